This is an optimization exercise on Yosys and OpenROAD, whose aim is small area and few clock cycles, not a production implementation.
Where RTL was checked, it was by simulation tests only, not by an equivalence proof against the original.
Runs are listed by start time; runs that overlapped did not see each other's results, and the first one shown may already differ from the original design.
Some runs may be left out. An edit can pass the tests and still lose a function that they never use.
For run 7, only the layout was checked, not whether the RTL still works.
No activity file was given, so power comes from the tool's default toggle rates.

$ cat design/flow/design.v
module mpd_core (
    input  wire        clk,
    input  wire        rst,         
    input  wire        step,        
    input  wire        load,        
    input  wire [8:0]  load_len,
    input  wire [7:0]  sw,          
    output wire        ready,
    output wire [7:0]  imem_addr,
    input  wire [15:0] imem_data,
    output wire [7:0]  rs_out,
    output wire        halted,
    input  wire [4:0]  dbg_sel,
    output reg  [7:0]  dbg_data
);
    localparam [2:0] I_AC = 3'd4, I_PC = 3'd5, I_RS = 3'd6, I_SP = 3'd7;
    localparam [4:0] OP_ADD = 5'h00, OP_SUB = 5'h01, OP_INC = 5'h02, OP_DEC = 5'h03,
                     OP_CPL = 5'h04, OP_AND = 5'h05, OP_OR  = 5'h06, OP_XOR = 5'h07,
                     OP_RR  = 5'h08, OP_RL  = 5'h09, OP_CALL = 5'h16, OP_RET = 5'h17,
                     OP_JZ  = 5'h18, OP_STORE = 5'h19, OP_LOAD = 5'h1A, OP_OUT = 5'h1B,
                     OP_IN  = 5'h1C, OP_SET = 5'h1D, OP_JMP = 5'h1E, OP_MOV = 5'h1F;
    reg [7:0] rf  [0:7];    
    reg [7:0] mem [0:15];
    reg       zf;
    reg [8:0] len;          
    wire [7:0] pc = rf[I_PC];
    assign ready     = 1'b1;
    assign imem_addr = pc;
    assign rs_out    = rf[I_RS];
    assign halted    = ({1'b0, pc} >= len);
    wire [4:0] op   = imem_data[12:8];
    wire [3:0] dn   = imem_data[7:4];
    wire [3:0] sn   = imem_data[3:0];
    wire [7:0] data = imem_data[7:0];
    wire       d_ok = (dn < 4'd8);      
    wire       s_ok = (sn < 4'd8);
    wire [2:0] di   = dn[2:0];
    wire [2:0] si   = sn[2:0];
    wire [7:0] pc_next = pc + 8'd1;
    wire [7:0] a = (di == I_PC) ? pc_next : rf[di];
    wire [7:0] b = (si == I_PC) ? pc_next : rf[si];
    reg [7:0] alu_r;
    always @(*) begin
        case (op)
            OP_ADD:  alu_r = a + b;
            OP_SUB:  alu_r = a - b;
            OP_INC:  alu_r = a + 8'd1;
            OP_DEC:  alu_r = a - 8'd1;
            OP_CPL:  alu_r = ~a;
            OP_AND:  alu_r = a & b;
            OP_OR:   alu_r = a | b;
            OP_XOR:  alu_r = a ^ b;
            OP_RR:   alu_r = {1'b0, a[7:1]};
            OP_RL:   alu_r = {a[6:0], 1'b0};
            default: alu_r = 8'h00;
        endcase
    end
    reg       wr_en;
    reg [2:0] wr_idx;
    reg [7:0] wr_val;
    reg       z_en;
    reg       m_en;
    reg       pc_set;
    reg [7:0] pc_val;
    always @(*) begin
        wr_en  = 1'b0;
        wr_idx = di;
        wr_val = alu_r;
        z_en   = 1'b0;
        m_en   = 1'b0;
        pc_set = 1'b0;
        pc_val = data;
        case (op)
            OP_ADD, OP_SUB, OP_AND, OP_OR, OP_XOR: begin
                wr_en = d_ok && s_ok;
                z_en  = d_ok && s_ok;
            end
            OP_INC, OP_DEC, OP_CPL, OP_RR, OP_RL: begin
                wr_en = d_ok;
                z_en  = d_ok;
            end
            OP_MOV: begin
                wr_en  = d_ok && s_ok;
                wr_val = b;
            end
            OP_LOAD: begin
                wr_en  = d_ok && s_ok;
                wr_val = mem[b[3:0]];
            end
            OP_STORE: begin
                m_en = d_ok && s_ok;
            end
            OP_SET: begin
                wr_en  = 1'b1;
                wr_idx = I_AC;
                wr_val = data;
            end
            OP_IN: begin
                wr_en  = 1'b1;
                wr_idx = I_AC;
                wr_val = sw;
            end
            OP_OUT: begin
                wr_en  = 1'b1;
                wr_idx = I_RS;
                wr_val = rf[I_AC];
            end
            OP_JMP: begin
                pc_set = 1'b1;
            end
            OP_JZ: begin
                pc_set = zf;
            end
            OP_CALL: begin
                wr_en  = 1'b1;
                wr_idx = I_SP;
                wr_val = pc_next;
                pc_set = 1'b1;
            end
            OP_RET: begin
                pc_set = 1'b1;
                pc_val = rf[I_SP];
            end
            default: ;
        endcase
    end
    wire do_step = step && !halted;
    integer i;
    always @(posedge clk) begin
        if (rst) begin
            for (i = 0; i < 8; i = i + 1)
                rf[i] <= 8'h00;
            for (i = 0; i < 16; i = i + 1)
                mem[i] <= 8'h00;
            zf <= 1'b0;
        end else if (load) begin
            len      <= load_len;
            rf[I_PC] <= 8'h00;
        end else if (do_step) begin
            if (wr_en)
                rf[wr_idx] <= wr_val;
            if (z_en)
                zf <= (alu_r == 8'h00);
            if (m_en)
                mem[a[3:0]] <= b;
            if (pc_set)
                rf[I_PC] <= pc_val;
            else if (!(wr_en && wr_idx == I_PC))
                rf[I_PC] <= pc_next;
        end
    end
    always @(*) begin
        case (dbg_sel[4:3])
            2'b00:   dbg_data = rf[dbg_sel[2:0]];
            2'b01: begin
                case (dbg_sel[2:0])
                    3'd0:    dbg_data = {7'b0, zf};
                    3'd1:    dbg_data = len[7:0];
                    3'd2:    dbg_data = {7'b0, len[8]};
                    default: dbg_data = 8'h00;
                endcase
            end
            default: dbg_data = mem[dbg_sel[3:0]];
        endcase
    end
endmodule
$ cat design/flow/run.sh
#!/bin/bash
# synth_recipe.tcl (not shown) runs the flow's synth.tcl, then flattens the netlist and writes it again
# the make line also repeats each setting of config.mk as NAME=value (left out here)
make -C /OpenROAD-flow-scripts/flow DESIGN_CONFIG=/design/flow/config.mk WORK_HOME=/design/flow/orfs CLKGATE_MAP_FILE= SYNTH_SCRIPT=/design/flow/synth_recipe.tcl finish
$ cat design/flow/config.mk
export PLATFORM = sky130hd
export DESIGN_NAME = mpd_core
export DESIGN_NICKNAME = mpd_core
export VERILOG_FILES = /design/flow/design.v
export SDC_FILE = /design/flow/constraint.sdc
export NUM_CORES = 4
export LEC_CHECK = 0
export ABC_AREA = 1
export CAP_MARGIN = 20
export CORE_MARGIN = 2
export CORE_UTILIZATION = 40
export SLEW_MARGIN = 20
$ cat design/flow/constraint.sdc
create_clock -name core_clock -period 8.0 [get_ports {clk}]
set_input_delay 1.6000 -clock core_clock [delete_from_list [all_inputs] [get_ports {clk}]]
set_output_delay 1.6000 -clock core_clock [all_outputs]
set_load 0.01 [all_outputs]
==> results.sh, run 1 <==
export IMPL_status="complete, no violations"
export IMPL_worst_slew_pin_slew_ps=1080
export IMPL_ff2ff_setup_slack_ps=3580
export IMPL_detailroute_via_count=13900
export IMPL_routed_wire_length_per_instance_um=22.9
export IMPL_postSynthNetCount=1938
export IMPL_groute_usage_overall=0.288
export IMPL_setup_worst_path_class="input port to primary output"
export IMPL_via_count_of_the_first_global_routing_pass=12700
export IMPL_cts_reportedPaths_clkPinSlew_ps=60
export IMPL_dieHeight_um=192
export IMPL_max_cap_violations=0
export IMPL_worstPathRequired_ps=6400
export IMPL_maxClockFrequency_mhz=159
export IMPL_place_detailed_hpwl_um=37400
export IMPL_place_ws_ps=1780
export IMPL_drc=0
export IMPL_drt_vias_per_instance=5.92
export IMPL_finalSetupViolCount=0
export IMPL_timing_clock_skew_ps=19.5
export IMPL_synth_ff_type="sky130_fd_sc_hd__edfxtp_1"
export IMPL_critical_path_max_stage_delay_ps=530
export IMPL_cts_root_buffer_cell="sky130_fd_sc_hd__clkbuf_16"
export IMPL_average_cell_area_after_synthesis_sq_um=7.62
export IMPL_synth_yosys_seq_area_share=0.427
export IMPL_cts_buffers_inserted=25
export IMPL_worst_min_path_class="register to register"
export IMPL_design_die_area_sq_um=37000
export IMPL_synth_area_sq_um=14200
export IMPL_synth_yosys_warnings=1
export IMPL_p_leak_nw=6.38
export IMPL_timing_rr_start="rf[5][0]"
export IMPL_slew_hr=0.276
export IMPL_fin_crit_sh=0.787
export IMPL_setup_tns_final_ps=0
export IMPL_report_final_slew_viol_count=0
export IMPL_timing_final_ws_setup_ps=1710
export IMPL_grt_remaining_overflow=0
export IMPL_critPathLaunch="dbg_sel[1]"
export IMPL_finalNetCount=1949
export IMPL_critical_path_startpoint_type="input port"
export IMPL_antenna_found_initial=0
export IMPL_num_io_pins=68
export IMPL_io_buffers=63
export IMPL_syn_to_final_growth_pct=11.4
export IMPL_synth_distinct_cells=52
export IMPL_setup_repair_after_global_routing_missed_its_margin="no"
export IMPL_clock_insertion_delay_worst_skew_ps=540
export IMPL_postSynthCellCount=1862
export IMPL_worst_r2r_endpoint="rf[5][7]"
export IMPL_diodes=0
export IMPL_synth_edf_count=201
export IMPL_timing_critical_path_arrival_ps=4690
export IMPL_drt_iter0_drc=2012
export IMPL_worstRegToRegCells=23
export IMPL_ant_nets=0
export IMPL_htreeDepth=1
export IMPL_ctsResizeCount=0
export IMPL_maximum_number_of_pins_on_one_net_before_global_route_repair=78
export IMPL_dr_pass1_iters=6
export IMPL_grt_pass1_wl_um=79000
export IMPL_cells_along_the_critical_path="clkdlybuf4s50_1 -> buf_4 -> nor2_2 -> inv_1 -> o221ai_1 -> o221ai_1 -> o311ai_0 -> clkdlybuf4s50_1"
export IMPL_tritoncts="done"
export IMPL_number_of_buffers_between_clock_root_and_the_deepest_sink=3
export IMPL_final_core_utilization=0.455
export IMPL_post_cts_buffers=0
export IMPL_share_of_final_layout_standard_cells_stronger_than_drive_strength_1=0.0704
export IMPL_hold_slack_ps=469
export IMPL_initial_utilization=0.409
export IMPL_final_weighted_congestion_of_routability_driven_global_placement=0.941
export IMPL_cp_endpoint="dbg_data[0]"
export IMPL_holdBufCountCts=0
export IMPL_synth_async_reset_ratio=0
export IMPL_finalWirelength_um=53600
export IMPL_cpMaxStageDelayCell="sky130_fd_sc_hd__inv_1"
export IMPL_standard_cell_rows=68
export IMPL_core_sq_um=34700
export IMPL_hold_viol_final=0
export IMPL_power_density_nw_per_um2=194
export IMPL_post_layout_total_power_w=0.00307
export IMPL_clock_sink_count=202
export IMPL_vdd_ir_drop_max_mv=0.171
export IMPL_setup_worst_path_end_class="primary output"
export IMPL_fp_dieW_um=192
export IMPL_synth_seq_cells=202
export IMPL_filler_cell_count=3533
export IMPL_crit_fanout=50
export IMPL_timing_final_crit_period_ps=6290
placed cells by master, fill, tap and decap left out, types with 40 or more instances in the layout:
master                            count
sky130_fd_sc_hd__edfxtp_1           201
sky130_fd_sc_hd__o211ai_1            46
sky130_fd_sc_hd__nor2_1             264
sky130_fd_sc_hd__clkdlybuf4s50_1     62
sky130_fd_sc_hd__a21oi_1            116
sky130_fd_sc_hd__nand2_1            393
sky130_fd_sc_hd__nand3_1            187
sky130_fd_sc_hd__o221ai_1            40
sky130_fd_sc_hd__inv_1              204
sky130_fd_sc_hd__o21ai_0            109
worst max-delay path, delay by kind of cell:
family	cells	cell delay (ps)
compound gates	3	860
buf+inv	4	2060
simple gates	1	120
metal layers:
metal | share of wire | global-route usage | wire (um) | vias up
li1 | - | - | - | 6354
met1 | 0.42 | 0.417 | 22600 | 6486
met2 | 0.42 | 0.425 | 22600 | 906
met3 | 0.11 | 0.0533 | 6090 | 141
met4 | 0.042 | 0.109 | 2280 | 0
met5 | 0 | 0 | 0 | -
sequential cells by signal, indices dropped and copies added, names as in the netlist:
| register | count |
|---|---|
| len | 9 |
| rf | 64 |
| mem | 128 |
| zf | 1 |
layout make-up:
class / instances / area [sq um] / area share
clock inverters: 18 / 214 / 0.0135
well taps: 455 / 569 / 0.0360
flip-flops and latches: 202 / 6060 / 0.383
clock buffers: 26 / 629 / 0.0398
multi-input cells: 1334 / 6700 / 0.424
inverters: 224 / 843 / 0.0533
repair buffers: 86 / 798 / 0.0505
how the worst min path moves through the flow:
stage / start / endpoint / slack [ps] / depth (start not counted)
finish: zf / zf / 470 / 2
global route: zf / zf / 500 / 2
CTS: zf / zf / 470 / 2
detailed placement: zf / zf / 460 / 2
global placement: zf / zf / 450 / 2
floorplan: zf / zf / 440 / 2
stage by stage:
step,std cells,cell area [sq um]
CTS,2345,15800
global placement,2301,15000
floorplan,1862,14200
detailed placement,2301,15000
finish,2345,15800
global route,2345,15800
power by group:
group	internal, W	switching [W]	leakage (nW)
clock network	0.000705	0.000479	0.407
logic	0.000187	0.000470	3.89
registers	0.00120	0.0000314	2.08
total	0.00209	0.000981	6.38
cells by family (layout without fill, tap and decap cells):
family | after synthesis | after routing | share of synthesized area
AO/OA/AOI/OAI | 379 | 379 | 0.160
XOR/XNOR | 4 | 4 | 0.00247
adder cells (fa/ha/maj) | 34 | 34 | 0.0305
buffers and inverters | 326 | 354 | 0.101
flip-flops | 202 | 202 | 0.427
other | 1 | 1 | 0.000264
AND/OR/NAND/NOR | 916 | 916 | 0.278
cells in the mapped netlist, types with 7 or more instances:
master	count	area (sq um)
sky130_fd_sc_hd__clkbuf_1	42	158
sky130_fd_sc_hd__inv_1	205	769
sky130_fd_sc_hd__a21oi_1	116	581
sky130_fd_sc_hd__o221ai_1	40	350
sky130_fd_sc_hd__buf_2	26	130
sky130_fd_sc_hd__inv_2	16	60.1
sky130_fd_sc_hd__nand2_1	394	1480
sky130_fd_sc_hd__edfxtp_1	201	6040
sky130_fd_sc_hd__o22ai_1	7	43.8
sky130_fd_sc_hd__nand2_2	15	93.8
sky130_fd_sc_hd__buf_4	11	82.6
sky130_fd_sc_hd__ha_1	33	413
sky130_fd_sc_hd__nand3_1	187	936
sky130_fd_sc_hd__o21ai_0	110	551
sky130_fd_sc_hd__nor3_1	8	40.0
sky130_fd_sc_hd__nor2_1	265	995
sky130_fd_sc_hd__nand3_2	8	80.1
sky130_fd_sc_hd__nand4_1	13	81.3
sky130_fd_sc_hd__o21ai_1	33	165
sky130_fd_sc_hd__buf_6	17	191
sky130_fd_sc_hd__o211ai_1	46	345
sky130_fd_sc_hd__o2111ai_1	8	70.1
Testbench counts, summed over its fixed seeds: cycles 16,064.
==> run 2, diff against run 1 <==
==> design/flow/design.v (replaced) <==
module mpd_core (
    input  wire        clk,
    input  wire        rst,         
    input  wire        step,        
    input  wire        load,        
    input  wire [8:0]  load_len,
    input  wire [7:0]  sw,          
    output wire        ready,
    output wire [7:0]  imem_addr,
    input  wire [15:0] imem_data,
    output wire [7:0]  rs_out,
    output wire        halted,
    input  wire [4:0]  dbg_sel,
    output reg  [7:0]  dbg_data
);
    reg [7:0] r0, r1, r2, r3, ac, pc, rs, sp;
    reg [7:0] mem [0:15];
    reg       zf;
    reg [8:0] len;          
    assign ready     = 1'b1;
    assign imem_addr = pc;
    assign rs_out    = rs;
    assign halted    = ({1'b0, pc} >= len);
    wire [4:0] op   = imem_data[12:8];
    wire [3:0] dn   = imem_data[7:4];
    wire [3:0] sn   = imem_data[3:0];
    wire [7:0] data = imem_data[7:0];
    wire d_ok = ~dn[3];
    wire s_ok = ~sn[3];
    wire [2:0] di = dn[2:0];
    wire op_add = (op == 5'h00), op_sub = (op == 5'h01), op_inc = (op == 5'h02),
         op_dec = (op == 5'h03), op_cpl = (op == 5'h04), op_and = (op == 5'h05),
         op_or  = (op == 5'h06), op_xor = (op == 5'h07), op_rr  = (op == 5'h08),
         op_rl  = (op == 5'h09), op_call = (op == 5'h16), op_ret = (op == 5'h17),
         op_jz  = (op == 5'h18), op_store = (op == 5'h19), op_load = (op == 5'h1A),
         op_out = (op == 5'h1B), op_in  = (op == 5'h1C), op_set = (op == 5'h1D),
         op_jmp = (op == 5'h1E), op_mov = (op == 5'h1F);
    wire alu2 = op_add | op_sub | op_and | op_or | op_xor;
    wire alu1 = op_inc | op_dec | op_cpl | op_rr | op_rl;
    wire alu_do = (alu2 & d_ok & s_ok) | (alu1 & d_ok);
    wire [7:0] pc_inc = pc + 8'd1;
    reg [2:0] bsel;
    always @(*) begin
        if (op_out)       bsel = 3'd4;
        else if (op_call) bsel = 3'd5;
        else if (op_ret)  bsel = 3'd7;
        else if (alu1)    bsel = di;
        else              bsel = sn[2:0];
    end
    function [7:0] rdreg(input [2:0] i, input [7:0] q0, input [7:0] q1, input [7:0] q2,
                         input [7:0] q3, input [7:0] q4, input [7:0] q5, input [7:0] q6,
                         input [7:0] q7);
        case (i)
            3'd0: rdreg = q0; 3'd1: rdreg = q1; 3'd2: rdreg = q2; 3'd3: rdreg = q3;
            3'd4: rdreg = q4; 3'd5: rdreg = q5; 3'd6: rdreg = q6; default: rdreg = q7;
        endcase
    endfunction
    wire [7:0] a = rdreg(di,   r0, r1, r2, r3, ac, pc_inc, rs, sp);
    wire [7:0] b = rdreg(bsel, r0, r1, r2, r3, ac, pc_inc, rs, sp);
    wire       use_b = op_add | op_sub | op_rl;
    wire       inv   = op_sub | op_dec;
    wire       cin   = op_sub | op_inc;
    wire [7:0] y     = (b & {8{use_b}}) ^ {8{inv}};
    wire [7:0] sum   = a + y + {7'd0, cin};
    wire       arith = op_add | op_sub | op_inc | op_dec | op_rl;
    reg [3:0] tt;
    always @(*) begin
        if (op_and)      tt = 4'b1000;
        else if (op_or)  tt = 4'b1110;
        else if (op_xor) tt = 4'b0110;
        else if (op_cpl) tt = 4'b0011;
        else             tt = 4'b1010;    
    end
    wire [7:0] lg;
    genvar g;
    generate
        for (g = 0; g < 8; g = g + 1) begin : g_lg
            assign lg[g] = tt[{a[g], b[g]}];
        end
    endgenerate
    wire [7:0] r = arith ? sum : op_rr ? {1'b0, a[7:1]} : lg;
    wire [7:0] mrd = mem[b[3:0]];
    wire [7:0] wv = op_load ? mrd : op_set ? data : op_in ? sw : r;
    wire [7:0] wd = rst ? 8'h00 : wv;
    wire do_step = step & ~halted;
    wire rf_we = alu_do | ((op_mov | op_load) & d_ok & s_ok) | op_set | op_in | op_out | op_call;
    reg [2:0] widx;
    always @(*) begin
        if (op_set | op_in) widx = 3'd4;
        else if (op_out)    widx = 3'd6;
        else if (op_call)   widx = 3'd7;
        else                widx = di;
    end
    wire we = do_step & rf_we;
    wire pc_wv   = (we & (widx == 3'd5)) | (do_step & op_ret);
    wire pc_data = do_step & (op_jmp | op_call | (op_jz & zf));
    always @(posedge clk) begin
        if (rst | (we & (widx == 3'd0))) r0 <= wd;
        if (rst | (we & (widx == 3'd1))) r1 <= wd;
        if (rst | (we & (widx == 3'd2))) r2 <= wd;
        if (rst | (we & (widx == 3'd3))) r3 <= wd;
        if (rst | (we & (widx == 3'd4))) ac <= wd;
        if (rst | (we & (widx == 3'd6))) rs <= wd;
        if (rst | (we & (widx == 3'd7))) sp <= wd;
        if (rst | load | do_step)
            pc <= (rst | load) ? 8'h00 : pc_data ? data : pc_wv ? wv : pc_inc;
        if (rst | (do_step & alu_do))
            zf <= ~rst & (r == 8'h00);
        if (~rst & load)
            len <= load_len;
    end
    wire m_we = do_step & op_store & d_ok & s_ok;
    integer i;
    always @(posedge clk) begin
        for (i = 0; i < 16; i = i + 1)
            if (rst | (m_we & (a[3:0] == i)))
                mem[i] <= wd;
    end
    always @(*) begin
        case (dbg_sel[4:3])
            2'b00:   dbg_data = rdreg(dbg_sel[2:0], r0, r1, r2, r3, ac, pc, rs, sp);
            2'b01: begin
                case (dbg_sel[2:0])
                    3'd0:    dbg_data = {7'b0, zf};
                    3'd1:    dbg_data = len[7:0];
                    3'd2:    dbg_data = {7'b0, len[8]};
                    default: dbg_data = 8'h00;
                endcase
            end
            default: dbg_data = mem[dbg_sel[3:0]];
        endcase
    end
endmodule
==> run 2 against run 1 <==
  * Largest cell class is now registers
  * Clock power down 22%
  * Synthesized cell count is 20% lower
  * Critical path depth rose by 3
  * Die area decreased by 12%
  * Combinational power increased by about 40%
  * Routed wire length down 9.3%
  * Power increased by 6.6%
  * Utilization rose by 2.3 points
  * Worst hold slack improved by 430 ps
  * Largest power group unchanged
  * Clock-buffer cell count increased by 1
  * Via count down 15%
  * Register-to-register slack got worse by 830 ps
==> results.sh, run 2 <==
export IMPL_status="complete, no violations"
export IMPL_cts_reportedPaths_clkPinSlew_ps=60
export IMPL_setup_worst_path_end_class="primary output"
export IMPL_hold_path_depth=4
export IMPL_via_count_of_the_first_global_routing_pass=11400
export IMPL_average_cell_area_after_synthesis_sq_um=8.38
export IMPL_most_instantiated_library_cell_after_synthesis="sky130_fd_sc_hd__nand2_1"
export IMPL_fin_crit_sh=0.876
export IMPL_clock_insertion_delay_worst_skew_ps=520
export IMPL_synth_edf_count=202
export IMPL_slew_hr=0.212
export IMPL_biggestRegsByFlops="mem (128), len (9)"
export IMPL_fp_dieW_um=180
export IMPL_finalSetupViolCount=0
export IMPL_groute_usage_overall=0.295
export IMPL_worstPathRequired_ps=6400
export IMPL_synth_async_reset_ratio=0
export IMPL_routed_wire_length_per_instance_um=24.0
export IMPL_fin_area_sq_um=14600
export IMPL_report_final_slew_viol_count=0
export IMPL_maxClockFrequency_mhz=143
export IMPL_cpMaxStageDelayCell="sky130_fd_sc_hd__a2111oi_0"
export IMPL_setup_tns_final_ps=0
export IMPL_dominant_combinational_cell_family_by_area_after_synthesis="simple AND/OR/NAND/NOR gates"
export IMPL_timing_clock_skew_ps=27.8
export IMPL_place_detailed_hpwl_um=37100
export IMPL_setup_repair_after_global_routing_missed_its_margin="no"
export IMPL_post_layout_total_power_w=0.00328
export IMPL_critical_path_startpoint_type="input port"
export IMPL_cts_buffers_inserted=22
export IMPL_post_synth_xor_area_fraction=0.00985
export IMPL_synth_ff_type="sky130_fd_sc_hd__edfxtp_1"
export IMPL_drc=0
export IMPL_postPlaceCellArea_sq_um=14000
export IMPL_yosys_area_top_type="sky130_fd_sc_hd__edfxtp_1"
export IMPL_standard_cell_rows=64
export IMPL_adder_cell_share_of_the_synthesized_area=0.0183
export IMPL_drt_vias_per_instance=5.80
export IMPL_synth_distinct_cells=53
export IMPL_worstRegToRegCells=24
export IMPL_synth_seq_cells=202
export IMPL_max_cap_violations=0
export IMPL_dieHeight_um=180
export IMPL_filler_cell_count=2973
export IMPL_maximum_number_of_pins_on_one_net_before_global_route_repair=25
export IMPL_synth_area_sq_um=12400
export IMPL_power_share_combinational=0.280
export IMPL_io_buffers=63
export IMPL_final_core_utilization=0.478
export IMPL_timing_critical_path_arrival_ps=5410
export IMPL_synth_compound_area_frac=0.122
export IMPL_crit_fanout=17
export IMPL_mostFrequentLayoutCell="sky130_fd_sc_hd__nand2_1"
export IMPL_number_of_buffers_between_clock_root_and_the_deepest_sink=3
export IMPL_intPower_w=0.00214
export IMPL_switching_share=0.347
export IMPL_p_leak_nw=6.19
export IMPL_num_io_pins=68
export IMPL_timing_final_crit_period_ps=7010
export IMPL_htreeDepth=1
export IMPL_syn_to_final_growth_pct=17.5
export IMPL_seqPwrFrac=0.438
export IMPL_share_of_final_layout_standard_cells_stronger_than_drive_strength_1=0.112
export IMPL_finalNetCount=1672
export IMPL_largest_register="mem"
export IMPL_hold_viol_final=0
export IMPL_ant_nets=0
export IMPL_antenna_found_initial=0
export IMPL_buffers_and_inverters_on_the_worst_path=4
export IMPL_dr_pass1_iters=6
export IMPL_max_reg_flops=128
export IMPL_critical_path_max_stage_delay_ps=920
export IMPL_cts_root_buffer_cell="sky130_fd_sc_hd__clkbuf_16"
export IMPL_clkPwrFrac=0.282
export IMPL_postSynthCellCount=1486
export IMPL_finalWirelength_um=48600
export IMPL_synth_top_cells_by_area="sky130_fd_sc_hd__edfxtp_1 (49%), sky130_fd_sc_hd__nand2_1 (12%), sky130_fd_sc_hd__nand3_1 (5.4%)"
export IMPL_worst_path_stages=11
export IMPL_worst_min_path_class="register to register"
export IMPL_synth_yosys_warnings=2
export IMPL_core_sq_um=30600
export IMPL_holdBufCountCts=0
export IMPL_tritoncts="done"
export IMPL_total_switching_power_w=0.00114
export IMPL_final_weighted_congestion_of_routability_driven_global_placement=1.01
export IMPL_synth_mux_area_fraction=0
export IMPL_initial_utilization=0.407
export IMPL_design_die_area_sq_um=32600
export IMPL_detailroute_via_count=11700
export IMPL_ff2ff_setup_slack_ps=2750
export IMPL_post_cts_buffers=0
export IMPL_cpLargestDelayFamily="compound AO/OA/AOI/OAI gates"
export IMPL_drt_iter0_drc=1446
export IMPL_cells_along_the_critical_path="clkdlybuf4s50_1 -> inv_1 -> nor2_1 -> clkinv_1 -> nor2_1 -> a22o_1 -> a221oi_1 -> o2111ai_1 -> a2111oi_0 -> o211ai_1 -> clkdlybuf4s50_1"
export IMPL_synth_commonest_cells="sky130_fd_sc_hd__nand2_1 (392), sky130_fd_sc_hd__edfxtp_1 (202), sky130_fd_sc_hd__inv_1 (163)"
export IMPL_grt_pass1_wl_um=71800
export IMPL_final_cell_mix="sky130_fd_sc_hd__nand2_1 (392), sky130_fd_sc_hd__edfxtp_1 (202), sky130_fd_sc_hd__inv_1 (163), sky130_fd_sc_hd__nor2_1 (144), sky130_fd_sc_hd__nand3_1 (135)"
export IMPL_place_ws_ps=308
export IMPL_worst_slew_pin_slew_ps=1150
export IMPL_postSynthNetCount=1545
export IMPL_setup_worst_path_class="input port to primary output"
export IMPL_timing_final_ws_setup_ps=993
export IMPL_vdd_ir_drop_max_mv=0.189
export IMPL_clock_sink_count=202
export IMPL_synth_yosys_seq_area_share=0.487
export IMPL_grt_remaining_overflow=0
export IMPL_ctsResizeCount=0
export IMPL_yosysTopAreaCellShare=0.487
export IMPL_yosys_area_share_simple=0.291
export IMPL_power_density_nw_per_um2=224
run 2: worst paths after layout:
| path | startpoint | end |
|---|---|---|
| worst max-delay path | dbg_sel[2] | dbg_data[6] |
| worst max register to register | pc[0] | r0[7] |
| worst min-delay path | mem[0][7] | pc[7] |
| worst min register to register | mem[0][7] | pc[7] |
run 2: routing by layer:
| metal | part of all wire | up-vias | track usage |
|---|---|---|---|
| met5 | 0 | - | 0 |
| met4 | 0.061 | 0 | 0.158 |
| met3 | 0.089 | 138 | 0.0319 |
| met2 | 0.47 | 655 | 0.490 |
| met1 | 0.38 | 5524 | 0.379 |
| li1 | - | 5428 | - |
run 2: worst register-to-register path: cells and delay by family, from the launching register on:
family          cells  cell delay (ps)
simple gates       11             1600
compound gates      7             1230
xor+xnor            2              710
fa+ha+maj           2              600
flops               1              580
buf+inv             2              190
run 2: power groups by stage:
| stage | combinational [W] | sequential [W] | clock [W] |
|---|---|---|---|
| floorplan | 0.000512 | 0.00142 | 0 |
| global placement | 0.000894 | 0.00145 | 0 |
| detailed placement | 0.000893 | 0.00145 | 0 |
| CTS | 0.000896 | 0.00143 | 0.000939 |
| global route | 0.000978 | 0.00145 | 0.000982 |
| finish | 0.000917 | 0.00144 | 0.000925 |
run 2: kinds of logic (layout without fill, tap and decap cells):
| kind of cell | after synthesis | count (layout) |
|---|---|---|
| simple gates | 798 | 798 |
| xor+xnor | 14 | 14 |
| buf+inv | 215 | 356 |
| flops | 202 | 202 |
| other cells | 1 | 2 |
| fa+ha+maj | 17 | 17 |
| compound gates | 239 | 239 |
run 2: cell type report:
cell class | count | area (sq um) | share of cell area
Sequential cell | 202 | 6070 | 0.415
Multi-Input combinational cell | 1069 | 5550 | 0.379
Timing Repair Buffer | 139 | 1200 | 0.0821
Inverter | 179 | 674 | 0.0461
Clock buffer | 27 | 591 | 0.0404
Tap cell | 396 | 495 | 0.0339
Clock inverter | 11 | 53.8 | 0.00368
Antenna cell | 1 | 2.50 | 0.000171
run 2: stage by stage:
step | cells | hold slack [ps]
3_3_place_gp | 1985 | 834
6_report | 2024 | 897
4_1_cts | 2023 | 872
2_1_floorplan | 1486 | 726
3_5_place_dp | 1985 | 874
5_1_grt | 2023 | 933
Testbench counts for the RTL of run 2, summed over its fixed seeds: cycles 16,064.
==> run 3, diff against run 2 <==
--- a/design/flow/design.v
+++ b/design/flow/design.v
@@ -41,9 +41,11 @@
     wire [7:0] pc_inc = pc + 8'd1;
-    reg [2:0] bsel;
+    reg [2:0] asel, bsel;
     always @(*) begin
-        if (op_out)       bsel = 3'd4;
-        else if (op_call) bsel = 3'd5;
-        else if (op_ret)  bsel = 3'd7;
-        else if (alu1)    bsel = di;
-        else              bsel = sn[2:0];
+        if (op_mov | op_store) asel = sn[2:0];
+        else if (op_out)       asel = 3'd4;
+        else if (op_call)      asel = 3'd5;
+        else if (op_ret)       asel = 3'd7;
+        else                   asel = di;
+        if (op_store | alu1)   bsel = di;
+        else                   bsel = sn[2:0];
     end
@@ -57,26 +59,22 @@
     endfunction
-    wire [7:0] a = rdreg(di,   r0, r1, r2, r3, ac, pc_inc, rs, sp);
+    wire [7:0] a = rdreg(asel, r0, r1, r2, r3, ac, pc_inc, rs, sp);
     wire [7:0] b = rdreg(bsel, r0, r1, r2, r3, ac, pc_inc, rs, sp);
-    wire       use_b = op_add | op_sub | op_rl;
-    wire       inv   = op_sub | op_dec;
-    wire       cin   = op_sub | op_inc;
-    wire [7:0] y     = (b & {8{use_b}}) ^ {8{inv}};
-    wire [7:0] sum   = a + y + {7'd0, cin};
-    wire       arith = op_add | op_sub | op_inc | op_dec | op_rl;
-    reg [3:0] tt;
-    always @(*) begin
-        if (op_and)      tt = 4'b1000;
-        else if (op_or)  tt = 4'b1110;
-        else if (op_xor) tt = 4'b0110;
-        else if (op_cpl) tt = 4'b0011;
-        else             tt = 4'b1010;    
-    end
-    wire [7:0] lg;
-    genvar g;
+    wire use_b = op_add | op_sub | op_rl | op_xor | op_or | op_and;
+    wire inv   = op_sub | op_dec | op_cpl;
+    wire cin   = op_sub | op_inc;
+    wire kill  = op_xor | op_cpl;
+    wire [7:0] y = (b & {8{use_b}}) ^ {8{inv}};
+    wire [7:0] p = a ^ y;
+    wire [7:0] g = a & y;
+    wire [8:0] c;
+    assign c[0] = cin;
+    genvar k;
     generate
-        for (g = 0; g < 8; g = g + 1) begin : g_lg
-            assign lg[g] = tt[{a[g], b[g]}];
+        for (k = 0; k < 8; k = k + 1) begin : g_cy
+            assign c[k+1] = g[k] | (p[k] & c[k]);
         end
     endgenerate
-    wire [7:0] r = arith ? sum : op_rr ? {1'b0, a[7:1]} : lg;
+    wire [7:0] cc = op_or ? g : kill ? 8'h00 : c[7:0];
+    wire [7:0] s  = p ^ cc;
+    wire [7:0] r  = op_and ? g : op_rr ? {1'b0, a[7:1]} : s;
     wire [7:0] mrd = mem[b[3:0]];
@@ -115,3 +113,3 @@
         for (i = 0; i < 16; i = i + 1)
-            if (rst | (m_we & (a[3:0] == i)))
+            if (rst | (m_we & (b[3:0] == i)))
                 mem[i] <= wd;
==> design/flow/flow/run.sh (new file) <==
#!/bin/bash
# Layout flow: the standard flow (standard.sh) with
#  - synthesis mapped by ABC's &nf area mapper (flow/synth.tcl),
#  - ports buffered with the smallest buffer, sky130_fd_sc_hd__buf_1,
#  - a clock tree of small clock buffers and no dummy loads.
# ORFS writes each step's full log under orfs/logs/; make's own output goes
# to flow_make.log in the work folder.
set -uo pipefail
W=$PWD
CTS_BUFS=${CTS_BUFS:-sky130_fd_sc_hd__clkbuf_4}
bash standard.sh \
  SYNTH_SCRIPT="$W/flow/synth.tcl" \
  BUFFER_PORTS_ARGS="-buffer_cell sky130_fd_sc_hd__buf_1" \
  CTS_ARGS="-sink_clustering_enable -repair_clock_nets -dont_use_dummy_load -buf_list $CTS_BUFS" \
  finish > "$W/flow_make.log" 2>&1
==> design/flow/flow/abc_area_nf.script (new file) <==
&get -n
&st
&dch -f
&nf -R 1000 -C 32
&put
==> design/flow/flow/synth.tcl (new file) <==
# The standard flow's synthesis (synth_recipe.tcl in the work folder), with one change:
# the final technology mapping runs ABC with abc_area_nf.script (the &nf
# area mapper) instead of ORFS's abc_area.script. Everything else, and so
# every register, stays as the standard synthesis makes it.
set flow_dir [file dirname [file normalize [info script]]]
set ::my_abc_script [file join $flow_dir abc_area_nf.script]
proc abc {args} {
  set i [lsearch -exact $args -script]
  if { $i >= 0 } { lset args [expr {$i + 1}] $::my_abc_script }
  yosys abc {*}$args
}
source [file join [file dirname $flow_dir] synth_recipe.tcl]
==> design/flow/standard.sh (new file) <==
#!/bin/bash
# synth_recipe.tcl (not shown) runs the flow's synth.tcl, then flattens the netlist and writes it again
# the make line also repeats each setting of config.mk as NAME=value (left out here)
make -C /OpenROAD-flow-scripts/flow DESIGN_CONFIG=/design/flow/config.mk WORK_HOME=/design/flow/orfs CLKGATE_MAP_FILE= SYNTH_SCRIPT=/design/flow/synth_recipe.tcl "${@:-finish}"
removed: design/flow/run.sh
==> run 3 against run 2 <==
  * Global-route usage decreased by 1.6 points
  * Power decreased by 11%
  * First-iteration DRC count increased by 16%
  * Synthesized cell count decreased by 41%
  * Critical path depth increased by 20
  * Critical endpoint is now r1[6]
  * Cell area decreased by 15%
  * Final cell count decreased by 29%
  * Worst hold slack improved by 140 ps
  * Clock power decreased by 32%
  * Via count decreased by 19%
==> results.sh, run 3 <==
export IMPL_timing_final_ws_setup_ps=606
export IMPL_synth_area_sq_um=10500
export IMPL_synth_distinct_cells=48
export IMPL_design_die_area_sq_um=27400
export IMPL_max_reg_flops=128
export IMPL_worst_slew_pin_slew_ps=1200
export IMPL_worst_path_stages=31
export IMPL_htreeDepth=2
export IMPL_max_cap_violations=0
export IMPL_average_cell_area_after_synthesis_sq_um=11.9
export IMPL_yosysTopAreaCellShare=0.580
export IMPL_synth_yosys_warnings=2
export IMPL_io_buffers=63
export IMPL_share_of_final_layout_standard_cells_stronger_than_drive_strength_1=0.161
export IMPL_drt_iter0_drc=1677
export IMPL_finalNetCount=1167
export IMPL_core_sq_um=25800
export IMPL_maximum_number_of_pins_on_one_net_before_global_route_repair=40
export IMPL_final_core_utilization=0.481
export IMPL_finalSetupViolCount=0
export IMPL_finished_layout_cells=1444
export IMPL_setup_worst_path_end_class="register"
export IMPL_synth_yosys_seq_area_share=0.580
export IMPL_finalWirelength_um=39300
export IMPL_setup_worst_path_class="input port to register"
export IMPL_grt_pass1_wl_um=57700
export IMPL_num_io_pins=68
export IMPL_cts_root_buffer_cell="sky130_fd_sc_hd__clkbuf_4"
export IMPL_drt_vias_per_instance=6.60
export IMPL_syn_to_final_growth_pct=18.8
export IMPL_worst_r2r_endpoint="r1[6]"
export IMPL_initial_utilization=0.405
export IMPL_clock_sink_count=202
export IMPL_antenna_found_initial=5
export IMPL_filler_cell_count=2428
export IMPL_dr_pass1_iters=7
export IMPL_fin_crit_sh=0.924
export IMPL_synth_async_reset_ratio=0
export IMPL_cp_endpoint="r1[6]"
export IMPL_fin_area_sq_um=12400
export IMPL_buffers_and_inverters_on_the_worst_path=3
export IMPL_seqCellArea_sq_um=6070
export IMPL_crit_fanout=23
export IMPL_ff2ff_setup_slack_ps=2420
export IMPL_timing_clock_skew_ps=86.0
export IMPL_largest_register="mem"
export IMPL_postSynthCellCount=877
export IMPL_biggestRegsByFlops="mem (128), len (9)"
export IMPL_groute_usage_overall=0.279
export IMPL_synth_commonest_cells="sky130_fd_sc_hd__edfxtp_1 (202), sky130_fd_sc_hd__nand2_1 (76), sky130_fd_sc_hd__nor2_1 (70)"
export IMPL_critical_path_startpoint_type="input port"
export IMPL_clock_insertion_delay_worst_skew_ps=650
export IMPL_number_of_buffers_between_clock_root_and_the_deepest_sink=3
export IMPL_postSynthNetCount=936
export IMPL_power_density_nw_per_um2=234
export IMPL_setup_tns_final_ps=0
export IMPL_worst_min_path_class="register to register"
export IMPL_vdd_ir_drop_max_mv=0.153
export IMPL_p_leak_nw=4.51
export IMPL_synth_seq_cells=202
export IMPL_report_final_slew_viol_count=0
export IMPL_maxClockFrequency_mhz=135
export IMPL_tritoncts="done"
export IMPL_post_cts_buffers=0
export IMPL_timing_critical_path_arrival_ps=7690
export IMPL_standard_cell_rows=59
export IMPL_dpl_cell_count=1390
export IMPL_fp_dieW_um=166
export IMPL_critPathLaunch="imem_data[10]"
export IMPL_worstRegToRegCells=24
export IMPL_timing_final_crit_period_ps=7390
export IMPL_setup_repair_after_global_routing_missed_its_margin="no"
export IMPL_postPlaceCellArea_sq_um=12000
export IMPL_routed_wire_length_per_instance_um=27.2
export IMPL_cpLargestDelayFamily="compound AO/OA/AOI/OAI gates"
export IMPL_via_count_of_the_first_global_routing_pass=9239
export IMPL_status="complete, no violations"
export IMPL_final_weighted_congestion_of_routability_driven_global_placement=1.00
export IMPL_worstPathRequired_ps=8300
export IMPL_ctsResizeCount=0
export IMPL_grt_remaining_overflow=0
export IMPL_cts_buffers_inserted=51
export IMPL_drc=0
export IMPL_detailroute_via_count=9528
export IMPL_dieHeight_um=166
export IMPL_synth_top_cells_by_area="sky130_fd_sc_hd__edfxtp_1 (58%), sky130_fd_sc_hd__a222oi_1 (5.2%), sky130_fd_sc_hd__a22oi_1 (4.3%)"
export IMPL_synth_edf_count=202
export IMPL_cts_reportedPaths_clkPinSlew_ps=70
export IMPL_hold_viol_final=0
export IMPL_holdBufCountCts=0
export IMPL_multi_input_comb_area_sq_um=4370
export IMPL_timing_rr_start="pc[0]"
export IMPL_most_instantiated_library_cell_after_synthesis="sky130_fd_sc_hd__edfxtp_1"
export IMPL_ant_nets=0
export IMPL_synth_ff_type="sky130_fd_sc_hd__edfxtp_1"
export IMPL_critical_path_max_stage_delay_ps=590
export IMPL_slew_hr=0.202
export IMPL_cpMaxStageDelayCell="sky130_fd_sc_hd__nor2b_4"
export IMPL_place_detailed_hpwl_um=29000
export IMPL_final_cell_mix="sky130_fd_sc_hd__edfxtp_1 (202), sky130_fd_sc_hd__buf_4 (115), sky130_fd_sc_hd__nand2_1 (76), sky130_fd_sc_hd__nor2_1 (66), sky130_fd_sc_hd__buf_1 (62)"
export IMPL_yosys_area_top_type="sky130_fd_sc_hd__edfxtp_1"
export IMPL_mostFrequentLayoutCell="sky130_fd_sc_hd__edfxtp_1"
export IMPL_place_ws_ps=-344
## run 3: changes by cell type after synthesis, sizes merged, moves of 16 or more
cell	delta
a21o	+23
o21ai	-21
a222oi	+54
buf	-20
a22oi	+59
nand3	-115
nor2	-103
nand4	-25
a22o	+16
o22ai	-25
o211ai	-17
nand2	-325
inv	-176
## run 3: how the worst min path moves through the flow
stage,from,to,slack (ps),cells past startpoint
4_1_cts,mem[0][3],pc[3],1000,4
3_3_place_gp,mem[0][3],pc[3],940,4
3_5_place_dp,mem[0][3],pc[3],960,4
5_1_grt,sp[5],zf,1070,5
2_1_floorplan,mem[0][3],pc[3],770,4
6_report,mem[0][3],pc[3],1040,4
## run 3: power breakdown
part	switching, W	leakage [nW]	total, W	internal (W)
Clock	0.000344	0.235	0.000632	0.000288
Combinational	0.000497	2.20	0.000755	0.000258
Sequential	0.000125	2.07	0.00152	0.00140
Total	0.000967	4.51	0.00291	0.00194
## run 3: area by class of cell
type,instances,area share
inverters,17,0.00513
flip-flops and latches,202,0.488
multi-input cells,657,0.351
clock buffers,51,0.0308
diodes,3,0.000604
well taps,335,0.0337
repair buffers,179,0.0902
## run 3: kinds of logic (layout without fill, tap and decap cells)
| kind of cell | after synthesis | count (layout) | share of synthesized area |
|---|---|---|---|
| and+or+nand+nor | 269 | 269 | 0.120 |
| xor gates and xnor gates | 21 | 21 | 0.0176 |
| adders and majority gates | 17 | 17 | 0.0203 |
| buffers and inverters | 18 | 247 | 0.00682 |
| AOI/OAI and AO/OA | 339 | 339 | 0.245 |
| muxes | 10 | 10 | 0.00981 |
| DFF | 202 | 202 | 0.580 |
| other | 1 | 4 | 0.000359 |
## run 3: worst register-to-register path, cell delays in order (launching register included)
cell                       delay, ps
sky130_fd_sc_hd__edfxtp_1        570
sky130_fd_sc_hd__ha_1            390
sky130_fd_sc_hd__clkinv_1         90
sky130_fd_sc_hd__o21ai_0          80
sky130_fd_sc_hd__a221oi_1        340
sky130_fd_sc_hd__and3_1          240
sky130_fd_sc_hd__nor2_1           50
sky130_fd_sc_hd__xnor2_1         130
sky130_fd_sc_hd__ha_1            330
sky130_fd_sc_hd__a21o_1          180
sky130_fd_sc_hd__a21o_1          190
sky130_fd_sc_hd__a21o_1          200
sky130_fd_sc_hd__a21o_1          190
sky130_fd_sc_hd__a21oi_1         150
sky130_fd_sc_hd__a21oi_1          70
sky130_fd_sc_hd__a21oi_1         180
sky130_fd_sc_hd__xor2_1           80
sky130_fd_sc_hd__nand2_1          70
sky130_fd_sc_hd__o21ai_0          80
sky130_fd_sc_hd__o21ai_0         390
sky130_fd_sc_hd__nor2_1          100
sky130_fd_sc_hd__nor3_1          200
sky130_fd_sc_hd__a21oi_1         110
sky130_fd_sc_hd__o22ai_1         250
sky130_fd_sc_hd__nor2b_4         590
## run 3: per-layer routing
metal,wire length [um],global-route usage,share of wire,vias to the layer above
met5,26,0,0.00066,-
met4,2120,0.145,0.054,4
met3,3670,0.0499,0.093,126
met2,18300,0.450,0.47,650
met1,15200,0.360,0.39,4557
li1,-,-,-,4191
## run 3: stage by stage
step | total power (W) | hold WS (ps)
6_report | 0.00291 | 1040
3_5_place_dp | 0.00226 | 962
3_3_place_gp | 0.00226 | 944
5_1_grt | 0.00303 | 1070
4_1_cts | 0.00289 | 998
2_1_floorplan | 0.00185 | 771
Testbench counts for the RTL of run 3, summed over its fixed seeds: cycles 16,064.
==> run 4, diff against run 3 <==
==> design/flow/run.sh (new file) <==
#!/bin/bash
# synth_recipe.tcl (not shown) runs the flow's synth.tcl, then flattens the netlist and writes it again
# the make line also repeats each setting of config.mk as NAME=value (left out here)
make -C /OpenROAD-flow-scripts/flow DESIGN_CONFIG=/design/flow/config.mk WORK_HOME=/design/flow/orfs CLKGATE_MAP_FILE= SYNTH_SCRIPT=/design/flow/synth_recipe.tcl finish
--- a/design/flow/config.mk
+++ b/design/flow/config.mk
@@ -11,2 +11,3 @@
 export CORE_UTILIZATION = 40
+export CTS_BUF_LIST = sky130_fd_sc_hd__clkbuf_4
 export SLEW_MARGIN = 20
removed: design/flow/flow/run.sh
removed: design/flow/flow/abc_area_nf.script
removed: design/flow/flow/synth.tcl
removed: design/flow/standard.sh
==> run 4 against run 3 <==
  * Still clean on timing, DRC and antenna
  * Register-to-register slack better by 1200 ps
  * Combinational power up 25%
  * Worst hold slack worse by 110 ps
  * Utilization down 0.30 points
  * Critical path depth down 18
  * Sequential power about the same
  * Via count up 23%
  * Critical path type is now input port to primary output
  * Critical endpoint is now dbg_data[3]
  * Largest cell class unchanged
  * Largest power group unchanged
==> results.sh, run 4 <==
export IMPL_synth_mux_area_fraction=0
export IMPL_final_weighted_congestion_of_routability_driven_global_placement=0.974
export IMPL_dr_pass1_iters=6
export IMPL_synth_ff_type="sky130_fd_sc_hd__edfxtp_1"
export IMPL_final_cell_mix="sky130_fd_sc_hd__nand2_1 (337), sky130_fd_sc_hd__edfxtp_1 (202), sky130_fd_sc_hd__nand3_1 (158), sky130_fd_sc_hd__inv_1 (152), sky130_fd_sc_hd__nor2_1 (116)"
export IMPL_number_of_buffers_between_clock_root_and_the_deepest_sink=3
export IMPL_drt_vias_per_instance=5.93
export IMPL_worstRegToRegCells=20
export IMPL_synth_async_reset_ratio=0
export IMPL_dominant_combinational_cell_family_by_area_after_synthesis="simple AND/OR/NAND/NOR gates"
export IMPL_ant_nets=0
export IMPL_tritoncts="done"
export IMPL_cells_along_the_critical_path="clkdlybuf4s50_1 -> inv_1 -> nor2_1 -> buf_4 -> inv_1 -> nor2_1 -> buf_4 -> a22o_1 -> a221oi_1 -> nand4_1 -> a2111oi_0 -> o211ai_1 -> clkdlybuf4s50_1"
export IMPL_core_sq_um=29800
export IMPL_fin_crit_sh=0.868
export IMPL_post_cts_buffers=0
export IMPL_finalWirelength_um=47700
export IMPL_biggestRegsByFlops="mem (128), len (9)"
export IMPL_synth_area_sq_um=12200
export IMPL_worst_path_stages=13
export IMPL_power_density_nw_per_um2=234
export IMPL_io_buffers=63
export IMPL_critical_path_max_stage_delay_ps=680
export IMPL_postSynthNetCount=1471
export IMPL_setup_worst_path_class="input port to primary output"
export IMPL_fin_area_sq_um=14200
export IMPL_drc=0
export IMPL_finalNetCount=1607
export IMPL_buffers_and_inverters_on_the_worst_path=6
export IMPL_maxClockFrequency_mhz=144
export IMPL_setup_tns_final_ps=0
export IMPL_p_leak_nw=5.89
export IMPL_synth_edf_count=202
export IMPL_antenna_found_initial=1
export IMPL_yosysTopAreaCellShare=0.498
export IMPL_largest_register="mem"
export IMPL_yosys_area_share_simple=0.271
export IMPL_ctsResizeCount=0
export IMPL_crit_fanout=8
export IMPL_synth_top_cells_by_area="sky130_fd_sc_hd__edfxtp_1 (50%), sky130_fd_sc_hd__nand2_1 (10%), sky130_fd_sc_hd__nand3_1 (6.5%)"
export IMPL_grt_pass1_wl_um=69200
export IMPL_slew_hr=0.344
export IMPL_standard_cell_rows=63
export IMPL_adder_cell_share_of_the_synthesized_area=0.0175
export IMPL_clock_insertion_delay_worst_skew_ps=680
export IMPL_postPlaceCellArea_sq_um=13600
export IMPL_clock_sink_count=202
export IMPL_synth_yosys_warnings=2
export IMPL_timing_clock_skew_ps=49.6
export IMPL_dpl_cell_count=1885
export IMPL_hold_path_depth=6
export IMPL_synth_yosys_seq_area_share=0.498
export IMPL_timing_critical_path_arrival_ps=5350
export IMPL_worstPathRequired_ps=6400
export IMPL_final_core_utilization=0.478
export IMPL_dieHeight_um=179
export IMPL_status="complete, no violations"
export IMPL_postSynthCellCount=1412
export IMPL_groute_usage_overall=0.300
export IMPL_report_final_slew_viol_count=0
export IMPL_filler_cell_count=2930
export IMPL_multi_input_comb_area_sq_um=5310
export IMPL_vdd_ir_drop_max_mv=0.156
export IMPL_share_of_final_layout_standard_cells_stronger_than_drive_strength_1=0.125
export IMPL_grt_remaining_overflow=0
export IMPL_num_io_pins=68
export IMPL_yosys_area_top_type="sky130_fd_sc_hd__edfxtp_1"
export IMPL_via_count_of_the_first_global_routing_pass=11100
export IMPL_synth_distinct_cells=49
export IMPL_maximum_number_of_pins_on_one_net_before_global_route_repair=37
export IMPL_synth_seq_cells=202
export IMPL_max_reg_flops=128
export IMPL_cts_root_buffer_cell="sky130_fd_sc_hd__clkbuf_4"
export IMPL_setup_worst_path_end_class="primary output"
export IMPL_most_instantiated_library_cell_after_synthesis="sky130_fd_sc_hd__nand2_1"
export IMPL_fp_dieW_um=179
export IMPL_average_cell_area_after_synthesis_sq_um=8.63
export IMPL_post_synth_xor_area_fraction=0.0129
export IMPL_initial_utilization=0.409
export IMPL_cpLargestDelayFamily="buffers and inverters"
export IMPL_holdBufCountCts=0
export IMPL_place_detailed_hpwl_um=34800
export IMPL_finalSetupViolCount=0
export IMPL_mostFrequentLayoutCell="sky130_fd_sc_hd__nand2_1"
export IMPL_synth_commonest_cells="sky130_fd_sc_hd__nand2_1 (337), sky130_fd_sc_hd__edfxtp_1 (202), sky130_fd_sc_hd__nand3_1 (158)"
export IMPL_seqCellArea_sq_um=6070
export IMPL_htreeDepth=2
export IMPL_design_die_area_sq_um=31900
export IMPL_max_cap_violations=0
export IMPL_detailroute_via_count=11700
export IMPL_finished_layout_cells=1973
export IMPL_worst_min_path_class="register to register"
export IMPL_cts_reportedPaths_clkPinSlew_ps=70
export IMPL_hold_viol_final=0
export IMPL_timing_final_crit_period_ps=6950
export IMPL_drt_iter0_drc=1251
export IMPL_setup_repair_after_global_routing_missed_its_margin="no"
export IMPL_critical_path_startpoint_type="input port"
export IMPL_cts_buffers_inserted=51
export IMPL_syn_to_final_growth_pct=16.9
export IMPL_synth_compound_area_frac=0.130
export IMPL_routed_wire_length_per_instance_um=24.2
export IMPL_worst_slew_pin_slew_ps=977
export IMPL_cpMaxStageDelayCell="sky130_fd_sc_hd__a2111oi_0"
[run 4: changes by cell type after synthesis, sizes merged, moves of 29 or more]
cell and delta:
o22ai +49, nand4 +44, buf +29, nor2 +60, nand2 +269, a222oi -54
a22oi -58, inv +160, nand3 +132
[run 4: power breakdown]
part | switching (W) | leakage (nW) | internal (W)
Sequential | 0.000107 | 2.07 | 0.00139
Clock | 0.000415 | 0.390 | 0.000477
Combinational | 0.000669 | 3.43 | 0.000275
Total | 0.00119 | 5.89 | 0.00214
[run 4: through the flow]
step	hold slack, ps	total power, W	setup WS (ps)
after floorplan	745	0.00203	2210
after global placement	894	0.00243	911
after detailed placement	893	0.00243	935
after CTS	919	0.00333	1160
after global routing	979	0.00347	827
final	924	0.00333	1050
[run 4: final cells by class]
class / instances / area share
Sequential cell: 202 / 0.426
Multi-Input combinational cell: 1005 / 0.373
Timing Repair Buffer: 125 / 0.0778
Inverter: 163 / 0.0433
Clock buffer: 72 / 0.0380
Tap cell: 390 / 0.0343
Clock inverter: 15 / 0.00791
Antenna cell: 1 / 0.000176
[run 4: logic make-up after synthesis]
| kind of cell | Yosys count |
|---|---|
| XOR/XNOR | 18 |
| AO/OA/AOI/OAI | 247 |
| AND/OR/NAND/NOR | 722 |
| adder cells (fa/ha/maj) | 17 |
| flip-flops | 202 |
| buffers and inverters | 205 |
| other | 1 |
[run 4: metal layers]
| metal | global-route usage | vias up | wire length [um] |
|---|---|---|---|
| li1 | - | 5314 | - |
| met1 | 0.368 | 5542 | 18000 |
| met2 | 0.498 | 693 | 22600 |
| met3 | 0.0497 | 147 | 4230 |
| met4 | 0.175 | 0 | 2930 |
| met5 | 0 | - | 0 |
[run 4: worst reg2reg max path: stages, from the launching register on]
cell                        delay, ps
sky130_fd_sc_hd__edfxtp_1         590
sky130_fd_sc_hd__ha_1             260
sky130_fd_sc_hd__nand3_1          120
sky130_fd_sc_hd__nand3b_1         230
sky130_fd_sc_hd__xnor2_1          250
sky130_fd_sc_hd__inv_1            130
sky130_fd_sc_hd__o22ai_1           70
sky130_fd_sc_hd__a2111oi_0        460
sky130_fd_sc_hd__a21oi_1          210
sky130_fd_sc_hd__xor2_1           190
sky130_fd_sc_hd__ha_1             240
sky130_fd_sc_hd__nand2_1           70
sky130_fd_sc_hd__nand3_1           90
sky130_fd_sc_hd__or2_2            280
sky130_fd_sc_hd__nand3_1           60
sky130_fd_sc_hd__nand2_1          130
sky130_fd_sc_hd__nand2_1           90
sky130_fd_sc_hd__nand2_1           60
sky130_fd_sc_hd__nand2_1          140
sky130_fd_sc_hd__a21oi_2           80
sky130_fd_sc_hd__buf_4            250
[run 4: path summary, 6_finish.rpt]
path	startpoint	end	slack, ps
worst max-delay path	dbg_sel[2]	dbg_data[3]	1050
worst max register to register	pc[0]	mem[3][6]	3660
worst min register to register	mem[0][0]	pc[0]	920
worst min-delay path	mem[0][0]	pc[0]	920
==> run 5, diff against run 4 <==
==> design/flow/flow/run.sh (new file) <==
#!/bin/bash
# Layout flow: the standard flow (standard.sh) with
#  - synthesis mapped by ABC's &nf area mapper (flow/synth.tcl),
#  - ports buffered with the smallest buffer, sky130_fd_sc_hd__buf_1,
#  - a clock tree of small clock buffers and no dummy loads.
# ORFS writes each step's full log under orfs/logs/; make's own output goes
# to flow_make.log in the work folder.
set -uo pipefail
W=$PWD
CTS_OPTS=${CTS_OPTS:--buf_list sky130_fd_sc_hd__clkbuf_4 -sink_clustering_size 8 -sink_clustering_max_diameter 50}
bash standard.sh \
  SYNTH_SCRIPT="$W/flow/synth.tcl" \
  BUFFER_PORTS_ARGS="-buffer_cell sky130_fd_sc_hd__buf_1" \
  CTS_ARGS="-sink_clustering_enable -repair_clock_nets -dont_use_dummy_load $CTS_OPTS" \
  finish > "$W/flow_make.log" 2>&1
==> design/flow/flow/abc_area_nf.script (new file) <==
&get -n
&st
&dch -f
&nf -R 1000 -C 32
&put
==> design/flow/flow/synth.tcl (new file) <==
# The standard flow's synthesis (synth_recipe.tcl in the work folder), with one change:
# the final technology mapping runs ABC with abc_area_nf.script (the &nf
# area mapper) instead of ORFS's abc_area.script. Everything else, and so
# every register, stays as the standard synthesis makes it.
set flow_dir [file dirname [file normalize [info script]]]
set ::my_abc_script [file join $flow_dir abc_area_nf.script]
proc abc {args} {
  set i [lsearch -exact $args -script]
  if { $i >= 0 } { lset args [expr {$i + 1}] $::my_abc_script }
  yosys abc {*}$args
}
source [file join [file dirname $flow_dir] synth_recipe.tcl]
==> design/flow/standard.sh (new file) <==
#!/bin/bash
# synth_recipe.tcl (not shown) runs the flow's synth.tcl, then flattens the netlist and writes it again
# the make line also repeats each setting of config.mk as NAME=value (left out here)
make -C /OpenROAD-flow-scripts/flow DESIGN_CONFIG=/design/flow/config.mk WORK_HOME=/design/flow/orfs CLKGATE_MAP_FILE= SYNTH_SCRIPT=/design/flow/synth_recipe.tcl "${@:-finish}"
--- a/design/flow/config.mk
+++ b/design/flow/config.mk
@@ -10,4 +10,4 @@
 export CORE_MARGIN = 2
-export CORE_UTILIZATION = 40
-export CTS_BUF_LIST = sky130_fd_sc_hd__clkbuf_4
+export CORE_UTILIZATION = 60
+export GPL_TIMING_DRIVEN = 0
 export SLEW_MARGIN = 20
removed: design/flow/run.sh
==> run 5 against run 4 <==
  * Cell area decreased by 19%
  * Final cell count is 39% lower
  * Combinational power is 26% lower
  * Routed wire length fell by 23%
  * Setup slack worse by 840 ps
  * Clock power down 45%
  * Clock-buffer cell count shrank 42
  * Maximum frequency decreased by 11%
==> results.sh, run 5 <==
export IMPL_status="complete, no violations"
export IMPL_worstPathRequired_ps=8510
export IMPL_crit_fanout=16
export IMPL_grt_remaining_overflow=0
export IMPL_grt_met2_usage=0.660
export IMPL_timing_clock_skew_ps=57.7
export IMPL_most_instantiated_library_cell_after_synthesis="sky130_fd_sc_hd__edfxtp_1"
export IMPL_timing_critical_path_arrival_ps=8290
export IMPL_via_count_of_the_first_global_routing_pass=8861
export IMPL_tritoncts="done"
export IMPL_postSynthNetCount=936
export IMPL_postSynthCellCount=877
export IMPL_cp_common_cell="sky130_fd_sc_hd__a21o_1"
export IMPL_initial_utilization=0.609
export IMPL_critical_path_max_stage_delay_ps=600
export IMPL_fraction_of_met3_tracks_used_by_global_routing=0.0757
export IMPL_num_io_pins=68
export IMPL_cts_buffers_inserted=30
export IMPL_post_layout_total_power_w=0.00269
export IMPL_synth_async_reset_ratio=0
export IMPL_mostFrequentLayoutCell="sky130_fd_sc_hd__edfxtp_1"
export IMPL_drt_vias_per_instance=7.75
export IMPL_drt_iter0_drc=1617
export IMPL_hold_viol_final=0
export IMPL_synth_top_cells_by_area="sky130_fd_sc_hd__edfxtp_1 (58%), sky130_fd_sc_hd__a222oi_1 (5.2%), sky130_fd_sc_hd__a22oi_1 (4.3%)"
export IMPL_synth_yosys_warnings=2
export IMPL_routed_wire_length_per_instance_um=30.5
export IMPL_setup_repair_after_global_routing_missed_its_margin="no"
export IMPL_largest_register="mem"
export IMPL_standard_cell_rows=48
export IMPL_synth_area_sq_um=10500
export IMPL_cpMaxStageDelayCell="sky130_fd_sc_hd__nor3_2"
export IMPL_finalNetCount=1042
export IMPL_p_leak_nw=3.91
export IMPL_vdd_ir_drop_max_mv=0.214
export IMPL_final_cell_mix="sky130_fd_sc_hd__edfxtp_1 (202), sky130_fd_sc_hd__nand2_1 (76), sky130_fd_sc_hd__nor2_1 (61), sky130_fd_sc_hd__a22oi_1 (60), sky130_fd_sc_hd__buf_1 (60)"
export IMPL_max_reg_flops=128
export IMPL_clock_insertion_delay_worst_skew_ps=680
export IMPL_fin_crit_sh=0.973
export IMPL_maxClockFrequency_mhz=128
export IMPL_yosysTopAreaCellShare=0.580
export IMPL_gr_busiest_metal="met2"
export IMPL_htreeDepth=1
export IMPL_grt_met1_usage=0.459
export IMPL_synth_edf_count=202
export IMPL_core_sq_um=17200
export IMPL_dpl_cell_count=1176
export IMPL_worst_min_path_class="register to register"
export IMPL_synth_ff_type="sky130_fd_sc_hd__edfxtp_1"
export IMPL_cts_root_buffer_cell="sky130_fd_sc_hd__clkbuf_4"
export IMPL_groute_usage_overall=0.390
export IMPL_report_final_slew_viol_count=0
export IMPL_antenna_found_initial=2
export IMPL_io_buffers=63
export IMPL_cpLargestDelayFamily="compound AO/OA/AOI/OAI gates"
export IMPL_synth_yosys_seq_area_share=0.580
export IMPL_design_die_area_sq_um=18500
export IMPL_clock_sink_count=202
export IMPL_biggestRegsByFlops="mem (128), len (9)"
export IMPL_setup_worst_path_end_class="register"
export IMPL_cts_reportedPaths_clkPinSlew_ps=80
export IMPL_finished_layout_cells=1207
export IMPL_finalSetupViolCount=0
export IMPL_yosys_area_top_type="sky130_fd_sc_hd__edfxtp_1"
export IMPL_final_weighted_congestion_of_routability_driven_global_placement=1.09
export IMPL_filler_cell_count=1311
export IMPL_synth_seq_cells=202
export IMPL_dieHeight_um=136
export IMPL_drc=0
export IMPL_fp_dieW_um=136
export IMPL_maximum_number_of_pins_on_one_net_before_global_route_repair=39
export IMPL_buffers_and_inverters_on_the_worst_path=2
export IMPL_synth_commonest_cells="sky130_fd_sc_hd__edfxtp_1 (202), sky130_fd_sc_hd__nand2_1 (76), sky130_fd_sc_hd__nor2_1 (70)"
export IMPL_grt_pass1_wl_um=52800
export IMPL_timing_final_crit_period_ps=7780
export IMPL_place_detailed_hpwl_um=26900
export IMPL_number_of_buffers_between_clock_root_and_the_deepest_sink=3
export IMPL_slew_hr=0.110
export IMPL_ant_nets=0
export IMPL_syn_to_final_growth_pct=10.1
export IMPL_critical_path_startpoint_type="input port"
export IMPL_detailroute_via_count=9349
export IMPL_setup_worst_path_class="input port to register"
export IMPL_finalWirelength_um=36800
export IMPL_worst_slew_pin_slew_ps=1300
export IMPL_average_cell_area_after_synthesis_sq_um=11.9
export IMPL_share_of_final_layout_standard_cells_stronger_than_drive_strength_1=0.0775
export IMPL_synth_distinct_cells=48
export IMPL_dr_pass1_iters=13
export IMPL_max_cap_violations=0
export IMPL_power_density_nw_per_um2=234
[run 5: power by group]
part | switching [W] | internal [W] | leakage [nW] | total (W)
Combinational | 0.000484 | 0.000212 | 1.70 | 0.000695
Clock | 0.000318 | 0.000171 | 0.138 | 0.000489
Sequential | 0.000119 | 0.00139 | 2.07 | 0.00151
[run 5: kinds of logic (layout without fill, tap and decap cells)]
group	after synthesis	after routing	share of synthesized area
mux	10	10	0.00981
xor+xnor	21	21	0.0176
flops	202	202	0.580
other cells	1	2	0.000359
simple gates	269	269	0.120
buf+inv	18	122	0.00682
compound gates	339	339	0.245
fa+ha+maj	17	17	0.0203
[run 5: timing repair]
| item | 4_1_cts | 5_1_grt |
|---|---|---|
| endpoints found under the setup margin | 72 | 71 |
| endpoints found under the hold margin | 0 | 0 |
| setup buffers | 0 | 0 |
| hold buffers | 0 | 0 |
| gates resized for setup | 10 | 11 |
[run 5: tightest hold or removal path: cells and delay by family (launching register included)]
family                 cells  cell delay [ps]
DFF                        1              540
AOI/OAI and AO/OA          2              260
buffers and inverters      1              120
[run 5: final timing paths]
check                startpoint          to  slack (ps)  cells after the start
setup / recovery  imem_data[11]  mem[12][5]         220                     26
hold / removal            pc[0]       pc[0]        1040                      3
setup reg to reg          pc[0]  mem[12][5]        2430                     21
hold reg to reg           pc[0]       pc[0]        1040                      3
[run 5: area by class of cell]
| type | instances | area [sq um] | area share |
|---|---|---|---|
| diodes | 1 | 2.50 | 0.000217 |
| plain buffers | 1 | 7.51 | 0.000652 |
| clock buffers | 30 | 225 | 0.0196 |
| inverters | 17 | 63.8 | 0.00554 |
| multi-input cells | 657 | 4480 | 0.389 |
| flip-flops and latches | 202 | 6070 | 0.527 |
| well taps | 225 | 282 | 0.0245 |
| repair buffers | 74 | 385 | 0.0335 |
[run 5: layer usage]
layer,part of all wire,vias up
met2,0.48,812
met3,0.11,190
met4,0.078,0
met5,0,-
met1,0.34,4412
li1,-,3935
[run 5: stage by stage]
stage	utilization	hold WS [ps]	TNS [ps]	setup slack [ps]	cell area, sq um
final	0.670	1040	0	217	11500
after global routing	0.670	1060	0	34.5	11500
after CTS	0.666	1020	0	38.2	11400
after detailed placement	0.650	985	-110810	-1360	11200
after global placement	0.639	971	-246620	-2130	11000
after floorplan	-	771	0	484	10500
==> run 6, diff against run 5 <==
--- a/design/flow/config.mk
+++ b/design/flow/config.mk
@@ -10,3 +10,3 @@
 export CORE_MARGIN = 2
-export CORE_UTILIZATION = 60
+export CORE_UTILIZATION = 40
 export GPL_TIMING_DRIVEN = 0
==> run 6 against run 5 <==
  * Largest power group unchanged
  * Synthesized cell count unchanged
  * Highest routed layer unchanged
  * Non-clock buffer count up 3
  * Critical path depth up 9
  * Still clean
  * Clock power up 12%
  * Utilization down 21 points
  * Sequential share of layout area down 1.4 points
  * Power up 4.0%
  * Critical endpoint is now pc[6]
  * Cell area up 2.8%
  * Register-to-register slack better by 30 ps
  * Setup slack better by 54 ps
==> results.sh, run 6 <==
export IMPL_report_final_slew_viol_count=0
export IMPL_cts_reportedPaths_clkPinSlew_ps=80
export IMPL_worst_min_path_class="register to register"
export IMPL_seqCellArea_sq_um=6070
export IMPL_finalNetCount=1051
export IMPL_crit_fanout=8
export IMPL_standard_cell_rows=59
export IMPL_postSynthCellCount=877
export IMPL_groute_usage_overall=0.281
export IMPL_timing_final_crit_period_ps=7730
export IMPL_synth_yosys_warnings=2
export IMPL_design_die_area_sq_um=27400
export IMPL_yosysTopAreaCellShare=0.580
export IMPL_drt_vias_per_instance=7.02
export IMPL_p_leak_nw=3.99
export IMPL_synth_async_reset_ratio=0
export IMPL_max_cap_violations=0
export IMPL_via_count_of_the_first_global_routing_pass=8836
export IMPL_cpMaxStageDelayCell="sky130_fd_sc_hd__a221o_1"
export IMPL_place_detailed_hpwl_um=28300
export IMPL_mostFrequentLayoutCell="sky130_fd_sc_hd__edfxtp_1"
export IMPL_clock_insertion_delay_worst_skew_ps=660
export IMPL_power_density_nw_per_um2=237
export IMPL_htreeDepth=2
export IMPL_fin_crit_sh=0.966
export IMPL_routed_wire_length_per_instance_um=30.2
export IMPL_place_ws_ps=-1510
export IMPL_detailroute_via_count=9334
export IMPL_number_of_buffers_between_clock_root_and_the_deepest_sink=3
export IMPL_finalSetupViolCount=0
export IMPL_grt_pass1_wl_um=57800
export IMPL_timing_critical_path_arrival_ps=8160
export IMPL_hold_slack_ps=1070
export IMPL_final_weighted_congestion_of_routability_driven_global_placement=0.949
export IMPL_share_of_final_layout_standard_cells_stronger_than_drive_strength_1=0.0919
export IMPL_initial_utilization=0.405
export IMPL_maximum_number_of_pins_on_one_net_before_global_route_repair=26
export IMPL_yosys_area_top_type="sky130_fd_sc_hd__edfxtp_1"
export IMPL_synth_area_sq_um=10500
export IMPL_grt_remaining_overflow=0
export IMPL_drc=0
export IMPL_worstPathRequired_ps=8430
export IMPL_slew_hr=0.186
export IMPL_post_layout_total_power_w=0.00280
export IMPL_timing_final_ws_setup_ps=272
export IMPL_synth_top_cells_by_area="sky130_fd_sc_hd__edfxtp_1 (58%), sky130_fd_sc_hd__a222oi_1 (5.2%), sky130_fd_sc_hd__a22oi_1 (4.3%)"
export IMPL_setup_worst_path_class="input port to register"
export IMPL_finalWirelength_um=40100
export IMPL_io_buffers=63
export IMPL_critical_path_max_stage_delay_ps=460
export IMPL_cts_buffers_inserted=34
export IMPL_max_reg_flops=128
export IMPL_multi_input_comb_area_sq_um=4590
export IMPL_vdd_ir_drop_max_mv=0.138
export IMPL_dr_pass1_iters=9
export IMPL_num_io_pins=68
export IMPL_tritoncts="done"
export IMPL_ant_nets=0
export IMPL_timing_clock_skew_ps=85.8
export IMPL_core_sq_um=25800
export IMPL_critical_path_startpoint_type="input port"
export IMPL_cts_root_buffer_cell="sky130_fd_sc_hd__clkbuf_4"
export IMPL_synth_distinct_cells=48
export IMPL_most_instantiated_library_cell_after_synthesis="sky130_fd_sc_hd__edfxtp_1"
export IMPL_maxClockFrequency_mhz=129
export IMPL_synth_ff_type="sky130_fd_sc_hd__edfxtp_1"
export IMPL_synth_seq_cells=202
export IMPL_cp_common_cell="sky130_fd_sc_hd__a21o_1"
export IMPL_setup_tns_final_ps=0
export IMPL_postSynthNetCount=936
export IMPL_syn_to_final_growth_pct=13.2
export IMPL_synth_commonest_cells="sky130_fd_sc_hd__edfxtp_1 (202), sky130_fd_sc_hd__nand2_1 (76), sky130_fd_sc_hd__nor2_1 (70)"
export IMPL_synth_edf_count=202
export IMPL_fp_dieW_um=166
export IMPL_status="complete, no violations"
export IMPL_filler_cell_count=2429
export IMPL_biggestRegsByFlops="mem (128), len (9)"
export IMPL_drt_iter0_drc=1653
export IMPL_worst_slew_pin_slew_ps=1210
export IMPL_final_cell_mix="sky130_fd_sc_hd__edfxtp_1 (202), sky130_fd_sc_hd__nand2_1 (76), sky130_fd_sc_hd__nor2_1 (61), sky130_fd_sc_hd__a22oi_1 (60), sky130_fd_sc_hd__buf_1 (58)"
export IMPL_antenna_found_initial=5
export IMPL_average_cell_area_after_synthesis_sq_um=11.9
export IMPL_synth_yosys_seq_area_share=0.580
export IMPL_holdBufCountCts=0
export IMPL_dieHeight_um=166
export IMPL_hold_viol_final=0
export IMPL_setup_worst_path_end_class="register"
export IMPL_clock_sink_count=202
export IMPL_largest_register="mem"
[run 6: changes by cell type in the layout (fill, tap and decap cells not counted), sizes merged]
cell | before | now
clkbuf | 31 | 37
diode | 1 | 4
nor2b | 12 | 14
buf | 74 | 75
[run 6: what timing repair did]
action | CTS | global route
setup buffers | 2 | 3
hold endpoints to repair | 0 | 0
pin swaps | 0 | 2
resized for setup | 10 | 25
endpoints found under the setup margin | 72 | 72
gates cloned | 1 | 1
[run 6: layout make-up]
type / count / area share
flip-flops and latches: 202 / 0.513
multi-input cells: 659 / 0.388
repair buffers: 77 / 0.0360
well taps: 335 / 0.0354
clock buffers: 34 / 0.0216
inverters: 17 / 0.00539
diodes: 4 / 0.000846
plain buffers: 1 / 0.000634
[run 6: power breakdown]
part / switching, W / internal, W / leakage (nW)
Combinational: 0.000510 / 0.000232 / 1.77
Sequential: 0.000121 / 0.00139 / 2.07
Clock: 0.000352 / 0.000196 / 0.156
[run 6: worst paths after layout]
path                  from  endpoint  slack (ps)  cells after the start
min reg2reg          r2[5]        zf        1070                      5
min                  r2[5]        zf        1070                      5
max reg2reg          pc[0]     pc[6]        2460                     27
max          imem_data[10]     pc[6]         270                     35
[run 6: per-stage QoR]
step | util | cells | instance area [sq um]
after floorplan | - | 877 | 10500
after global placement | 0.430 | 1275 | 11100
after global routing | 0.458 | 1326 | 11800
final | 0.458 | 1329 | 11800
after CTS | 0.451 | 1320 | 11600
after detailed placement | 0.438 | 1283 | 11300
[run 6: cell families (layout without fill, tap and decap cells)]
family	after synthesis	in the layout	synth area share
AO/OA/AOI/OAI	339	339	0.245
XOR/XNOR	21	21	0.0176
adder cells (fa/ha/maj)	17	17	0.0203
buffers and inverters	18	129	0.00682
flip-flops	202	202	0.580
multiplexers	10	10	0.00981
other	1	5	0.000359
AND/OR/NAND/NOR	269	271	0.120
[run 6: worst max-delay path, delay by kind of cell]
family	cells	cell delay [ps]
XOR/XNOR	2	260
buffers and inverters	1	160
multiplexers	2	560
AO/OA/AOI/OAI	17	3410
AND/OR/NAND/NOR	12	1780
adder cells (fa/ha/maj)	1	360
[run 6: layer usage]
metal / global-route usage / up-vias / wire [um]
met5: 0 / - / 0
met4: 0.133 / 0 / 2450
met3: 0.0492 / 159 / 3710
met2: 0.470 / 650 / 18800
met1: 0.355 / 4557 / 15100
li1: - / 3968 / -
==> run 7, diff against run 6 <==
--- a/design/flow/design.v
+++ b/design/flow/design.v
@@ -59,4 +59,12 @@
     endfunction
-    wire [7:0] a = rdreg(asel, r0, r1, r2, r3, ac, pc_inc, rs, sp);
-    wire [7:0] b = rdreg(bsel, r0, r1, r2, r3, ac, pc_inc, rs, sp);
+    function [7:0] ohsel(input [7:0] oh, input [7:0] q0, input [7:0] q1, input [7:0] q2,
+                         input [7:0] q3, input [7:0] q4, input [7:0] q5, input [7:0] q6,
+                         input [7:0] q7);
+        ohsel = ({8{oh[0]}} & q0) | ({8{oh[1]}} & q1) | ({8{oh[2]}} & q2) | ({8{oh[3]}} & q3) |
+                ({8{oh[4]}} & q4) | ({8{oh[5]}} & q5) | ({8{oh[6]}} & q6) | ({8{oh[7]}} & q7);
+    endfunction
+    wire [7:0] aoh = 8'd1 << asel;
+    wire [7:0] boh = 8'd1 << bsel;
+    wire [7:0] a = ohsel(aoh, r0, r1, r2, r3, ac, pc_inc, rs, sp);
+    wire [7:0] b = ohsel(boh, r0, r1, r2, r3, ac, pc_inc, rs, sp);
     wire use_b = op_add | op_sub | op_rl | op_xor | op_or | op_and;
--- a/design/flow/flow/run.sh
+++ b/design/flow/flow/run.sh
@@ -2,3 +2,4 @@
 # Layout flow: the standard flow (standard.sh) with
-#  - synthesis mapped by ABC's &nf area mapper (flow/synth.tcl),
+#  - synthesis mapped for area by ABC (&deepsyn, then the &nf mapper;
+#    flow/synth.tcl, flow/abc_area_nf.script),
 #  - ports buffered with the smallest buffer, sky130_fd_sc_hd__buf_1,
==> design/flow/flow/abc_area_nf.script (replaced) <==
&get -n
&st
&deepsyn -T 60
&dch -f
&nf -R 1000 -C 32
&put
--- a/design/flow/flow/synth.tcl
+++ b/design/flow/flow/synth.tcl
@@ -1,4 +1,4 @@
 # The standard flow's synthesis (synth_recipe.tcl in the work folder), with one change:
-# the final technology mapping runs ABC with abc_area_nf.script (the &nf
-# area mapper) instead of ORFS's abc_area.script. Everything else, and so
+# the final technology mapping runs ABC with abc_area_nf.script (&deepsyn and
+# the &nf area mapper) instead of ORFS's abc_area.script. Everything else, and so
 # every register, stays as the standard synthesis makes it.
--- a/design/flow/config.mk
+++ b/design/flow/config.mk
@@ -10,3 +10,3 @@
 export CORE_MARGIN = 2
-export CORE_UTILIZATION = 40
+export CORE_UTILIZATION = 55
 export GPL_TIMING_DRIVEN = 0
==> run 7 against run 6 <==
  * Clock skew fell by 46 ps
  * Routed wire length rose by 0.63%
  * Flip-flop and latch count did not move
  * Via count rose by 2.3%
  * Final cell count fell by 9.8%
  * Critical path type unchanged
  * Largest cell class unchanged
==> results.sh, run 7 <==
export IMPL_status="complete, no violations"
export IMPL_routed_wire_length_per_instance_um=33.6
export IMPL_timing_clock_skew_ps=39.9
export IMPL_hold_viol_final=0
export IMPL_vdd_ir_drop_max_mv=0.185
export IMPL_via_count_of_the_first_global_routing_pass=8960
export IMPL_critical_path_startpoint_type="input port"
export IMPL_holdBufCountCts=0
export IMPL_seqPwrFrac=0.571
export IMPL_io_buffers=63
export IMPL_timing_critical_path_arrival_ps=7930
export IMPL_met1_length_um=13300
export IMPL_cp_common_cell="sky130_fd_sc_hd__a21oi_1"
export IMPL_postSynthCellCount=855
export IMPL_grt_remaining_overflow=0
export IMPL_fp_dieW_um=140
export IMPL_finalSetupViolCount=0
export IMPL_most_instantiated_library_cell_after_synthesis="sky130_fd_sc_hd__edfxtp_1"
export IMPL_maximum_number_of_pins_on_one_net_before_global_route_repair=29
export IMPL_post_cts_buffers=0
export IMPL_power_density_nw_per_um2=237
export IMPL_yosysTopAreaCellShare=0.592
export IMPL_worst_slew_pin_slew_ps=1290
export IMPL_num_io_pins=68
export IMPL_cts_root_buffer_cell="sky130_fd_sc_hd__clkbuf_4"
export IMPL_maxUsedRoutingLayer="met4"
export IMPL_fin_crit_sh=0.940
export IMPL_dr_pass1_iters=10
export IMPL_worstPathRequired_ps=8410
export IMPL_wl_met3_um=6130
export IMPL_ant_nets=0
export IMPL_max_cap_violations=0
export IMPL_drc=0
export IMPL_share_of_final_layout_standard_cells_stronger_than_drive_strength_1=0.0815
export IMPL_antenna_found_initial=1
export IMPL_maxClockFrequency_mhz=133
export IMPL_place_detailed_hpwl_um=27500
export IMPL_critical_path_max_stage_delay_ps=680
export IMPL_clock_insertion_delay_worst_skew_ps=690
export IMPL_setup_repair_after_global_routing_missed_its_margin="no"
export IMPL_final_weighted_congestion_of_routability_driven_global_placement=1.05
export IMPL_max_reg_flops=128
export IMPL_total_switching_power_w=0.000922
export IMPL_clkPwrFrac=0.187
export IMPL_setup_worst_path_end_class="register"
export IMPL_report_final_slew_viol_count=0
export IMPL_hold_slack_ps=868
export IMPL_dieHeight_um=140
export IMPL_synth_area_sq_um=10200
export IMPL_power_share_combinational=0.242
export IMPL_largest_register="mem"
export IMPL_p_leak_nw=3.77
export IMPL_synth_yosys_seq_area_share=0.592
export IMPL_switching_share=0.344
export IMPL_finalWirelength_um=40300
export IMPL_synth_top_cells_by_area="sky130_fd_sc_hd__edfxtp_1 (59%), sky130_fd_sc_hd__a222oi_1 (7.0%), sky130_fd_sc_hd__a22oi_1 (4.8%)"
export IMPL_cpLargestDelayFamily="compound AO/OA/AOI/OAI gates"
export IMPL_final_cell_mix="sky130_fd_sc_hd__edfxtp_1 (202), sky130_fd_sc_hd__nand2_1 (109), sky130_fd_sc_hd__a222oi_1 (72), sky130_fd_sc_hd__a22oi_1 (65)"
export IMPL_place_ws_ps=-214
export IMPL_design_die_area_sq_um=19700
export IMPL_initial_utilization=0.566
export IMPL_multi_input_comb_area_sq_um=4230
export IMPL_cts_buffers_inserted=30
export IMPL_tritoncts="done"
export IMPL_yosys_area_top_type="sky130_fd_sc_hd__edfxtp_1"
export IMPL_synth_edf_count=202
export IMPL_cpMaxStageDelayCell="sky130_fd_sc_hd__nor2_1"
export IMPL_synth_distinct_cells=50
export IMPL_ff2ff_setup_slack_ps=2520
export IMPL_mostFrequentLayoutCell="sky130_fd_sc_hd__edfxtp_1"
export IMPL_crit_fanout=23
export IMPL_detailroute_via_count=9546
export IMPL_intPower_w=0.00176
export IMPL_standard_cell_rows=49
export IMPL_worst_min_path_class="register to register"
export IMPL_core_sq_um=18100
export IMPL_drt_iter0_drc=2220
export IMPL_synth_yosys_warnings=2
export IMPL_groute_usage_overall=0.401
export IMPL_slew_hr=0.135
export IMPL_average_cell_area_after_synthesis_sq_um=12.0
export IMPL_cts_reportedPaths_clkPinSlew_ps=80
export IMPL_number_of_buffers_between_clock_root_and_the_deepest_sink=3
export IMPL_seqCellArea_sq_um=6070
export IMPL_synth_seq_cells=202
export IMPL_synth_commonest_cells="sky130_fd_sc_hd__edfxtp_1 (202), sky130_fd_sc_hd__nand2_1 (109), sky130_fd_sc_hd__a222oi_1 (72)"
export IMPL_timing_final_ws_setup_ps=476
export IMPL_finalNetCount=1030
export IMPL_grt_pass1_wl_um=57900
export IMPL_drt_vias_per_instance=7.96
export IMPL_setup_worst_path_class="input port to register"
export IMPL_postSynthNetCount=914
export IMPL_syn_to_final_growth_pct=10.4
export IMPL_htreeDepth=1
export IMPL_ctsResizeCount=0
export IMPL_synth_async_reset_ratio=0
export IMPL_buffers_and_inverters_on_the_worst_path=2
export IMPL_synth_ff_type="sky130_fd_sc_hd__edfxtp_1"
export IMPL_clock_sink_count=202
export IMPL_timing_final_crit_period_ps=7520
export IMPL_biggestRegsByFlops="mem (128), len (9)"
export IMPL_filler_cell_count=1417
export IMPL_met2WireLength_um=18200
[run 7: power by group through the flow]
stage	Combinational (W)	Sequential, W	Clock [W]
floorplan	0.000351	0.00150	0
global placement	0.000574	0.00154	0
detailed placement	0.000613	0.00155	0
CTS	0.000615	0.00152	0.000504
global route	0.000679	0.00154	0.000550
finish	0.000650	0.00153	0.000502
[run 7: final timing paths]
check / startpoint / end / cells past startpoint
worst max-delay path: imem_data[12] / mem[15][7] / 27
worst min-delay path: pc[0] / pc[0] / 1
worst max register to register: pc[2] / r2[4] / 12
worst min register to register: pc[0] / pc[0] / 1
[run 7: cell families after synthesis]
logic type	Yosys count	synth area share
and+or+nand+nor	294	0.133
adders and majority gates	17	0.0208
buffers and inverters	21	0.00806
AOI/OAI and AO/OA	302	0.229
DFF	202	0.592
other	1	0.000366
muxes	10	0.00990
xor gates and xnor gates	8	0.00684
[run 7: stage by stage]
| step | cells | cell area, sq um | util | total power, W | TNS [ps] |
|---|---|---|---|---|---|
| final | 1199 | 11300 | 0.625 | 0.00268 | 0 |
| after global routing | 1199 | 11300 | 0.625 | 0.00277 | 0 |
| after CTS | 1197 | 11300 | 0.624 | 0.00264 | 0 |
| after detailed placement | 1167 | 11100 | 0.612 | 0.00216 | -4910 |
| after global placement | 1147 | 10800 | 0.595 | 0.00212 | -42460 |
| after floorplan | 855 | 10200 | - | 0.00185 | 0 |
[run 7: worst register-to-register path: cells and delay by family (launching register included)]
| family | cells | cell delay, ps |
|---|---|---|
| simple gates | 7 | 3330 |
| compound gates | 5 | 1250 |
| flops | 1 | 550 |
[run 7: area by class of cell]
cell class	count	share of cell area
diodes	1	0.000221
flip-flops and latches	202	0.537
plain buffers	1	0.000664
well taps	229	0.0253
multi-input cells	632	0.374
repair buffers	84	0.0366
inverters	20	0.00664
clock buffers	30	0.0199
[run 7: per-layer routing]
layer / up-vias / GRT usage
met1: 4458 / 0.513
li1: 3885 / -
met4: 0 / 0.228
met2: 995 / 0.620
met5: - / 0
met3: 208 / 0.111
==> run 8, diff against run 7 <==
--- a/design/flow/design.v
+++ b/design/flow/design.v
@@ -90,3 +90,3 @@
     wire [7:0] wd = rst ? 8'h00 : wv;
-    wire do_step = step & ~halted;
+    wire do_step = step & ~load & ~halted;    
     wire rf_we = alu_do | ((op_mov | op_load) & d_ok & s_ok) | op_set | op_in | op_out | op_call;
--- a/design/flow/flow/run.sh
+++ b/design/flow/flow/run.sh
@@ -10,3 +10,3 @@
 W=$PWD
-CTS_OPTS=${CTS_OPTS:--buf_list sky130_fd_sc_hd__clkbuf_4 -sink_clustering_size 8 -sink_clustering_max_diameter 50}
+CTS_OPTS=${CTS_OPTS:--buf_list sky130_fd_sc_hd__clkbuf_4 -sink_clustering_size 10 -sink_clustering_max_diameter 50}
 bash standard.sh \
==> run 8 against run 7 <==
  * Critical path depth stayed put
  * First-iteration DRC count up 30%
  * Die area rose by 0.36%
  * Non-clock buffer count fell by 1
  * Still clean
  * Global-route usage is 1.6 points higher
  * Maximum frequency decreased by 2.5%
  * Worst hold slack improved by 17 ps
  * Combinational power is 2% lower
  * Sequential share of layout area down 0.25 points
  * Via count is 2.9% higher
==> results.sh, run 8 <==
export IMPL_yosysTopAreaCellShare=0.590
export IMPL_setup_tns_final_ps=0
export IMPL_worst_min_path_class="register to register"
export IMPL_num_io_pins=68
export IMPL_setup_worst_path_end_class="register"
export IMPL_worst_r2r_endpoint="mem[10][5]"
export IMPL_detailroute_via_count=9819
export IMPL_worstRegToRegCells=13
export IMPL_cts_root_buffer_cell="sky130_fd_sc_hd__clkbuf_4"
export IMPL_maximum_number_of_pins_on_one_net_before_global_route_repair=26
export IMPL_tritoncts="done"
export IMPL_seqCellArea_sq_um=6070
export IMPL_setup_repair_after_global_routing_missed_its_margin="no"
export IMPL_multi_input_comb_area_sq_um=4350
export IMPL_buffers_and_inverters_on_the_worst_path=2
export IMPL_synth_yosys_warnings=2
export IMPL_grt_pass1_wl_um=59900
export IMPL_synth_mux_area_fraction=0.0118
export IMPL_final_weighted_congestion_of_routability_driven_global_placement=1.02
export IMPL_hold_path_startpoint="pc[0]"
export IMPL_drt_iter0_drc=2888
export IMPL_final_cell_mix="sky130_fd_sc_hd__edfxtp_1 (202), sky130_fd_sc_hd__nand2_1 (107), sky130_fd_sc_hd__a222oi_1 (88), sky130_fd_sc_hd__buf_1 (62), sky130_fd_sc_hd__a22oi_1 (56)"
export IMPL_worst_slew_pin_slew_ps=1410
export IMPL_htreeDepth=1
export IMPL_synth_async_reset_ratio=0
export IMPL_most_instantiated_library_cell_after_synthesis="sky130_fd_sc_hd__edfxtp_1"
export IMPL_max_cap_violations=0
export IMPL_core_sq_um=18100
export IMPL_slew_hr=0.0549
export IMPL_average_cell_area_after_synthesis_sq_um=12.1
export IMPL_largest_register="mem"
export IMPL_status="complete, no violations"
export IMPL_standard_cell_rows=49
export IMPL_timing_rr_start="pc[2]"
export IMPL_fin_crit_sh=0.965
export IMPL_cpMaxStageDelayCell="sky130_fd_sc_hd__a211o_1"
export IMPL_clock_insertion_delay_worst_skew_ps=720
export IMPL_timing_final_crit_period_ps=7720
export IMPL_dr_pass1_iters=13
export IMPL_finished_layout_cells=1189
export IMPL_dominant_combinational_cell_family_by_area_after_synthesis="compound AO/OA/AOI/OAI gates"
export IMPL_synth_ff_type="sky130_fd_sc_hd__edfxtp_1"
export IMPL_cp_common_cell="sky130_fd_sc_hd__a21oi_1"
export IMPL_p_leak_nw=3.84
export IMPL_antenna_found_initial=1
export IMPL_final_core_utilization=0.626
export IMPL_synth_yosys_seq_area_share=0.590
export IMPL_yosys_area_share_simple=0.147
export IMPL_hold_viol_final=0
export IMPL_synth_seq_cells=202
export IMPL_post_synth_xor_area_fraction=0.00596
export IMPL_synth_edf_count=202
export IMPL_grt_remaining_overflow=0
export IMPL_ff2ff_setup_slack_ps=2250
export IMPL_ant_nets=0
export IMPL_hold_path_depth=1
export IMPL_synth_area_sq_um=10300
export IMPL_drc=0
export IMPL_max_reg_flops=128
export IMPL_number_of_buffers_between_clock_root_and_the_deepest_sink=3
export IMPL_holdBufCountCts=0
export IMPL_postPlaceCellArea_sq_um=11100
export IMPL_mostFrequentLayoutCell="sky130_fd_sc_hd__edfxtp_1"
export IMPL_maxClockFrequency_mhz=130
export IMPL_finalWirelength_um=42800
export IMPL_postSynthCellCount=849
export IMPL_dieHeight_um=141
export IMPL_biggestRegsByFlops="mem (128), len (9)"
export IMPL_timing_clock_skew_ps=128
export IMPL_finalSetupViolCount=0
export IMPL_clock_sink_count=202
export IMPL_design_die_area_sq_um=19800
export IMPL_setup_worst_path_class="input port to register"
export IMPL_synth_compound_area_frac=0.218
export IMPL_dpl_cell_count=1159
export IMPL_groute_usage_overall=0.418
export IMPL_report_final_slew_viol_count=0
export IMPL_synth_distinct_cells=50
export IMPL_critical_path_max_stage_delay_ps=470
export IMPL_syn_to_final_growth_pct=10.5
export IMPL_sink_of_the_worst_hold_path="pc[0]"
export IMPL_yosys_area_top_type="sky130_fd_sc_hd__edfxtp_1"
export IMPL_routed_wire_length_per_instance_um=36.0
export IMPL_synth_commonest_cells="sky130_fd_sc_hd__edfxtp_1 (202), sky130_fd_sc_hd__nand2_1 (107), sky130_fd_sc_hd__a222oi_1 (88)"
export IMPL_filler_cell_count=1435
export IMPL_io_buffers=63
export IMPL_synth_top_cells_by_area="sky130_fd_sc_hd__edfxtp_1 (59%), sky130_fd_sc_hd__a222oi_1 (8.6%), sky130_fd_sc_hd__a22oi_1 (4.1%)"
export IMPL_cpLargestDelayFamily="compound AO/OA/AOI/OAI gates"
export IMPL_cts_buffers_inserted=26
export IMPL_drt_vias_per_instance=8.26
export IMPL_timing_critical_path_arrival_ps=8200
export IMPL_postSynthNetCount=908
export IMPL_fp_dieW_um=141
export IMPL_critical_path_startpoint_type="input port"
export IMPL_initial_utilization=0.566
export IMPL_post_layout_total_power_w=0.00264
export IMPL_cts_reportedPaths_clkPinSlew_ps=110
export IMPL_via_count_of_the_first_global_routing_pass=9046
export IMPL_vdd_ir_drop_max_mv=0.200
export IMPL_finalNetCount=1020
export IMPL_adder_cell_share_of_the_synthesized_area=0.0207
export IMPL_crit_fanout=12
export IMPL_share_of_final_layout_standard_cells_stronger_than_drive_strength_1=0.0886
export IMPL_place_detailed_hpwl_um=28800
export IMPL_power_density_nw_per_um2=232
export IMPL_fin_area_sq_um=11400
export IMPL_worstPathRequired_ps=8480
==> run 8: changes by cell type after synthesis, sizes merged, moves of 5 or more <==
cell,change
a222oi,+16
a221oi,-9
nand2b,-5
and2,+11
nor2b,+9
a21oi,-15
clkinv,-6
a22oi,-9
or2,+6
o221ai,+6
==> run 8: worst reg2reg max path, delay by kind of cell, from the launching register on <==
kind             cells  cell delay [ps]
AO/OA/AOI/OAI        5             1190
flip-flops           1              560
AND/OR/NAND/NOR      8             3720
==> run 8: how the worst max path moves through the flow <==
stage	cells after the start	startpoint	endpoint	slack, ps
after floorplan	24	imem_data[9]	ac[7]	1170
after global placement	25	imem_data[8]	mem[13][7]	-1260
after detailed placement	27	imem_data[8]	mem[8][7]	-1050
after CTS	27	imem_data[9]	r2[7]	2
after global routing	27	imem_data[9]	mem[2][7]	20
final	27	imem_data[9]	mem[2][7]	280
==> run 8: report_power, final <==
part           switching [W]  total (W)  internal, W  leakage, nW
clock               0.000335   0.000483     0.000149        0.120
combinational       0.000457   0.000635     0.000178         1.65
sequential          0.000127    0.00152      0.00139         2.07
==> run 8: layer usage <==
layer	wire length, um	global-route usage	vias up
met5	0	0.0125	-
met3	8280	0.177	237
met2	17000	0.576	1151
li1	-	-	3850
met1	15000	0.577	4581
met4	2560	0.185	0
==> run 8: cell families (layout without fill, tap and decap cells) <==
group	Yosys count	after routing
other	1	2
xor gates and xnor gates	7	7
muxes	12	12
and+or+nand+nor	315	316
AOI/OAI and AO/OA	280	280
DFF	202	202
adders and majority gates	17	17
buffers and inverters	15	124
==> run 8: cell type report <==
class,count,area share
diodes,1,0.000220
clock buffers,26,0.0172
plain buffers,1,0.000661
well taps,229,0.0252
flip-flops and latches,202,0.534
inverters,14,0.00463
multi-input cells,633,0.383
repair buffers,83,0.0346
==> run 8: stage by stage <==
step	hold WS, ps	worst slack (ps)
finish	885	281
floorplan	761	1170
CTS	847	1.79
global placement	824	-1260
global route	898	22.2
detailed placement	837	-1050
==> run 8: repair_timing <==
item	4_1_cts	5_1_grt
endpoints found under the setup margin	23	94
pin swaps	0	1
setup buffers	0	1
gates resized for setup	1	17
cloned	0	1
Testbench counts for the RTL of run 8, summed over its fixed seeds: cycles 16,064.
==> run 9, diff against run 8 <==
--- a/design/flow/flow/run.sh
+++ b/design/flow/flow/run.sh
@@ -10,3 +10,3 @@
 W=$PWD
-CTS_OPTS=${CTS_OPTS:--buf_list sky130_fd_sc_hd__clkbuf_4 -sink_clustering_size 10 -sink_clustering_max_diameter 50}
+CTS_OPTS=${CTS_OPTS:--buf_list sky130_fd_sc_hd__clkbuf_4 -sink_clustering_size 8 -sink_clustering_max_diameter 50}
 bash standard.sh \
--- a/design/flow/config.mk
+++ b/design/flow/config.mk
@@ -12,2 +12,3 @@
 export GPL_TIMING_DRIVEN = 0
+export SETUP_SLACK_MARGIN = 0.4
 export SLEW_MARGIN = 20
==> run 9 against run 8 <==
  * Critical path type unchanged
  * Clock skew shrank 26 ps
  * Register-to-register slack barely moved
  * Via count up 0.18%
  * Critical path depth is the same
  * Clock power rose by 8.3%
  * First-iteration DRC count up 5.5%
  * Critical endpoint is now mem[10][6]
==> results.sh, run 9 <==
export IMPL_slew_hr=0.0956
export IMPL_fp_dieW_um=141
export IMPL_num_io_pins=68
export IMPL_synth_commonest_cells="sky130_fd_sc_hd__edfxtp_1 (202), sky130_fd_sc_hd__nand2_1 (107), sky130_fd_sc_hd__a222oi_1 (88)"
export IMPL_ant_nets=0
export IMPL_core_sq_um=18100
export IMPL_tritoncts="done"
export IMPL_synth_yosys_warnings=2
export IMPL_syn_to_final_growth_pct=11.0
export IMPL_routed_wire_length_per_instance_um=36.1
export IMPL_initial_utilization=0.566
export IMPL_via_count_of_the_first_global_routing_pass=9060
export IMPL_antenna_found_initial=1
export IMPL_synth_area_sq_um=10300
export IMPL_yosysTopAreaCellShare=0.590
export IMPL_postSynthCellCount=849
export IMPL_share_of_final_layout_standard_cells_stronger_than_drive_strength_1=0.0985
export IMPL_vdd_ir_drop_max_mv=0.185
export IMPL_clock_sink_count=202
export IMPL_synth_async_reset_ratio=0
export IMPL_most_instantiated_library_cell_after_synthesis="sky130_fd_sc_hd__edfxtp_1"
export IMPL_design_die_area_sq_um=19800
export IMPL_setup_repair_after_global_routing_missed_its_margin="no"
export IMPL_crit_fanout=23
export IMPL_fin_crit_sh=0.930
export IMPL_dieHeight_um=141
export IMPL_postSynthNetCount=908
export IMPL_grt_pass1_wl_um=60700
export IMPL_power_density_nw_per_um2=235
export IMPL_timing_critical_path_arrival_ps=7810
export IMPL_worstPathRequired_ps=8360
export IMPL_cts_reportedPaths_clkPinSlew_ps=90
export IMPL_place_detailed_hpwl_um=28800
export IMPL_timing_clock_skew_ps=102
export IMPL_worstRegToRegCells=13
export IMPL_clock_insertion_delay_worst_skew_ps=730
export IMPL_critical_path_startpoint_type="input port"
export IMPL_max_reg_flops=128
export IMPL_cts_buffers_inserted=31
export IMPL_synth_top_cells_by_area="sky130_fd_sc_hd__edfxtp_1 (59%), sky130_fd_sc_hd__a222oi_1 (8.6%), sky130_fd_sc_hd__a22oi_1 (4.1%)"
export IMPL_drt_vias_per_instance=8.24
export IMPL_finalSetupViolCount=0
export IMPL_hold_viol_final=0
export IMPL_synth_yosys_seq_area_share=0.590
export IMPL_synth_ff_type="sky130_fd_sc_hd__edfxtp_1"
export IMPL_maxClockFrequency_mhz=134
export IMPL_report_final_slew_viol_count=0
export IMPL_groute_usage_overall=0.423
export IMPL_p_leak_nw=3.87
export IMPL_place_ws_ps=-1050
export IMPL_finalNetCount=1025
export IMPL_timing_final_crit_period_ps=7440
export IMPL_number_of_buffers_between_clock_root_and_the_deepest_sink=3
export IMPL_grt_remaining_overflow=0
export IMPL_final_core_utilization=0.629
export IMPL_io_buffers=63
export IMPL_worst_min_path_class="register to register"
export IMPL_maximum_number_of_pins_on_one_net_before_global_route_repair=26
export IMPL_dr_pass1_iters=13
export IMPL_detailroute_via_count=9837
export IMPL_mostFrequentLayoutCell="sky130_fd_sc_hd__edfxtp_1"
export IMPL_synth_edf_count=202
export IMPL_max_cap_violations=0
export IMPL_status="complete, no violations"
export IMPL_largest_register="mem"
export IMPL_finalWirelength_um=43200
export IMPL_final_cell_mix="sky130_fd_sc_hd__edfxtp_1 (202), sky130_fd_sc_hd__nand2_1 (107), sky130_fd_sc_hd__a222oi_1 (88), sky130_fd_sc_hd__buf_1 (60), sky130_fd_sc_hd__a22oi_1 (56)"
export IMPL_timing_final_ws_setup_ps=557
export IMPL_average_cell_area_after_synthesis_sq_um=12.1
export IMPL_drc=0
export IMPL_yosys_area_top_type="sky130_fd_sc_hd__edfxtp_1"
export IMPL_worst_slew_pin_slew_ps=1350
export IMPL_standard_cell_rows=49
export IMPL_final_weighted_congestion_of_routability_driven_global_placement=1.02
export IMPL_synth_distinct_cells=50
export IMPL_setup_worst_path_end_class="register"
export IMPL_drt_iter0_drc=3048
export IMPL_hold_path_depth=1
export IMPL_setup_worst_path_class="input port to register"
export IMPL_cts_root_buffer_cell="sky130_fd_sc_hd__clkbuf_4"
export IMPL_synth_seq_cells=202
export IMPL_htreeDepth=1
export IMPL_biggestRegsByFlops="mem (128), len (9)"
==> run 9: cell counts after synthesis <==
Identical to the previous run, type by type.
==> run 9: metal layers <==
layer	up-vias	track usage	share of wire
li1	3864	-	-
met1	4573	0.598	0.35
met2	1163	0.590	0.40
met3	237	0.169	0.19
met4	0	0.161	0.056
met5	-	0	0
==> run 9: kinds of logic after synthesis <==
family / count (synthesis) / synth area share
muxes: 12 / 0.0118
other: 1 / 0.000365
buffers and inverters: 15 / 0.00584
AOI/OAI and AO/OA: 280 / 0.218
xor gates and xnor gates: 7 / 0.00596
DFF: 202 / 0.590
and+or+nand+nor: 315 / 0.147
adders and majority gates: 17 / 0.0207
==> run 9: final timing paths <==
kind,start,endpoint,slack (ps)
hold / removal,pc[0],pc[0],870
setup / recovery,imem_data[10],mem[10][6],560
hold reg to reg,pc[0],pc[0],870
setup reg to reg,pc[1],mem[9][5],2240
==> run 9: power by group <==
part           switching (W)  internal [W]
Combinational       0.000462      0.000178
Clock               0.000347      0.000176
Sequential          0.000126       0.00139
Total               0.000935       0.00175
==> run 9: what timing repair did <==
action                                  in CTS  in global routing
pin swaps                                    0                  3
hold endpoints to repair                     0                  0
endpoints found under the setup margin      65                 94
gates cloned                                 1                  0
resized for setup                            9                 15
setup buffers                                0                  2
hold buffers                                 0                  0
==> run 9: area by class of cell <==
| cell class | count | area, sq um |
|---|---|---|
| fillers | 1442 | 6730 |
| flip-flops and latches | 202 | 6070 |
| multi-input cells | 633 | 4370 |
| repair buffers | 83 | 395 |
| well taps | 229 | 287 |
| clock buffers | 31 | 233 |
| inverters | 14 | 52.6 |
| plain buffers | 1 | 7.51 |
| diodes | 1 | 2.50 |
==> run 9: worst max-delay path, stage by stage <==
cell                       delay, ps
sky130_fd_sc_hd__buf_1           280
sky130_fd_sc_hd__nand2_1         310
sky130_fd_sc_hd__nor2_4          330
sky130_fd_sc_hd__nor2_1          110
sky130_fd_sc_hd__nand4_1         270
sky130_fd_sc_hd__nand2_1         160
sky130_fd_sc_hd__nor2_1          240
sky130_fd_sc_hd__nor3_4          110
sky130_fd_sc_hd__nand2b_1        190
sky130_fd_sc_hd__nor2_2          520
sky130_fd_sc_hd__a222oi_1        200
sky130_fd_sc_hd__nand3_1         230
sky130_fd_sc_hd__ha_1            300
sky130_fd_sc_hd__a41o_1          250
sky130_fd_sc_hd__a21o_1          190
sky130_fd_sc_hd__a21o_1          190
sky130_fd_sc_hd__a21o_1          190
sky130_fd_sc_hd__a21oi_1         180
sky130_fd_sc_hd__a21oi_1         100
sky130_fd_sc_hd__a22oi_1         240
sky130_fd_sc_hd__nand2_1         120
sky130_fd_sc_hd__xnor2_1         140
sky130_fd_sc_hd__nand2_1          80
sky130_fd_sc_hd__o221ai_1        160
sky130_fd_sc_hd__a21oi_1         200
sky130_fd_sc_hd__clkinv_1        110
sky130_fd_sc_hd__nor2_2          810
==> run 9: metrics by stage <==
| step | hold slack, ps | area [sq um] | total power [W] | cells | TNS [ps] |
|---|---|---|---|---|---|
| 3_5_place_dp | 837 | 11100 | 0.00210 | 1159 | -52750 |
| 2_1_floorplan | 761 | 10300 | 0.00181 | 849 | 0 |
| 4_1_cts | 853 | 11300 | 0.00261 | 1191 | 0 |
| 6_report | 875 | 11400 | 0.00268 | 1194 | 0 |
| 3_3_place_gp | 824 | 10800 | 0.00207 | 1141 | -113930 |
| 5_1_grt | 904 | 11400 | 0.00274 | 1194 | 0 |
==> run 10, diff against run 9 <==
--- a/design/flow/flow/run.sh
+++ b/design/flow/flow/run.sh
@@ -10,3 +10,3 @@
 W=$PWD
-CTS_OPTS=${CTS_OPTS:--buf_list sky130_fd_sc_hd__clkbuf_4 -sink_clustering_size 8 -sink_clustering_max_diameter 50}
+CTS_OPTS=${CTS_OPTS:--buf_list sky130_fd_sc_hd__clkbuf_4 -sink_clustering_size 7 -sink_clustering_max_diameter 40}
 bash standard.sh \
==> run 10 against run 9 <==
  * Register-to-register slack lost 180 ps
  * Largest power group unchanged
  * Cell area grew 0.77%
  * Highest routed layer unchanged
  * Non-clock buffer count grew 4
  * Worst hold slack gained 23 ps
  * Still clean on timing, DRC and antenna
  * Synthesized area is the same
  * Via count shrank 0.11%
  * Power grew 1.9%
==> results.sh, run 10 <==
export IMPL_biggestRegsByFlops="mem (128), len (9)"
export IMPL_sink_of_the_worst_hold_path="pc[0]"
export IMPL_detailroute_via_count=9826
export IMPL_synth_async_reset_ratio=0
export IMPL_max_reg_flops=128
export IMPL_number_of_buffers_between_clock_root_and_the_deepest_sink=3
export IMPL_postSynthCellCount=849
export IMPL_worstPathRequired_ps=8250
export IMPL_p_leak_nw=3.93
export IMPL_final_weighted_congestion_of_routability_driven_global_placement=1.02
export IMPL_power_density_nw_per_um2=238
export IMPL_dieHeight_um=141
export IMPL_clock_sink_count=202
export IMPL_num_io_pins=68
export IMPL_yosysTopAreaCellShare=0.590
export IMPL_worst_r2r_endpoint="mem[3][5]"
export IMPL_status="complete, no violations"
export IMPL_synth_yosys_warnings=2
export IMPL_postPlaceCellArea_sq_um=11100
export IMPL_cts_root_buffer_cell="sky130_fd_sc_hd__clkbuf_4"
export IMPL_drt_iter0_drc=2892
export IMPL_setup_worst_path_end_class="register"
export IMPL_finished_layout_cells=1205
export IMPL_place_ws_ps=-1050
export IMPL_share_of_final_layout_standard_cells_stronger_than_drive_strength_1=0.107
export IMPL_antenna_found_initial=1
export IMPL_finalWirelength_um=42800
export IMPL_worstRegToRegCells=13
export IMPL_finalSetupViolCount=0
export IMPL_report_final_slew_viol_count=0
export IMPL_synth_commonest_cells="sky130_fd_sc_hd__edfxtp_1 (202), sky130_fd_sc_hd__nand2_1 (107), sky130_fd_sc_hd__a222oi_1 (88)"
export IMPL_place_detailed_hpwl_um=28800
export IMPL_setup_repair_after_global_routing_missed_its_margin="no"
export IMPL_ant_nets=0
export IMPL_synth_area_sq_um=10300
export IMPL_slew_hr=0.0844
export IMPL_yosys_area_top_type="sky130_fd_sc_hd__edfxtp_1"
export IMPL_cts_buffers_inserted=38
export IMPL_timing_critical_path_arrival_ps=7690
export IMPL_groute_usage_overall=0.427
export IMPL_core_sq_um=18100
export IMPL_synth_top_cells_by_area="sky130_fd_sc_hd__edfxtp_1 (59%), sky130_fd_sc_hd__a222oi_1 (8.6%), sky130_fd_sc_hd__a22oi_1 (4.1%)"
export IMPL_finalNetCount=1036
export IMPL_filler_cell_count=1435
export IMPL_cts_reportedPaths_clkPinSlew_ps=80
export IMPL_drt_vias_per_instance=8.15
export IMPL_synth_ff_type="sky130_fd_sc_hd__edfxtp_1"
export IMPL_critical_path_startpoint_type="input port"
export IMPL_mostFrequentLayoutCell="sky130_fd_sc_hd__edfxtp_1"
export IMPL_hold_viol_final=0
export IMPL_io_buffers=63
export IMPL_maxClockFrequency_mhz=134
export IMPL_synth_yosys_seq_area_share=0.590
export IMPL_standard_cell_rows=49
export IMPL_dpl_cell_count=1159
export IMPL_drc=0
export IMPL_timing_final_crit_period_ps=7440
export IMPL_most_instantiated_library_cell_after_synthesis="sky130_fd_sc_hd__edfxtp_1"
export IMPL_worst_min_path_class="register to register"
export IMPL_crit_fanout=23
export IMPL_fin_area_sq_um=11500
export IMPL_clock_insertion_delay_worst_skew_ps=640
export IMPL_worst_slew_pin_slew_ps=1370
export IMPL_dr_pass1_iters=17
export IMPL_hold_path_depth=1
export IMPL_max_cap_violations=0
export IMPL_timing_clock_skew_ps=72.4
export IMPL_critical_path_max_stage_delay_ps=1100
export IMPL_maximum_number_of_pins_on_one_net_before_global_route_repair=26
export IMPL_syn_to_final_growth_pct=11.9
export IMPL_fin_crit_sh=0.930
export IMPL_holdBufCountCts=0
export IMPL_synth_edf_count=202
export IMPL_htreeDepth=2
export IMPL_hold_path_startpoint="pc[0]"
export IMPL_synth_distinct_cells=50
export IMPL_timing_final_ws_setup_ps=564
export IMPL_routed_wire_length_per_instance_um=35.5
export IMPL_setup_worst_path_class="input port to register"
export IMPL_largest_register="mem"
export IMPL_grt_remaining_overflow=0
export IMPL_grt_pass1_wl_um=60800
export IMPL_tritoncts="done"
export IMPL_postSynthNetCount=908
export IMPL_design_die_area_sq_um=19800
export IMPL_final_cell_mix="sky130_fd_sc_hd__edfxtp_1 (202), sky130_fd_sc_hd__nand2_1 (107), sky130_fd_sc_hd__a222oi_1 (88), sky130_fd_sc_hd__buf_1 (60), sky130_fd_sc_hd__a22oi_1 (56)"
export IMPL_cpMaxStageDelayCell="sky130_fd_sc_hd__nor2b_1"
export IMPL_synth_seq_cells=202
export IMPL_vdd_ir_drop_max_mv=0.208
export IMPL_cells_along_the_critical_path="clkbuf_2 -> nand2b_2 -> mux2i_1 -> nand2_1 -> nor2_1 -> a222oi_1 -> and4_1 -> nor2b_1 -> nor2b_1 -> a22o_1 -> a221oi_1 -> and4_1 -> a31oi_1 -> o31ai_1 -> nor2_2"
export IMPL_ff2ff_setup_slack_ps=2060
export IMPL_post_layout_total_power_w=0.00273
export IMPL_final_core_utilization=0.634
export IMPL_average_cell_area_after_synthesis_sq_um=12.1
export IMPL_timing_rr_start="pc[1]"
export IMPL_via_count_of_the_first_global_routing_pass=9178
export IMPL_initial_utilization=0.566
export IMPL_fp_dieW_um=141
[run 10: cell count changes in the layout (fill, tap and decap cells not counted)]
cell                       before  now
sky130_fd_sc_hd__clkbuf_2       3    2
sky130_fd_sc_hd__nor2_2        10    7
sky130_fd_sc_hd__nor2b_2        1    0
sky130_fd_sc_hd__nor2b_1       14   15
sky130_fd_sc_hd__clkbuf_4      31   38
sky130_fd_sc_hd__buf_2          3    4
sky130_fd_sc_hd__nor2_1        49   50
sky130_fd_sc_hd__nor2_4         5    7
sky130_fd_sc_hd__buf_4         17   21
[run 10: critical path: cells and delay by family]
kind | cells | cell delay (ps)
compound gates | 5 | 1230
mux | 1 | 480
buf+inv | 1 | 230
simple gates | 8 | 4140
[run 10: where the power goes]
group | total [W] | switching [W] | internal (W)
Combinational | 0.000645 | 0.000463 | 0.000182
Clock | 0.000570 | 0.000352 | 0.000218
Sequential | 0.00152 | 0.000125 | 0.00139
Total | 0.00273 | 0.000939 | 0.00179
[run 10: metal layers]
layer / global-route usage / vias to the layer above / routed length (um)
met4: 0.185 / 0 / 2710
met5: 0 / - / 0
met1: 0.587 / 4544 / 14800
li1: - / 3882 / -
met3: 0.194 / 251 / 8520
met2: 0.584 / 1149 / 16800
[run 10: worst max path at each step]
stage | start | endpoint | cells past startpoint
final | imem_data[9] | mem[3][5] | 15
after global routing | imem_data[11] | mem[9][7] | 31
after CTS | imem_data[9] | mem[9][7] | 25
after detailed placement | imem_data[8] | mem[8][7] | 27
after global placement | imem_data[8] | mem[13][7] | 25
after floorplan | imem_data[9] | ac[7] | 24
[run 10: repair_timing]
| item | CTS | global route |
|---|---|---|
| endpoints found under the setup margin | 93 | 94 |
| setup buffers | 0 | 5 |
| cloned | 1 | 0 |
| pin swaps | 1 | 5 |
| gates resized for setup | 11 | 14 |
[run 10: final cells by class]
class	instances	area, sq um	area share
Multi-Input combinational cell	633	4380	0.380
Clock buffer	38	285	0.0248
Buffer	1	7.51	0.000653
Timing Repair Buffer	87	425	0.0370
Tap cell	229	287	0.0249
Antenna cell	1	2.50	0.000218
Sequential cell	202	6070	0.527
Inverter	14	52.6	0.00457
[run 10: logic make-up (layout without fill, tap and decap cells)]
| family | Yosys count | in the layout | share of synthesized area |
|---|---|---|---|
| AND/OR/NAND/NOR | 315 | 316 | 0.147 |
| AO/OA/AOI/OAI | 280 | 280 | 0.218 |
| flip-flops | 202 | 202 | 0.590 |
| adder cells (fa/ha/maj) | 17 | 17 | 0.0207 |
| buffers and inverters | 15 | 140 | 0.00584 |
| multiplexers | 12 | 12 | 0.0118 |
| XOR/XNOR | 7 | 7 | 0.00596 |
| other | 1 | 2 | 0.000365 |
[run 10: through the flow]
stage	setup TNS (ps)	hold slack, ps
finish	0	897
global placement	-113930	824
CTS	0	852
global route	0	904
detailed placement	-52750	837
floorplan	0	761
==> run 11, diff against run 10 <==
--- a/design/flow/flow/run.sh
+++ b/design/flow/flow/run.sh
@@ -10,3 +10,3 @@
 W=$PWD
-CTS_OPTS=${CTS_OPTS:--buf_list sky130_fd_sc_hd__clkbuf_4 -sink_clustering_size 7 -sink_clustering_max_diameter 40}
+CTS_OPTS=${CTS_OPTS:--buf_list sky130_fd_sc_hd__clkbuf_4 -sink_clustering_size 8 -sink_clustering_max_diameter 50}
 bash standard.sh \
--- a/design/flow/config.mk
+++ b/design/flow/config.mk
@@ -12,3 +12,3 @@
 export GPL_TIMING_DRIVEN = 0
-export SETUP_SLACK_MARGIN = 0.4
+export SETUP_SLACK_MARGIN = 0.2
 export SLEW_MARGIN = 20
==> run 11 against run 10 <==
  * Via count increased by 0.81%
  * Final cell count decreased by 1.0%
  * Clock-buffer cell count decreased by 7
  * Routed wire length increased by 0.98%
  * Worst hold slack got worse by 16 ps
  * Synthesized area unchanged
  * Sequential power about the same
  * Power decreased by 1.7%
  * Clock skew increased by 43 ps
  * Non-clock buffer count decreased by 5
  * Maximum frequency decreased by 2.2%
==> results.sh, run 11 <==
export IMPL_p_leak_nw=3.86
export IMPL_timing_critical_path_arrival_ps=8100
export IMPL_hold_slack_ps=881
export IMPL_standard_cell_rows=49
export IMPL_postSynthCellCount=849
export IMPL_largest_register="mem"
export IMPL_cts_buffers_inserted=31
export IMPL_average_cell_area_after_synthesis_sq_um=12.1
export IMPL_number_of_buffers_between_clock_root_and_the_deepest_sink=3
export IMPL_worst_min_path_class="register to register"
export IMPL_cp_common_cell="sky130_fd_sc_hd__a21oi_1"
export IMPL_io_buffers=63
export IMPL_timing_rr_start="pc[1]"
export IMPL_ff2ff_setup_slack_ps=2190
export IMPL_critical_path_max_stage_delay_ps=490
export IMPL_routed_wire_length_per_instance_um=36.2
export IMPL_cts_reportedPaths_clkPinSlew_ps=90
export IMPL_dpl_cell_count=1159
export IMPL_drc=0
export IMPL_worstPathRequired_ps=8500
export IMPL_setup_repair_after_global_routing_missed_its_margin="no"
export IMPL_timing_clock_skew_ps=115
export IMPL_grt_remaining_overflow=0
export IMPL_report_final_slew_viol_count=0
export IMPL_synth_yosys_seq_area_share=0.590
export IMPL_timing_final_ws_setup_ps=397
export IMPL_hold_path_depth=1
export IMPL_status="complete, no violations"
export IMPL_synth_seq_cells=202
export IMPL_vdd_ir_drop_max_mv=0.185
export IMPL_final_weighted_congestion_of_routability_driven_global_placement=1.02
export IMPL_synth_edf_count=202
export IMPL_synth_async_reset_ratio=0
export IMPL_yosysTopAreaCellShare=0.590
export IMPL_synth_ff_type="sky130_fd_sc_hd__edfxtp_1"
export IMPL_post_layout_total_power_w=0.00269
export IMPL_via_count_of_the_first_global_routing_pass=9024
export IMPL_share_of_final_layout_standard_cells_stronger_than_drive_strength_1=0.0945
export IMPL_finalNetCount=1024
export IMPL_most_instantiated_library_cell_after_synthesis="sky130_fd_sc_hd__edfxtp_1"
export IMPL_synth_top_cells_by_area="sky130_fd_sc_hd__edfxtp_1 (59%), sky130_fd_sc_hd__a222oi_1 (8.6%), sky130_fd_sc_hd__a22oi_1 (4.1%)"
export IMPL_synth_area_sq_um=10300
export IMPL_power_density_nw_per_um2=236
export IMPL_place_detailed_hpwl_um=28800
export IMPL_core_sq_um=18100
export IMPL_groute_usage_overall=0.420
export IMPL_syn_to_final_growth_pct=10.9
export IMPL_maxClockFrequency_mhz=132
export IMPL_dieHeight_um=141
export IMPL_final_core_utilization=0.628
export IMPL_num_io_pins=68
export IMPL_grt_pass1_wl_um=60300
export IMPL_fp_dieW_um=141
export IMPL_postSynthNetCount=908
export IMPL_cts_root_buffer_cell="sky130_fd_sc_hd__clkbuf_4"
export IMPL_detailroute_via_count=9906
export IMPL_place_ws_ps=-1050
export IMPL_synth_yosys_warnings=2
export IMPL_sink_of_the_worst_hold_path="pc[0]"
export IMPL_dr_pass1_iters=13
export IMPL_worst_r2r_endpoint="mem[9][5]"
export IMPL_synth_distinct_cells=50
export IMPL_drt_vias_per_instance=8.30
export IMPL_finished_layout_cells=1193
export IMPL_tritoncts="done"
export IMPL_htreeDepth=1
export IMPL_max_cap_violations=0
export IMPL_crit_fanout=11
export IMPL_finalSetupViolCount=0
export IMPL_ant_nets=0
export IMPL_slew_hr=0.131
export IMPL_finalWirelength_um=43200
export IMPL_cpMaxStageDelayCell="sky130_fd_sc_hd__nor2_2"
export IMPL_timing_final_crit_period_ps=7600
export IMPL_synth_commonest_cells="sky130_fd_sc_hd__edfxtp_1 (202), sky130_fd_sc_hd__nand2_1 (107), sky130_fd_sc_hd__a222oi_1 (88)"
export IMPL_yosys_area_top_type="sky130_fd_sc_hd__edfxtp_1"
export IMPL_worstRegToRegCells=13
export IMPL_setup_worst_path_class="input port to register"
export IMPL_mostFrequentLayoutCell="sky130_fd_sc_hd__edfxtp_1"
export IMPL_critical_path_startpoint_type="input port"
export IMPL_initial_utilization=0.566
export IMPL_antenna_found_initial=1
export IMPL_final_cell_mix="sky130_fd_sc_hd__edfxtp_1 (202), sky130_fd_sc_hd__nand2_1 (107), sky130_fd_sc_hd__a222oi_1 (88), sky130_fd_sc_hd__buf_1 (61), sky130_fd_sc_hd__a22oi_1 (56)"
export IMPL_fin_crit_sh=0.950
export IMPL_hold_viol_final=0
export IMPL_design_die_area_sq_um=19800
export IMPL_maximum_number_of_pins_on_one_net_before_global_route_repair=26
export IMPL_clock_insertion_delay_worst_skew_ps=740
export IMPL_hold_path_startpoint="pc[0]"
export IMPL_setup_worst_path_end_class="register"
export IMPL_drt_iter0_drc=2919
export IMPL_biggestRegsByFlops="mem (128), len (9)"
export IMPL_clock_sink_count=202
export IMPL_worst_slew_pin_slew_ps=1300
export IMPL_max_reg_flops=128
export IMPL_filler_cell_count=1440
==> run 11: changes by cell type in the layout (fill, tap and decap cells not counted) <==
cell,change
sky130_fd_sc_hd__buf_1,+1
sky130_fd_sc_hd__buf_2,-1
sky130_fd_sc_hd__buf_4,-5
sky130_fd_sc_hd__clkbuf_4,-7
sky130_fd_sc_hd__nand2b_1,+1
sky130_fd_sc_hd__nand2b_2,-1
sky130_fd_sc_hd__nor2_2,+3
sky130_fd_sc_hd__nor2_4,-3
sky130_fd_sc_hd__nor2b_1,-1
sky130_fd_sc_hd__nor2b_2,+1
==> run 11: routing by layer <==
layer	part of all wire	vias up	routed length [um]	track usage
li1	-	3865	-	-
met1	0.36	4666	15600	0.598
met2	0.40	1143	17100	0.577
met3	0.18	232	7940	0.162
met4	0.061	0	2620	0.179
met5	0	-	0	0
==> run 11: report_power, final <==
part | internal (W) | switching [W] | total (W)
logic | 0.000178 | 0.000462 | 0.000640
registers | 0.00139 | 0.000126 | 0.00152
clock network | 0.000176 | 0.000352 | 0.000528
total | 0.00175 | 0.000940 | 0.00269
==> run 11: timing repair <==
item,CTS,global route
hold buffers,0,0
pin swaps,0,1
cloned,0,1
setup buffers,0,1
endpoints found under the setup margin,46,87
gates resized for setup,7,13
==> run 11: worst max-delay path by stage <==
stage                        startpoint         end  slack [ps]  cells after the start
after floorplan            imem_data[9]       ac[7]        1170                     24
after global placement     imem_data[8]  mem[13][7]       -1260                     25
after detailed placement   imem_data[8]   mem[8][7]       -1050                     27
after CTS                  imem_data[9]   mem[5][7]         240                     25
after global routing      imem_data[11]   mem[5][7]         200                     30
final                     imem_data[11]       r2[7]         400                     29
==> run 11: logic make-up after synthesis <==
| logic type | synth area share |
|---|---|
| flops | 0.590 |
| xor+xnor | 0.00596 |
| buf+inv | 0.00584 |
| compound gates | 0.218 |
| simple gates | 0.147 |
| other cells | 0.000365 |
| mux | 0.0118 |
| fa+ha+maj | 0.0207 |
==> run 11: final cells by class <==
type	instances	area, sq um	share of cell area
Timing Repair Buffer	82	387	0.0339
Clock buffer	31	233	0.0204
Antenna cell	1	2.50	0.000220
Multi-Input combinational cell	633	4360	0.383
Tap cell	229	287	0.0251
Buffer	1	7.51	0.000659
Sequential cell	202	6070	0.532
Inverter	14	52.6	0.00461
==> run 11: per-stage QoR <==
stage	area, sq um	TNS [ps]
2_1_floorplan	10300	0
3_3_place_gp	10800	-113930
3_5_place_dp	11100	-52750
4_1_cts	11300	0
5_1_grt	11400	0
6_report	11400	0
==> run 11: worst max-delay path: cells and delay by family <==
family | cells | cell delay, ps
simple gates | 12 | 2780
compound gates | 14 | 2930
fa+ha+maj | 1 | 300
buf+inv | 2 | 470
==> run 12, diff against run 11 <==
--- a/design/flow/config.mk
+++ b/design/flow/config.mk
@@ -10,5 +10,5 @@
 export CORE_MARGIN = 2
-export CORE_UTILIZATION = 55
+export CORE_UTILIZATION = 60
 export GPL_TIMING_DRIVEN = 0
-export SETUP_SLACK_MARGIN = 0.2
+export SETUP_SLACK_MARGIN = 0.3
 export SLEW_MARGIN = 20
==> run 12 against run 11 <==
  * Still clean
  * Routed wire length fell by 5.6%
  * Maximum frequency up 1.1%
  * Power fell by 0.90%
  * Die area down 8.1%
  * First-iteration DRC count is 8.1% higher
  * Register-to-register slack improved by 20 ps
  * Final cell count decreased by 0.84%
  * Sequential power about the same
  * Combinational power shrank 1%
  * Setup slack improved by 81 ps
  * Critical endpoint is now sp[6]
==> results.sh, run 12 <==
export IMPL_finished_layout_cells=1183
export IMPL_syn_to_final_growth_pct=10.6
export IMPL_dr_pass1_iters=12
export IMPL_largest_register="mem"
export IMPL_timing_rr_start="pc[2]"
export IMPL_hold_path_startpoint="pc[0]"
export IMPL_fin_crit_sh=0.940
export IMPL_timing_critical_path_arrival_ps=7830
export IMPL_setup_repair_after_global_routing_missed_its_margin="no"
export IMPL_synth_yosys_warnings=2
export IMPL_ant_nets=0
export IMPL_final_weighted_congestion_of_routability_driven_global_placement=1.08
export IMPL_synth_commonest_cells="sky130_fd_sc_hd__edfxtp_1 (202), sky130_fd_sc_hd__nand2_1 (107), sky130_fd_sc_hd__a222oi_1 (88)"
export IMPL_yosys_area_top_type="sky130_fd_sc_hd__edfxtp_1"
export IMPL_ff2ff_setup_slack_ps=2210
export IMPL_maximum_number_of_pins_on_one_net_before_global_route_repair=26
export IMPL_vdd_ir_drop_max_mv=0.159
export IMPL_synth_area_sq_um=10300
export IMPL_postSynthCellCount=849
export IMPL_mostFrequentLayoutCell="sky130_fd_sc_hd__edfxtp_1"
export IMPL_number_of_buffers_between_clock_root_and_the_deepest_sink=3
export IMPL_max_reg_flops=128
export IMPL_worst_min_path_class="register to register"
export IMPL_grt_pass1_wl_um=58100
export IMPL_finalNetCount=1023
export IMPL_hold_path_depth=1
export IMPL_final_cell_mix="sky130_fd_sc_hd__edfxtp_1 (202), sky130_fd_sc_hd__nand2_1 (107), sky130_fd_sc_hd__a222oi_1 (88), sky130_fd_sc_hd__buf_1 (61), sky130_fd_sc_hd__a22oi_1 (56)"
export IMPL_report_final_slew_viol_count=0
export IMPL_design_die_area_sq_um=18200
export IMPL_detailroute_via_count=9894
export IMPL_dieHeight_um=135
export IMPL_holdBufCountCts=0
export IMPL_biggestRegsByFlops="mem (128), len (9)"
export IMPL_groute_usage_overall=0.443
export IMPL_initial_utilization=0.618
export IMPL_final_core_utilization=0.683
export IMPL_cts_buffers_inserted=31
export IMPL_finalWirelength_um=40800
export IMPL_dpl_cell_count=1150
export IMPL_synth_top_cells_by_area="sky130_fd_sc_hd__edfxtp_1 (59%), sky130_fd_sc_hd__a222oi_1 (8.6%), sky130_fd_sc_hd__a22oi_1 (4.1%)"
export IMPL_clock_insertion_delay_worst_skew_ps=710
export IMPL_clock_sink_count=202
export IMPL_critical_path_startpoint_type="input port"
export IMPL_synth_edf_count=202
export IMPL_setup_worst_path_end_class="register"
export IMPL_most_instantiated_library_cell_after_synthesis="sky130_fd_sc_hd__edfxtp_1"
export IMPL_slew_hr=0.166
export IMPL_num_io_pins=68
export IMPL_synth_ff_type="sky130_fd_sc_hd__edfxtp_1"
export IMPL_fp_dieW_um=135
export IMPL_standard_cell_rows=47
export IMPL_via_count_of_the_first_global_routing_pass=9058
export IMPL_multi_input_comb_area_sq_um=4340
export IMPL_yosysTopAreaCellShare=0.590
export IMPL_max_cap_violations=0
export IMPL_drt_vias_per_instance=8.36
export IMPL_antenna_found_initial=1
export IMPL_synth_async_reset_ratio=0
export IMPL_synth_yosys_seq_area_share=0.590
export IMPL_worstPathRequired_ps=8300
export IMPL_synth_distinct_cells=50
export IMPL_critPathLaunch="imem_data[11]"
export IMPL_timing_clock_skew_ps=67.3
export IMPL_filler_cell_count=1277
export IMPL_p_leak_nw=3.86
export IMPL_worst_slew_pin_slew_ps=1250
export IMPL_hold_viol_final=0
export IMPL_average_cell_area_after_synthesis_sq_um=12.1
export IMPL_status="complete, no violations"
export IMPL_seqCellArea_sq_um=6070
export IMPL_crit_fanout=23
export IMPL_setup_worst_path_class="input port to register"
export IMPL_place_detailed_hpwl_um=27900
export IMPL_finalSetupViolCount=0
export IMPL_timing_final_crit_period_ps=7520
export IMPL_core_sq_um=16600
export IMPL_cts_root_buffer_cell="sky130_fd_sc_hd__clkbuf_4"
export IMPL_drc=0
export IMPL_drt_iter0_drc=3155
export IMPL_routed_wire_length_per_instance_um=34.5
export IMPL_grt_remaining_overflow=0
export IMPL_power_density_nw_per_um2=234
export IMPL_htreeDepth=1
export IMPL_postSynthNetCount=908
export IMPL_maxClockFrequency_mhz=133
export IMPL_tritoncts="done"
export IMPL_cts_reportedPaths_clkPinSlew_ps=100
export IMPL_synth_seq_cells=202
export IMPL_setup_tns_final_ps=0
export IMPL_io_buffers=63
export IMPL_share_of_final_layout_standard_cells_stronger_than_drive_strength_1=0.0936
export IMPL_worstRegToRegCells=13
export IMPL_post_layout_total_power_w=0.00266
-- run 12: cell counts after synthesis --
Identical to the previous run, type by type.
-- run 12: timing repair --
item / in CTS / in global routing
setup endpoints to repair: 0 / 117
resized for setup: 0 / 18
setup buffers: 0 / 0
endpoints found under the hold margin: 0 / 0
-- run 12: layout make-up --
cell class | count | share of cell area
sequential | 202 | 0.534
multi-input combinational | 632 | 0.382
timing repair buffer | 82 | 0.0346
tap | 220 | 0.0242
clock buffer | 31 | 0.0205
inverter | 14 | 0.00462
buffer | 1 | 0.000660
antenna | 1 | 0.000220
-- run 12: power by group --
| group | switching, W | internal, W | leakage (nW) |
|---|---|---|---|
| Combinational | 0.000453 | 0.000178 | 1.65 |
| Sequential | 0.000129 | 0.00139 | 2.07 |
| Clock | 0.000334 | 0.000176 | 0.143 |
| Total | 0.000917 | 0.00175 | 3.86 |
-- run 12: logic make-up (layout without fill, tap and decap cells) --
logic type | after synthesis | in the layout | share of synthesized area
buf+inv | 15 | 128 | 0.00584
other cells | 1 | 2 | 0.000365
mux | 12 | 12 | 0.0118
fa+ha+maj | 17 | 17 | 0.0207
compound gates | 280 | 280 | 0.218
flops | 202 | 202 | 0.590
simple gates | 315 | 315 | 0.147
xor+xnor | 7 | 7 | 0.00596
-- run 12: through the flow --
stage          setup slack [ps]  cell area, sq um  hold slack, ps
2_1_floorplan              1170             10300             761
6_report                    478             11400             899
3_5_place_dp               -304             11100             836
4_1_cts                     326             11300             855
5_1_grt                     233             11400             906
3_3_place_gp              -1270             10800             822
-- run 12: path summary, 6_finish.rpt --
| path | end |
|---|---|
| setup / recovery | sp[6] |
| setup reg to reg | mem[3][5] |
| hold / removal | pc[0] |
| hold reg to reg | pc[0] |
-- run 12: critical path, cell delays in order --
cell and delay [ps]:
sky130_fd_sc_hd__buf_1 380, sky130_fd_sc_hd__nand2_1 170, sky130_fd_sc_hd__nor2_1 210, sky130_fd_sc_hd__nand3_1 160, sky130_fd_sc_hd__o31ai_4 140, sky130_fd_sc_hd__nor2_1 110
sky130_fd_sc_hd__nand4_1 260, sky130_fd_sc_hd__nand2_1 130, sky130_fd_sc_hd__o22a_1 310, sky130_fd_sc_hd__nand2b_1 230, sky130_fd_sc_hd__nor2_2 470, sky130_fd_sc_hd__a222oi_1 160
sky130_fd_sc_hd__nand3_1 270, sky130_fd_sc_hd__ha_1 310, sky130_fd_sc_hd__a41o_1 250, sky130_fd_sc_hd__a21o_1 200, sky130_fd_sc_hd__a21o_1 200, sky130_fd_sc_hd__a21o_1 190
sky130_fd_sc_hd__a21oi_1 160, sky130_fd_sc_hd__a21oi_1 80, sky130_fd_sc_hd__a22oi_1 220, sky130_fd_sc_hd__nand2_1 100, sky130_fd_sc_hd__xnor2_1 140, sky130_fd_sc_hd__nand2_1 70
sky130_fd_sc_hd__o221ai_1 180, sky130_fd_sc_hd__a21oi_1 210, sky130_fd_sc_hd__clkinv_1 110, sky130_fd_sc_hd__nor2_2 790
-- run 12: per-layer routing --
layer | part of all wire | track usage
met5 | 0 | 0
met2 | 0.40 | 0.617
met1 | 0.34 | 0.595
met3 | 0.20 | 0.198
met4 | 0.069 | 0.213

==> static timing again, ports no longer ideal <==
How much do the figures lean on ideal ports? The routed layouts below were timed once more, with nothing changed but the port constraints.
Step 1, drivers: a clkbuf_16 drives clk and a buf_2 each remaining input, both assumed.
Step 2, shift: input delay + t, output delay - t, t = (earliest + latest rising clock arrival at the registers) / 2. This alone moves slack from input paths to output paths.
Slacks: no drivers / after step 1 / after step 2; pairs: no drivers / after step 1.
run	shift t [ns]	setup WS [ns]	worst setup path at the end
run 1	0.577	1.706 / 1.682 / 1.682	input to output
run 2	0.558	0.993 / 0.973 / 0.643	input to register
run 3	0.654	0.606 / 0.631 / -0.023	input to register
run 4	0.695	1.054 / 0.996 / 0.862	input to register
run 5	0.692	0.217 / 0.229 / -0.463	input to register
run 6	0.655	0.272 / 0.293 / -0.362	input to register
run 7	0.704	0.476 / 0.486 / -0.218	input to register
run 8	0.699	0.281 / 0.299 / -0.399	input to register
run 9	0.718	0.557 / 0.571 / -0.147	input to register
run 10	0.648	0.564 / 0.582 / -0.066	input to register
run 11	0.723	0.397 / 0.412 / -0.311	input to register
run 12	0.718	0.478 / 0.492 / -0.226	input to register
With both steps, setup timing fails in 9 of these runs, where it was met with ideal ports. For run 11, which loses most, drivers alone change the setup slack by +0.015 ns; drivers and shift together by -0.708 ns.
